Context: an optimization exercise on an open-source flow, tuned for small area. The choices shown serve that exercise and are no tape-out recipe.
Where RTL was checked, it was by simulation tests only, not by an equivalence proof against the original.
Order is by start time. A run may have started before the one above it ended, and the first run may already hold edits.
Not every run is shown, and edits may drop behaviour that the tests do not exercise.
No functional check of the RTL was part of runs 1 and 2.
In runs 3 to 11 the design's own scripts or RTL, not TritonCTS, make the clock network.
No driver is modelled on the clock port, so clock power and skew are understated where the tree is cut down; a real chip needs a root buffer or a tree.

**flow/config.mk**
```make
export PLATFORM = sky130hd
export DESIGN_NAME = swd_block
export DESIGN_NICKNAME = swd_block
export VERILOG_FILES = /design/flow/design.v
export SDC_FILE = /design/flow/constraint.sdc
export NUM_CORES = 4
export LEC_CHECK = 0
export CAP_MARGIN = 20
export CORE_MARGIN = 2
export CORE_UTILIZATION = 40
export PLACE_DENSITY = 0.6
export SLEW_MARGIN = 20
```
**flow/constraint.sdc**
```tcl
create_clock -name core_clock -period 10.0 [get_ports {clk}]
set_input_delay 2.0000 -clock core_clock [delete_from_list [all_inputs] [get_ports {clk}]]
set_output_delay 2.0000 -clock core_clock [all_outputs]
set_load 0.01 [all_outputs]
```
**flow/design.v**
```verilog
module swd_sync #(
    parameter STAGES = 2
) (
    input  wire clk,
    input  wire rst_n,
    input  wire d,
    output wire q
);
    reg [STAGES-1:0] s;
    always @(posedge clk or negedge rst_n) begin
        if (!rst_n)
            s <= {STAGES{1'b1}};
        else
            s <= {s[STAGES-2:0], d};
    end
    assign q = s[STAGES-1];
endmodule
module swd_block #(
    parameter        CNT_W    = 32,
    parameter [31:0] T_STAB   = 32'd1000,
    parameter [31:0] T_START  = 32'd18000,
    parameter [31:0] T_REL    = 32'd40,
    parameter [31:0] T_TO     = 32'd2000,
    parameter [31:0] T_SETTLE = 32'd30,
    parameter [31:0] T_DEB    = 32'd50000
) (
    input  wire       clk,
    input  wire       rst_n,
    input  wire       tick,
    input  wire       bus_en,
    input  wire       bus_we,
    input  wire [2:0] bus_addr,
    input  wire [7:0] bus_wdata,
    output reg  [7:0] bus_rdata,
    output wire       dq_oe,
    output wire       dq_o,
    input  wire       dq_i,
    input  wire       btn_i,
    output wire       irq_o,
    output wire [1:0] page_o,
    output wire [7:0] hum_o,
    output wire [7:0] temp_o,
    output wire       valid_o,
    output wire       busy_o
);
    localparam [3:0] PH_NONE       = 4'd0,
                     PH_STAB       = 4'd1,
                     PH_START_LOW  = 4'd2,
                     PH_REL_HIGH   = 4'd3,
                     PH_ACK1       = 4'd4,
                     PH_ACK2       = 4'd5,
                     PH_ACK3       = 4'd6,
                     PH_BIT_WH     = 4'd7,
                     PH_BIT_SETTLE = 4'd8,
                     PH_BIT_WL     = 4'd9,
                     PH_DEB_SAMPLE = 4'd10,
                     PH_DEB_WAIT   = 4'd11;
    localparam [1:0] ERR_NONE     = 2'b00,
                     ERR_TIMEOUT  = 2'b01,
                     ERR_CHECKSUM = 2'b10;
    localparam [7:0] CMD_READ_FRAME  = 8'h01,
                     CMD_POLL_BUTTON = 8'h02;
    localparam [2:0] A_CMD    = 3'd0,
                     A_STATUS = 3'd1,
                     A_HUM    = 3'd2,
                     A_TEMP   = 3'd3,
                     A_PAGE   = 3'd4;
    wire dq_s;
    wire btn_s;
    swd_sync #(.STAGES(2)) u_sync_dq  (.clk(clk), .rst_n(rst_n), .d(dq_i),  .q(dq_s));
    swd_sync #(.STAGES(2)) u_sync_btn (.clk(clk), .rst_n(rst_n), .d(btn_i), .q(btn_s));
    reg [3:0]       phase;
    reg [CNT_W-1:0] cnt;
    reg [5:0]       bitn;
    reg [39:0]      shreg;
    reg             dq_oe_r;
    reg             dq_o_r;
    reg [7:0]       frame_hum;
    reg [7:0]       frame_temp;
    reg             frame_valid;
    reg [1:0]       err;
    reg             done;
    reg             pressed;
    reg             rej;
    reg             last_level;
    reg [1:0]       page;
    wire busy = (phase != PH_NONE);
    reg [CNT_W-1:0] limit;
    always @(*) begin
        case (phase)
            PH_STAB:       limit = T_STAB[CNT_W-1:0];
            PH_START_LOW:  limit = T_START[CNT_W-1:0];
            PH_REL_HIGH:   limit = T_REL[CNT_W-1:0];
            PH_BIT_SETTLE: limit = T_SETTLE[CNT_W-1:0];
            PH_DEB_WAIT:   limit = T_DEB[CNT_W-1:0];
            default:       limit = T_TO[CNT_W-1:0];
        endcase
    end
    wire [CNT_W-1:0] cnt_inc  = cnt + 1'b1;
    wire             cnt_last = (cnt_inc >= limit);
    reg wait_level;
    always @(*) begin
        case (phase)
            PH_ACK2, PH_BIT_WH: wait_level = 1'b0;
            default:            wait_level = 1'b1;
        endcase
    end
    wire [7:0] b0 = shreg[39:32];
    wire [7:0] b1 = shreg[31:24];
    wire [7:0] b2 = shreg[23:16];
    wire [7:0] b3 = shreg[15:8];
    wire [7:0] b4 = shreg[7:0];
    wire [7:0] sum = b0 + b1 + b2 + b3;
    wire       sum_ok = (sum == b4);
    wire cmd_wr   = bus_en & bus_we & (bus_addr == A_CMD);
    wire cmd_code = (bus_wdata == CMD_READ_FRAME) | (bus_wdata == CMD_POLL_BUTTON);
    wire accept   = cmd_wr & cmd_code & ~busy;
    wire reject   = cmd_wr & ~accept;
    always @(posedge clk or negedge rst_n) begin
        if (!rst_n) begin
            phase       <= PH_NONE;
            cnt         <= {CNT_W{1'b0}};
            bitn        <= 6'd0;
            shreg       <= 40'd0;
            dq_oe_r     <= 1'b0;
            dq_o_r      <= 1'b1;
            frame_hum   <= 8'h00;
            frame_temp  <= 8'h00;
            frame_valid <= 1'b0;
            err         <= ERR_NONE;
            done        <= 1'b0;
            pressed     <= 1'b0;
            rej         <= 1'b0;
            last_level  <= 1'b0;
            page        <= 2'b00;
        end else begin
            if (accept) begin
                done <= 1'b0;
                rej  <= 1'b0;
                cnt  <= {CNT_W{1'b0}};
                if (bus_wdata == CMD_READ_FRAME) begin
                    phase   <= PH_STAB;
                    bitn    <= 6'd0;
                    shreg   <= 40'd0;
                    err     <= ERR_NONE;
                    dq_oe_r <= 1'b1;
                    dq_o_r  <= 1'b1;
                end else begin
                    phase   <= PH_DEB_SAMPLE;
                    pressed <= 1'b0;
                end
            end else if (reject) begin
                rej <= 1'b1;
            end
            if (tick && busy) begin
                case (phase)
                    PH_STAB: begin
                        if (cnt_last) begin
                            dq_o_r <= 1'b0;
                            phase  <= PH_START_LOW;
                            cnt    <= {CNT_W{1'b0}};
                        end else begin
                            cnt <= cnt_inc;
                        end
                    end
                    PH_START_LOW: begin
                        if (cnt_last) begin
                            dq_o_r <= 1'b1;
                            phase  <= PH_REL_HIGH;
                            cnt    <= {CNT_W{1'b0}};
                        end else begin
                            cnt <= cnt_inc;
                        end
                    end
                    PH_REL_HIGH: begin
                        if (cnt_last) begin
                            dq_oe_r <= 1'b0;
                            phase   <= PH_ACK1;
                            cnt     <= {CNT_W{1'b0}};
                        end else begin
                            cnt <= cnt_inc;
                        end
                    end
                    PH_ACK1, PH_ACK2, PH_ACK3, PH_BIT_WH, PH_BIT_WL: begin
                        if (dq_s != wait_level) begin
                            cnt <= {CNT_W{1'b0}};
                            case (phase)
                                PH_ACK1:   phase <= PH_ACK2;
                                PH_ACK2:   phase <= PH_ACK3;
                                PH_ACK3:   phase <= PH_BIT_WH;
                                PH_BIT_WH: phase <= PH_BIT_SETTLE;
                                default: begin  
                                    if (bitn == 6'd40) begin
                                        phase   <= PH_NONE;
                                        done    <= 1'b1;
                                        dq_oe_r <= 1'b0;
                                        if (sum_ok) begin
                                            frame_hum   <= b0;
                                            frame_temp  <= b2;
                                            frame_valid <= 1'b1;
                                            err         <= ERR_NONE;
                                        end else begin
                                            err <= ERR_CHECKSUM;
                                        end
                                    end else begin
                                        phase <= PH_BIT_WH;
                                    end
                                end
                            endcase
                        end else if (cnt_last) begin
                            phase   <= PH_NONE;
                            cnt     <= {CNT_W{1'b0}};
                            err     <= ERR_TIMEOUT;
                            done    <= 1'b1;
                            dq_oe_r <= 1'b0;
                        end else begin
                            cnt <= cnt_inc;
                        end
                    end
                    PH_BIT_SETTLE: begin
                        if (cnt_last) begin
                            shreg <= {shreg[38:0], dq_s};
                            bitn  <= bitn + 6'd1;
                            phase <= PH_BIT_WL;
                            cnt   <= {CNT_W{1'b0}};
                        end else begin
                            cnt <= cnt_inc;
                        end
                    end
                    PH_DEB_SAMPLE: begin
                        cnt <= {CNT_W{1'b0}};
                        if (btn_s) begin
                            last_level <= 1'b0;
                            phase      <= PH_NONE;
                            pressed    <= 1'b0;
                            done       <= 1'b1;
                        end else if (last_level) begin
                            phase   <= PH_NONE;
                            pressed <= 1'b0;
                            done    <= 1'b1;
                        end else begin
                            phase <= PH_DEB_WAIT;
                        end
                    end
                    PH_DEB_WAIT: begin
                        if (cnt_last) begin
                            phase <= PH_NONE;
                            cnt   <= {CNT_W{1'b0}};
                            done  <= 1'b1;
                            if (!btn_s) begin
                                last_level <= 1'b1;
                                page       <= page + 2'd1;
                                pressed    <= 1'b1;
                            end else begin
                                pressed <= 1'b0;
                            end
                        end else begin
                            cnt <= cnt_inc;
                        end
                    end
                    default: begin
                        phase <= PH_NONE;
                        cnt   <= {CNT_W{1'b0}};
                    end
                endcase
            end
        end
    end
    always @(*) begin
        case (bus_addr)
            A_STATUS: bus_rdata = {1'b0, rej, pressed, frame_valid, err, done, busy};
            A_HUM:    bus_rdata = frame_hum;
            A_TEMP:   bus_rdata = frame_temp;
            A_PAGE:   bus_rdata = {5'b00000, last_level, page};
            default:  bus_rdata = 8'h00;
        endcase
    end
    assign dq_oe   = dq_oe_r;
    assign dq_o    = dq_o_r;
    assign irq_o   = done;
    assign page_o  = page;
    assign hum_o   = frame_hum;
    assign temp_o  = frame_temp;
    assign valid_o = frame_valid;
    assign busy_o  = busy;
endmodule
```
**flow/run.sh**
```bash
#!/bin/bash
# synth_recipe.tcl (not shown) runs the flow's synth.tcl, then flattens the netlist and writes it again
# the make line also repeats each setting of config.mk as NAME=value (left out here)
make -C /OpenROAD-flow-scripts/flow DESIGN_CONFIG=/design/flow/config.mk WORK_HOME=/design/flow/orfs CLKGATE_MAP_FILE= SYNTH_SCRIPT=/design/flow/synth_recipe.tcl finish
```
==> results of run 1 <==
## path summary, 6_finish.rpt
| check | from | to | slack, ps | cells past startpoint |
|---|---|---|---|---|
| worst min register to register | u_sync_dq.s[0] | u_sync_dq.s[1] | 350 | 0 |
| worst max register to register | phase[2] | shreg[14] | 5380 | 17 |
| max in group asynchronous | rst_n | shreg[18] | 7100 | 2 |
| worst min-delay path | u_sync_dq.s[0] | u_sync_dq.s[1] | 350 | 0 |
| worst max-delay path | bus_addr[1] | bus_rdata[1] | 4080 | 5 |
| min in group asynchronous | rst_n | cnt[15] | 1640 | 1 |
## cell families after synthesis
group	count (synthesis)
xor gates and xnor gates	35
and+or+nand+nor	258
AOI/OAI and AO/OA	139
buffers and inverters	107
muxes	59
DFF	113
adders and majority gates	37
## placed cells by master (no fill, tap or decap), types with 6 or more instances in the layout
| cell type | count |
|---|---|
| and3_1 | 24 |
| ha_1 | 23 |
| o21ai_0 | 33 |
| nor2b_1 | 6 |
| xnor2_1 | 28 |
| a31oi_1 | 7 |
| clkbuf_16 | 17 |
| nand4_1 | 16 |
| a32o_1 | 9 |
| a21oi_1 | 21 |
| xor2_1 | 7 |
| buf_4 | 8 |
| inv_1 | 65 |
| nor4_1 | 10 |
| dfrtp_1 | 108 |
| mux2i_1 | 54 |
| a211oi_1 | 7 |
| fa_1 | 14 |
| nand2b_1 | 7 |
| a21o_1 | 8 |
| nand2_1 | 103 |
| nor2_1 | 30 |
| nor3_1 | 9 |
| nand3_1 | 21 |
| a22oi_1 | 8 |
| o211ai_1 | 6 |
| clkdlybuf4s50_1 | 47 |
## sequential cells by signal (all words and copies together) (netlist names)
signal and count:
page 2, u_sync_btn.s 2, cnt 32, done 1, frame_hum 8, rej 1
frame_temp 8, dq_o_r 1, frame_valid 1, bitn 6, dq_oe_r 1, shreg 40
u_sync_dq.s 2, last_level 1, err 2, phase 4, pressed 1
## critical path, delay by kind of cell
family | cells | cell delay, ps
buffers and inverters | 2 | 1310
AOI/OAI and AO/OA | 2 | 280
and+or+nand+nor | 1 | 320
## cell type report
| type | count | area [µm²] |
|---|---|---|
| clock buffers | 19 | 433 |
| clock inverters | 13 | 106 |
| fillers | 1654 | 9020 |
| inverters | 65 | 244 |
| multi-input cells | 528 | 3730 |
| flip-flops and latches | 113 | 2830 |
| well taps | 225 | 282 |
| repair buffers | 55 | 531 |
## stage by stage
| stage | util | instance area, µm² | hold WS (ps) | setup WS, ps | std cells |
|---|---|---|---|---|---|
| final | 0.475 | 8160 | 353 | 4080 | 1018 |
| after global routing | 0.475 | 8160 | 360 | 3990 | 1018 |
| after CTS | 0.474 | 8150 | 356 | 4100 | 1017 |
| after detailed placement | 0.443 | 7610 | 347 | 4110 | 985 |
| after global placement | 0.443 | 7610 | 346 | 4170 | 985 |
| after floorplan | - | 6970 | 345 | 5130 | 748 |
## cells in the mapped netlist, types with 10 or more instances
cell      count
dfrtp_1     108
nand2_1     103
inv_1        65
mux2i_1      54
o21ai_0      33
nor2_1       32
clkbuf_1     30
xnor2_1      28
and3_1       24
ha_1         23
nand3_1      22
a21oi_1      21
nand4_1      16
fa_1         14
nor4_1       10
## per-layer routing
metal / up-vias / wire length [µm] / GRT usage
met3: 24 / 768 / 0.0455
met2: 167 / 8010 / 0.311
met1: 2718 / 8090 / 0.273
met4: 0 / 231 / 0.0619
met5: - / 0 / 0
li1: 2688 / - / -
==> summary.txt, run 1 <==
status=complete, no violations; Syn Nets=803; synth unique cells=62; EDFF count, synth=0; Clock Root Buffer=clkbuf_16; Resize count post-CTS=0; Synth Warn #=2; GPL Wtd Cong=0.876; detailed placement HPWL=12100 µm; Synth Area per Inst=9.32 µm²; maxcap violations=0; adder-cell share of the synthesized area=0.0815; fraction of registers with async set or reset after synthesis=1.00; Final period util=0.592; CTS Hold Bufs=0; crit-path max FO=12; Die Span X=136 µm; complex-gate fraction of the synthesized area=0.137; layout net count=835; crit start category=input pin; Antenna Violating Nets Remaining=0; setup TNS=0 ps; initial DRC count=536; wire length of the first global-routing pass=28600 µm; post-synth top area cell=dfrtp_1; CTS tree=built; Tmin final=5920 ps; die area=18500 µm²; Synth Flop Type=dfrtp_1; synthesis-to-layout area growth=17.1%; Synth Register Bits=113; Arr. time, crit path=3920 ps; Slew HR=0.399; CP required=8000 ps; post-route DRC violation count=0; initial antenna violation count=0; clock latency on the worst-skew pair=420 ps; DRT Pass-1 Iters=6; post-CTS setup buffers=0; total grt overflow=0; CP most frequent cell=clkdlybuf4s50_1; slowest CP cell=clkdlybuf4s50_1; # setup viols final=0; vias in the first global route=5481; Simple-Gate Fraction of Synth Area=0.185; Sink Count=113; drt total wl=17100 µm; Clock Skew=14.6 ps; largest family of logic cells by synthesized area=simple AND/OR/NAND/NOR gates; CP cell instances=clkdlybuf4s50_1, nor2b_1, a22oi_1, o22ai_1, clkdlybuf4s50_1; unrepaired setup endpoints after global routing=false; synthesized area=6970 µm²; Slowest Stage Delay on Critical Path=740 ps; number of port buffers=48; Yosys top cell area share=0.388; max-slew violation count=0; Clock transition at path regs=60 ps; synth top area cells=dfrtp_1 39%, mux2i_1 7.8%, nand2_1 5.5%; hold crit path type=reg2reg; H-tree levels=4; routed vias/inst=5.50; core box area=17200 µm²; Worst-Margin Slew=899 ps; post-synthesis mux area share=0.0856; layout cell share with drive strength beyond 1=0.0832; Tot GR Track Use=0.198; Die Y=136 µm; CP endpoint kind=output pin; sequential share of the synthesized area=0.407; ant diodes=0; Starting Density=0.406; CP Class=in2out; cell count after synthesis=748; # rows=48; wire per inst=16.8 µm; Fmax achieved=169 MHz; Final Hold Viols=0; largest net degree at the start of global routing=63; maximum root-to-sink buffer count=2; XOR/XNOR Fraction of Synth Area=0.0440; clock buffer count from CTS=17; IO Count=49; vias=5597
Power of run 1 is not shown: the default activity estimate is doubtful for this run.
==> run 2: changes to the inputs <==
==> flow/design.v (replaced) <==
module swd_block (
    input  wire       clk,
    input  wire       rst_n,
    input  wire       tick,
    input  wire       bus_en,
    input  wire       bus_we,
    input  wire [2:0] bus_addr,
    input  wire [7:0] bus_wdata,
    output reg  [7:0] bus_rdata,
    output wire       dq_oe,
    output wire       dq_o,
    input  wire       dq_i,
    input  wire       btn_i,
    output wire       irq_o,
    output wire [1:0] page_o,
    output wire [7:0] hum_o,
    output wire [7:0] temp_o,
    output wire       valid_o,
    output wire       busy_o
);
    localparam [3:0] PH_NONE       = 4'd0,
                     PH_STAB       = 4'd1,
                     PH_START_LOW  = 4'd2,
                     PH_REL_HIGH   = 4'd3,
                     PH_ACK1       = 4'd4,
                     PH_ACK2       = 4'd5,
                     PH_ACK3       = 4'd6,
                     PH_BIT_WH     = 4'd7,
                     PH_BIT_SETTLE = 4'd8,
                     PH_BIT_WL     = 4'd9,
                     PH_DEB_SAMPLE = 4'd10,
                     PH_DEB_WAIT   = 4'd11;
    reg dq_m, dq_s;      
    reg btn_m, btn_s;
    always @(posedge clk) begin
        dq_m <= dq_i;
        dq_s <= dq_m;
    end
    always @(posedge clk or negedge rst_n) begin
        if (!rst_n) begin
            btn_m <= 1'b1;
            btn_s <= 1'b1;
        end else begin
            btn_m <= btn_i;
            btn_s <= btn_m;
        end
    end
    reg [3:0]  phase;
    reg [10:0] cnt;
    reg [5:0]  bitn;
    reg [15:0] stage;       
    reg [7:0]  acc;         
    reg [7:0]  frame_hum;
    reg [7:0]  frame_temp;
    reg        frame_valid;
    reg [1:0]  err;
    reg        done;
    reg        pressed;
    reg        rej;
    reg        last_level;
    reg [1:0]  page;
    wire busy = (phase != PH_NONE);
    wire tk   = tick & busy;
    wire in_wait = (phase == PH_ACK1) | (phase == PH_ACK2) | (phase == PH_ACK3) |
                   (phase == PH_BIT_WH) | (phase == PH_BIT_WL);
    wire wait_level = ~((phase == PH_ACK2) | (phase == PH_BIT_WH));
    wire moved = dq_s ^ wait_level;
    wire t_stab   = &{cnt[9:5], cnt[2:0]};                           
    wire t_start  = bitn[3] & cnt[10] & cnt[9] & cnt[6] & (&cnt[3:0]);  
    wire t_rel    = cnt[5] & (&cnt[2:0]);                            
    wire t_to     = (&cnt[10:6]) & (&cnt[3:0]);                      
    wire t_settle = (&cnt[4:2]) & cnt[0];                            
    wire t_deb    = bitn[4] & bitn[3] & cnt[9] & cnt[8] & cnt[6] & cnt[4];  
    wire cmd_wr   = bus_en & bus_we & (bus_addr == 3'd0);
    wire cmd_code = (bus_wdata[7:2] == 6'd0) & (bus_wdata[1] ^ bus_wdata[0]);
    wire accept   = cmd_wr & cmd_code & ~busy;
    wire reject   = cmd_wr & ~accept;
    reg  [3:0] phase_n;
    reg        adv;        
    reg        fin;        
    reg        to;         
    reg        shift;      
    always @(*) begin
        phase_n = phase;
        adv     = 1'b0;
        fin     = 1'b0;
        to      = 1'b0;
        shift   = 1'b0;
        case (phase)
            PH_STAB:       if (t_stab)  begin adv = 1'b1; phase_n = PH_START_LOW; end
            PH_START_LOW:  if (t_start) begin adv = 1'b1; phase_n = PH_REL_HIGH; end
            PH_REL_HIGH:   if (t_rel)   begin adv = 1'b1; phase_n = PH_ACK1; end
            PH_BIT_SETTLE: if (t_settle) begin adv = 1'b1; shift = 1'b1; phase_n = PH_BIT_WL; end
            PH_DEB_SAMPLE: begin
                if (btn_s | last_level) begin fin = 1'b1; phase_n = PH_NONE; end
                else phase_n = PH_DEB_WAIT;
            end
            PH_DEB_WAIT:   if (t_deb)   begin fin = 1'b1; phase_n = PH_NONE; end
            PH_NONE: ;
            default: begin  
                if (moved) begin
                    adv = 1'b1;
                    case (phase)
                        PH_ACK1:   phase_n = PH_ACK2;
                        PH_ACK2:   phase_n = PH_ACK3;
                        PH_ACK3:   phase_n = PH_BIT_WH;
                        PH_BIT_WH: phase_n = PH_BIT_SETTLE;
                        default: begin
                            if (bitn[5] & bitn[3]) begin fin = 1'b1; phase_n = PH_NONE; end
                            else phase_n = PH_BIT_WH;
                        end
                    endcase
                end else if (t_to) begin
                    fin = 1'b1; to = 1'b1; phase_n = PH_NONE;
                end
            end
        endcase
    end
    wire fin_frame = fin & (phase == PH_BIT_WL) & ~to;
    wire sum_ok    = &acc;
    wire take      = tk & shift;
    wire [7:0] add = {7'd0, dq_s ^ bitn[5]} << (3'd7 - bitn[2:0]);
    always @(posedge clk) begin
        if (!busy | (tk & adv))
            cnt <= 11'd0;
        else
            cnt <= cnt + {10'd0, tk};
        if (!busy | (tk & (phase == PH_START_LOW) & t_start))
            bitn <= 6'd0;
        else
            bitn <= bitn + {5'd0, tk & ((&cnt) | shift)};
        if (!busy)
            acc <= 8'd0;
        else if (take)
            acc <= acc + add;
        if (take & ~bitn[5] & ~bitn[3])
            stage <= {stage[14:0], dq_s};
    end
    always @(posedge clk or negedge rst_n) begin
        if (!rst_n) begin
            phase       <= PH_NONE;
            frame_hum   <= 8'h00;
            frame_temp  <= 8'h00;
            frame_valid <= 1'b0;
            err         <= 2'b00;
            done        <= 1'b0;
            pressed     <= 1'b0;
            rej         <= 1'b0;
            last_level  <= 1'b0;
            page        <= 2'b00;
        end else begin
            if (accept) begin
                done <= 1'b0;
                rej  <= 1'b0;
                if (bus_wdata[0]) begin
                    phase <= PH_STAB;
                    err   <= 2'b00;
                end else begin
                    phase   <= PH_DEB_SAMPLE;
                    pressed <= 1'b0;
                end
            end else if (reject) begin
                rej <= 1'b1;
            end
            if (tk) begin
                phase <= phase_n;
                if (fin)
                    done <= 1'b1;
                if (to)
                    err <= 2'b01;
                if (fin_frame) begin
                    if (sum_ok) begin
                        frame_hum   <= stage[15:8];
                        frame_temp  <= stage[7:0];
                        frame_valid <= 1'b1;
                    end else begin
                        err <= 2'b10;
                    end
                end
                if ((phase == PH_DEB_SAMPLE) & btn_s)
                    last_level <= 1'b0;
                if ((phase == PH_DEB_WAIT) & t_deb & ~btn_s) begin
                    last_level <= 1'b1;
                    page       <= page + 2'd1;
                    pressed    <= 1'b1;
                end
            end
        end
    end
    always @(*) begin
        case (bus_addr)
            3'd1:    bus_rdata = {1'b0, rej, pressed, frame_valid, err, done, busy};
            3'd2:    bus_rdata = frame_hum;
            3'd3:    bus_rdata = frame_temp;
            3'd4:    bus_rdata = {5'b00000, last_level, page};
            default: bus_rdata = 8'h00;
        endcase
    end
    assign dq_oe   = (phase == PH_STAB) | (phase == PH_START_LOW) | (phase == PH_REL_HIGH);
    assign dq_o    = (phase != PH_START_LOW);
    assign irq_o   = done;
    assign page_o  = page;
    assign hum_o   = frame_hum;
    assign temp_o  = frame_temp;
    assign valid_o = frame_valid;
    assign busy_o  = busy;
endmodule
==> run 2 against run 1 <==
Net effect:
- sequential share of layout area increased by 2.9 points
- non-clock buffer count decreased by 3
- wire length decreased by 44%
- cell count decreased by 43%
- worst hold slack got worse by 16 ps
- still clean
- flip-flop and latch count decreased by 39
- count of clock-buffer cells in the layout decreased by 9
- worst setup slack improved by 13 ps
- die area decreased by 41%
- via count decreased by 44%
- area after synthesis decreased by 42%
==> summary.txt, run 2 <==
maxcap violations=0; worst r2r path cells=9; Reg2Reg Setup Slack=7080 ps; Yosys top cell area share=0.181; Largest regs=stage x16, cnt x11; routed vias/inst=5.41; Syn Nets=429; met3 routed WL=461 µm; top routing layer in use=met4; Resize count post-CTS=0; Tot GR Track Use=0.184; Synth Register Bits=74; unrepaired setup endpoints after global routing=false; DRT Pass-1 Iters=4; post-synth top area cell=dfrtp_1; count leader, synth=nor2_1; post-CTS setup buffers=0; number of port buffers=48; CP top delay family=buffers and inverters; Met2 Routed Length=4370 µm; WHS Endpoint=dq_s; commonest cells after routing, fill and taps aside=48 x clkdlybuf4s50_1, 43 x nor2_1, 29 x dfrtp_1, 27 x nand2_1, 27 x dfxtp_1; Synth Warn #=1; reg2reg end=cnt[10]; Final Instance Area=4780 µm²; Die Span X=104 µm; sequential share of the synthesized area=0.448; maximum root-to-sink buffer count=2; Antenna Violating Nets Remaining=0; GPL Wtd Cong=0.825; CP endpoint kind=output pin; detailed placement HPWL=6940 µm; vias in the first global route=3089; Hold Path Origin=dq_m; synthesized area=4020 µm²; reg2reg start=phase[0]; layout cell share with drive strength beyond 1=0.123; slowest CP cell=clkdlybuf4s50_1; die area=10900 µm²; drt total wl=9520 µm; # rows=36; Final Non-Filler Cells=579; setup TNS=0 ps; clock buffer count from CTS=9; met1 wire length=4520 µm; Clock transition at path regs=80 ps; max FFs per register=16; Synth Area per Inst=10.1 µm²; Min-Delay Path Depth=0; total grt overflow=0; Buffers & Inverters on Critical Path=2; core box area=9770 µm²; synthesis-to-layout area growth=18.9%; Final period util=0.590; max-slew violation count=0; vias=3134; wire per inst=16.4 µm; crit start category=input pin; wire length of the first global-routing pass=16000 µm; hold crit path type=reg2reg; layout net count=471; CP required=8000 ps; Starting Density=0.411; ant diodes=0; Final Hold Viols=0; post-route DRC violation count=0; synth unique cells=66; Cells after DPL=563; cell count after synthesis=399; Synth Flop Type=dfrtp_1; CP most frequent cell=clkdlybuf4s50_1; largest net degree at the start of global routing=32; Sink Count=74; # setup viols final=0; Die Y=104 µm; fraction of registers with async set or reset after synthesis=0.419; Arr. time, crit path=3900 ps; Clock Skew=5.96 ps; CP Class=in2out; Worst-Margin Slew=751 ps; IO Count=49; Slowest Stage Delay on Critical Path=770 ps; clock latency on the worst-skew pair=340 ps; CTS Hold Bufs=0; Tmin final=5900 ps; initial antenna violation count=0; H-tree levels=3; CP cell instances=clkdlybuf4s50_1, mux2_2, a22oi_1, nor2_1, clkdlybuf4s50_1; EDFF count, synth=16; Fmax achieved=169 MHz; initial DRC count=203; Slew HR=0.496; status=complete, no violations; CTS tree=built; top cells by count, synth=43 x nor2_1, 29 x dfrtp_1, 27 x dfxtp_1, 27 x nand2_1, 21 x o21ai_0; Largest Register=stage; crit-path max FO=12; most common library cell in the layout ignoring fill and taps=clkdlybuf4s50_1; area of placed instances=4600 µm²; synth top area cells=dfrtp_1 18%, dfxtp_1 13%, edfxtp_1 12%; Clock Root Buffer=clkbuf_8; Layout Utilization=0.489
==> run 2: worst register-to-register path: cells and delay by family, from the launching register on <==
family                   cells  cell delay [ps]
AO/OA/AOI/OAI                1              720
flip-flops                   1              650
adder cells (fa/ha/maj)      2              500
AND/OR/NAND/NOR              4              490
buffers and inverters        1              290
XOR/XNOR                     1              140
==> run 2: metal layers <==
layer	track usage	vias up
li1	-	1533
met1	0.249	1515
met2	0.287	75
met3	0.0464	11
met4	0.0637	0
met5	0	-
==> run 2: per-stage QoR <==
| step | hold WS (ps) | worst slack (ps) |
|---|---|---|
| finish | 337 | 4100 |
| global route | 353 | 3980 |
| CTS | 343 | 4100 |
| detailed placement | 323 | 4110 |
| global placement | 311 | 4160 |
| floorplan | 310 | 5130 |
==> run 2: layout make-up <==
| class | instances | area, µm² |
|---|---|---|
| fillers | 927 | 5000 |
| repair buffers | 52 | 510 |
| flip-flops and latches | 74 | 1800 |
| well taps | 133 | 166 |
| clock inverters | 6 | 41.3 |
| clock buffers | 10 | 138 |
| inverters | 13 | 48.8 |
| multi-input cells | 291 | 2070 |
==> run 2: worst max-delay path by stage <==
stage	depth (start not counted)	endpoint	slack, ps	startpoint
2_1_floorplan	4	bus_rdata[3]	5130	bus_addr[1]
3_3_place_gp	5	bus_rdata[6]	4160	bus_addr[1]
3_5_place_dp	5	bus_rdata[6]	4110	bus_addr[1]
4_1_cts	5	bus_rdata[6]	4100	bus_addr[1]
5_1_grt	5	bus_rdata[3]	3980	bus_addr[1]
6_report	5	bus_rdata[6]	4100	bus_addr[1]
==> run 2: kinds of logic after synthesis <==
kind of cell,after synthesis,share of synthesized area
simple gates,156,0.211
mux,26,0.0798
compound gates,74,0.135
flops,74,0.448
fa+ha+maj,12,0.0393
buf+inv,34,0.0371
xor+xnor,23,0.0502
Power of run 2 is not shown: the default activity estimate is doubtful for this run.
==> run 3: changes to the inputs <==
--- a/flow/design.v
+++ b/flow/design.v
@@ -121,3 +121,14 @@
     wire take      = tk & shift;
-    wire [7:0] add = {7'd0, dq_s ^ bitn[5]} << (3'd7 - bitn[2:0]);
+    wire       add_bit = take & (dq_s ^ bitn[5]);
+    wire [7:0] add_pos = 8'h80 >> bitn[2:0];
+    wire [7:0] carry;
+    genvar gi;
+    generate
+        for (gi = 0; gi < 8; gi = gi + 1) begin : g_acc
+            if (gi == 0)
+                assign carry[gi] = add_bit & add_pos[gi];
+            else
+                assign carry[gi] = (add_bit & add_pos[gi]) | (carry[gi-1] & acc[gi-1]);
+        end
+    endgenerate
     always @(posedge clk) begin
@@ -133,4 +144,4 @@
             acc <= 8'd0;
-        else if (take)
-            acc <= acc + add;
+        else
+            acc <= acc ^ carry;
         if (take & ~bitn[5] & ~bitn[3])
==> flow/flow/run.sh (new file) <==
#!/bin/bash
# Own layout flow: the standard flow (standard synthesis unchanged) with
# the smallest buffer on every port and a hand-built clock tree: the clock
# port drives NX x NY clock buffers, one per region of flip-flops.
set -euo pipefail
export OWN_FLOW_DIR="$(pwd)/flow"
export OWN_CTS_NX=2 OWN_CTS_NY=2 OWN_CTS_BUF=sky130_fd_sc_hd__clkbuf_8
if [[ -f flow/cts.env ]]; then source flow/cts.env; fi
export BUFFER_PORTS_ARGS="-buffer_cell sky130_fd_sc_hd__buf_1"
export PRE_CTS_TCL="$OWN_FLOW_DIR/pre_cts.tcl"
bash standard.sh > standard.log 2>&1
==> flow/flow/manual_cts.tcl (new file) <==
# Manual clock tree: the clock port drives NBUF clock buffers, each driving
# the flip-flops of one vertical strip of the core (sinks sorted by x).
proc manual_cts {nx ny bufcell} {
  set block [ord::get_db_block]
  set master [[ord::get_db] findMaster $bufcell]
  set clk [$block findNet clk]
  set sinks {}
  foreach it [$clk getITerms] {
    set inst [$it getInst]
    set bb [$inst getBBox]
    set x [expr {([$bb xMin] + [$bb xMax]) / 2}]
    set y [expr {([$bb yMin] + [$bb yMax]) / 2}]
    lappend sinks [list $x $y $it]
  }
  set sinks [lsort -integer -index 0 $sinks]
  set n [llength $sinks]
  set groups {}
  for {set i 0} {$i < $nx} {incr i} {
    set col [lrange $sinks [expr {$i * $n / $nx}] [expr {($i + 1) * $n / $nx - 1}]]
    set col [lsort -integer -index 1 $col]
    set m [llength $col]
    for {set j 0} {$j < $ny} {incr j} {
      lappend groups [lrange $col [expr {$j * $m / $ny}] [expr {($j + 1) * $m / $ny - 1}]]
    }
  }
  set b 0
  foreach grp $groups {
    set sx 0; set sy 0
    foreach s $grp { incr sx [lindex $s 0]; incr sy [lindex $s 1] }
    set cx [expr {$sx / [llength $grp]}]
    set cy [expr {$sy / [llength $grp]}]
    set inst [odb::dbInst_create $block $master "clkbuf_m_$b"]
    set net [odb::dbNet_create $block "clk_m_$b"]
    $net setSigType CLOCK
    foreach s $grp {
      set it [lindex $s 2]
      $it disconnect
      $it connect $net
    }
    [$inst findITerm A] connect $clk
    [$inst findITerm X] connect $net
    $inst setLocation $cx $cy
    $inst setPlacementStatus PLACED
    incr b
  }
}
==> flow/flow/pre_cts.tcl (new file) <==
# Runs in place of ORFS's clock tree synthesis (sourced by cts.tcl before it
# calls clock_tree_synthesis): a small two-level clock tree built by hand.
source $::env(OWN_FLOW_DIR)/manual_cts.tcl
proc clock_tree_synthesis {args} {
  manual_cts $::env(OWN_CTS_NX) $::env(OWN_CTS_NY) $::env(OWN_CTS_BUF)
  set_propagated_clock [all_clocks]
}
==> flow/standard.sh (new file) <==
#!/bin/bash
# synth_recipe.tcl (not shown) runs the flow's synth.tcl, then flattens the netlist and writes it again
# the make line also repeats each setting of config.mk as NAME=value (left out here)
make -C /OpenROAD-flow-scripts/flow DESIGN_CONFIG=/design/flow/config.mk WORK_HOME=/design/flow/orfs CLKGATE_MAP_FILE= SYNTH_SCRIPT=/design/flow/synth_recipe.tcl "${@:-finish}"
--- a/flow/config.mk
+++ b/flow/config.mk
@@ -9,4 +9,4 @@
 export CORE_MARGIN = 2
-export CORE_UTILIZATION = 40
-export PLACE_DENSITY = 0.6
+export CORE_UTILIZATION = 65
+export PLACE_DENSITY = 0.8
 export SLEW_MARGIN = 20
removed: flow/run.sh
==> run 3 against run 2 <==
Net effect:
- still clean
- worst setup slack improved by 200 ps
- sequential share of layout area rose by 7.2 points
- critical path depth rose by 17
- via count fell by 9.3%
- clock skew rose by 8.7 ps
- global-route usage rose by 6.3 points
- register-to-register slack got worse by 1600 ps
- die area fell by 41%
- synthesized cell count fell by 9.8%
- first-iteration DRC count rose by 17%
- cell count fell by 19%
- worst hold slack improved by 5.3 ps
- highest routed layer unchanged
==> summary.txt, run 3 <==
drt total wl=7750 µm; initial antenna violation count=0; clock latency on the worst-skew pair=170 ps; DRT Pass-1 Iters=4; total grt overflow=0; CP required=10060 ps; worst slack, placed=4120 ps; post-CTS setup buffers=0; Syn Nets=389; top cells by count, synth=35 x nor2_1, 29 x dfrtp_1, 27 x dfxtp_1; Final Hold Viols=0; layout cell share with drive strength beyond 1=0.111; most common library cell in the layout ignoring fill and taps=buf_1; slowest CP cell=and3b_1; largest net degree at the start of global routing=32; GPL Wtd Cong=0.914; Largest Register=stage; Clock Skew=14.7 ps; maxcap violations=0; Tmin final=5700 ps; synthesis-to-layout area growth=6.48%; reg2reg end=acc[7]; CP most frequent cell=ha_1; Die Span X=80.1 µm; IO Count=49; Largest regs=stage x16, cnt x11; Synth Register Bits=74; crit start category=input pin; Tot GR Track Use=0.247; Min-Delay Path Depth=0; Slew HR=0.422; Worst-Margin Slew=867 ps; max-slew violation count=0; CP Class=in2reg; Die Y=80.1 µm; Slowest Stage Delay on Critical Path=250 ps; core box area=5540 µm²; Synth Flop Type=dfrtp_1; synthesized area=3760 µm²; worst r2r path cells=21; Clock transition at path regs=100 ps; Synth Area per Inst=10.5 µm²; count leader, synth=nor2_1; Fmax achieved=175 MHz; CP cell instances=buf_1, and3b_1, nand3_1, nor2_1, nand2_1, nor3_1, ha_1, a41o_1, ha_1, a41o_1, ha_1, a41o_1, ha_1, a31o_2, ha_1, a41o_1, ha_1, a31o_2, ha_1, a31oi_1, xor2_1, nor2_1; die area=6420 µm²; ant diodes=0; WHS Endpoint=dq_s; sequential share of the synthesized area=0.478; # setup viols final=0; wire length of the first global-routing pass=12800 µm; post-route DRC violation count=0; reg2reg start=phase[2]; worst hold margin=342 ps; wire per inst=16.5 µm; max FFs per register=16; CTS Hold Bufs=0; crit-path max FO=7; setup TNS=0 ps; number of port buffers=48; vias in the first global route=2636; Resize count post-CTS=0; hold crit path type=reg2reg; synth unique cells=63; unrepaired setup endpoints after global routing=false; vias=2842; cell count after synthesis=360; layout net count=428; post-synth top area cell=dfrtp_1; Starting Density=0.680; # rows=27; Reg2Reg Setup Slack=5450 ps; Synth Warn #=1; commonest cells after routing, fill and taps aside=47 x buf_1, 35 x nor2_1, 29 x dfrtp_1, 27 x dfxtp_1, 24 x nand2_1; Arr. time, crit path=5770 ps; Final period util=0.570; CP endpoint kind=flip-flop; fraction of registers with async set or reset after synthesis=0.419; Hold Path Origin=dq_m; Yosys top cell area share=0.193; synth top area cells=dfrtp_1 19%, dfxtp_1 14%, edfxtp_1 13%; Worst Slack Setup Final=4300 ps; Antenna Violating Nets Remaining=0; detailed placement HPWL=5750 µm; initial DRC count=238; status=complete, no violations; EDFF count, synth=16; routed vias/inst=6.06
==> run 3: cell count changes after synthesis, sizes merged, moves of 4 or more <==
| cell | change |
|---|---|
| nor3 | +6 |
| buf | +6 |
| nand2b | -4 |
| a21oi | +4 |
| clkbuf | -9 |
| nand4 | -7 |
| nand3 | -4 |
| and3 | +5 |
| o21ai | -13 |
| a41o | +4 |
| nor2b | +8 |
| nor2 | -7 |
==> run 3: critical path: cells and delay by family <==
family | cells | cell delay (ps)
AOI/OAI and AO/OA | 7 | 1420
adders and majority gates | 7 | 1240
buffers and inverters | 1 | 160
xor gates and xnor gates | 1 | 180
and+or+nand+nor | 6 | 770
==> run 3: layer usage <==
metal | track usage | vias up | share of wire
met5 | 0 | - | 0
met1 | 0.381 | 1361 | 0.48
met3 | 0.0157 | 14 | 0.050
met4 | 0.0373 | 0 | 0.016
met2 | 0.393 | 95 | 0.45
li1 | - | 1372 | -
==> run 3: worst max-delay path by stage <==
stage,to,slack [ps],startpoint,cells past startpoint
after floorplan,acc[7],4650,tick,21
after global placement,acc[7],4280,tick,22
after detailed placement,acc[7],4120,tick,22
after CTS,acc[7],4300,tick,22
after global routing,acc[7],4020,tick,22
final,acc[7],4300,tick,22
==> run 3: cell families after synthesis <==
group,synth area share
multiplexers,0.0847
XOR/XNOR,0.0442
adder cells (fa/ha/maj),0.0366
buffers and inverters,0.0412
flip-flops,0.478
AO/OA/AOI/OAI,0.117
AND/OR/NAND/NOR,0.198
==> run 3: area by class of cell <==
class / instances / area, µm²
Tap cell: 72 / 90.1
Buffer: 4 / 55.1
Inverter: 12 / 45.0
Fill cell: 411 / 1530
Multi-Input combinational cell: 256 / 1820
Sequential cell: 74 / 1800
Timing Repair Buffer: 51 / 204
==> run 3: metrics by stage <==
stage                     utilization  area, µm²  cells
after floorplan                     -       3760    360
final                           0.724       4010    469
after detailed placement        0.714       3950    465
after global routing            0.724       4010    469
after global placement          0.714       3950    465
after CTS                       0.724       4010    469
Power of run 3 is not shown: the default activity estimate is doubtful for this run.
==> run 4: changes to the inputs <==
--- a/flow/config.mk
+++ b/flow/config.mk
@@ -9,4 +9,4 @@
 export CORE_MARGIN = 2
-export CORE_UTILIZATION = 65
-export PLACE_DENSITY = 0.8
+export CORE_UTILIZATION = 40
+export PLACE_DENSITY = 0.6
 export SLEW_MARGIN = 20
==> run 4 against run 3 <==
Net effect:
- critical endpoint unchanged
- worst hold slack got worse by 1.4 ps
- critical path depth unchanged
- wire length increased by 3.8%
- synthesized cell count unchanged
- first-iteration DRC count decreased by 14%
- still clean
- area after synthesis unchanged
- largest cell class unchanged
- utilization decreased by 28 points
- via count decreased by 0.67%
- fmax decreased by 0.49%
- global-route usage decreased by 9.2 points
==> summary.txt, run 4 <==
maxcap violations=0; Buffers & Inverters on Critical Path=1; largest net degree at the start of global routing=32; IO Count=49; Synth Area per Inst=10.5 µm²; vias in the first global route=2544; CP endpoint kind=flip-flop; ant diodes=0; core box area=9200 µm²; EDFF count, synth=16; top cells by count, synth=35 x nor2_1, 29 x dfrtp_1, 27 x dfxtp_1; crit start category=input pin; Storage cell area=1800 µm²; post-synth top area cell=dfrtp_1; layout cell share with drive strength beyond 1=0.111; detailed placement HPWL=5940 µm; Arr. time, crit path=5800 ps; Layout Utilization=0.441; Slowest Stage Delay on Critical Path=270 ps; Synth Register Bits=74; Final Hold Viols=0; Die Y=101 µm; Clock Skew=4.31 ps; CP top delay family=compound AO/OA/AOI/OAI gates; wire length of the first global-routing pass=13000 µm; Tot GR Track Use=0.155; initial antenna violation count=0; CP Class=in2reg; layout net count=428; # rows=35; synthesis-to-layout area growth=7.78%; post-route DRC violation count=0; CP cell instances=buf_1, and3b_1, nand3_1, nor2_1, nand2_1, nor3_1, ha_1, a41o_1, ha_1, a41o_1, ha_1, a41o_1, ha_1, a31o_2, ha_1, a41o_1, ha_1, a31o_2, ha_1, a31oi_1, xor2_1, nor2_1; synth top area cells=dfrtp_1 19%, dfxtp_1 14%, edfxtp_1 13%; setup TNS=0 ps; Tmin final=5730 ps; synthesized area=3760 µm²; max FFs per register=16; DRT Pass-1 Iters=5; Die Span X=101 µm; wire per inst=15.8 µm; Worst-Margin Slew=884 ps; Yosys top cell area share=0.193; GPL Wtd Cong=0.894; CP most frequent cell=ha_1; FILL cells=906; Met2 Routed Length=3540 µm; Syn Nets=389; worst hold margin=341 ps; Clock transition at path regs=110 ps; vias=2823; Fmax achieved=174 MHz; synth unique cells=63; clock latency on the worst-skew pair=160 ps; Final period util=0.573; crit-path max FO=7; status=complete, no violations; CP required=10070 ps; die area=10200 µm²; Antenna Violating Nets Remaining=0; max-slew violation count=0; Synth Warn #=1; Starting Density=0.409; cell count after synthesis=360; area of the multi-input gates=1820 µm²; met3 routed WL=477 µm; commonest cells after routing, fill and taps aside=47 x buf_1, 35 x nor2_1, 29 x dfrtp_1, 27 x dfxtp_1, 24 x nand2_1; CTS Hold Bufs=0; routed vias/inst=5.56; met1 wire length=3970 µm; most common library cell in the layout ignoring fill and taps=buf_1; drt total wl=8040 µm; unrepaired setup endpoints after global routing=false; number of port buffers=48; top routing layer in use=met4; fraction of registers with async set or reset after synthesis=0.419; Slew HR=0.411; count leader, synth=nor2_1; hold crit path type=reg2reg; Largest regs=stage x16, cnt x11; sequential share of the synthesized area=0.478; total grt overflow=0; initial DRC count=204; post-CTS setup buffers=0; Resize count post-CTS=0; Largest Register=stage; slowest CP cell=and3b_1; Synth Flop Type=dfrtp_1; # setup viols final=0
==> run 4: kinds of logic (layout without fill, tap and decap cells) <==
logic type               Yosys count  count (layout)  share of synthesized area
buffers and inverters             30              67                     0.0412
flip-flops                        74              74                      0.478
AO/OA/AOI/OAI                     61              61                      0.117
XOR/XNOR                          19              19                     0.0442
multiplexers                      26              26                     0.0847
adder cells (fa/ha/maj)           11              11                     0.0366
AND/OR/NAND/NOR                  139             139                      0.198
==> run 4: final cells by class <==
type                    count  area share
multi-input cells         256       0.447
well taps                 111      0.0342
repair buffers             51      0.0503
plain buffers               4      0.0136
flip-flops and latches     74       0.443
inverters                  12      0.0111
==> run 4: final timing paths <==
path                               start            end  slack, ps  cells past startpoint
worst max-delay path                tick         acc[7]       4270                     22
worst min-delay path                dq_m           dq_s        340                      0
worst max register to register  phase[2]         acc[7]       5420                     21
worst min register to register      dq_m           dq_s        340                      0
max in group asynchronous          rst_n  frame_temp[0]       7610                      1
min in group asynchronous          rst_n     last_level       1890                      1
==> run 4: routing by layer <==
layer	global-route usage	vias up
li1	-	1376
met1	0.238	1353
met2	0.249	92
met3	0.0139	2
met4	0.0104	0
met5	0	-
==> run 4: through the flow <==
step	instance area, µm²	setup WS (ps)	cells
floorplan	3760	4650	360
finish	4060	4270	508
CTS	4060	4260	508
detailed placement	4000	4060	504
global placement	4000	4280	504
global route	4060	4000	508
Power of run 4 is not shown: the default activity estimate is doubtful for this run.
==> run 5: changes to the inputs <==
==> flow/flow/run.sh (replaced) <==
#!/bin/bash
# Own layout flow: the standard flow with
#  - the standard synthesis, but an area-oriented ABC script (flow/area.abc),
#  - the smallest buffer on every port,
#  - a hand-built clock tree (flow/manual_cts.tcl): the clock port drives
#    NX x NY clock buffers, one per region of flip-flops.
# Each tool's full output is in orfs/logs/; make's output is in standard.log.
set -euo pipefail
export OWN_WORK_DIR="$(pwd)"
export OWN_FLOW_DIR="$(pwd)/flow"
export OWN_CTS_NX=2 OWN_CTS_NY=2 OWN_CTS_BUF=sky130_fd_sc_hd__clkbuf_8
if [[ -f flow/cts.env ]]; then source flow/cts.env; fi
export BUFFER_PORTS_ARGS="-buffer_cell sky130_fd_sc_hd__buf_1"
export PRE_CTS_TCL="$OWN_FLOW_DIR/pre_cts.tcl"
sed -e "s|SYNTH_SCRIPT=[^ ]*|SYNTH_SCRIPT=$OWN_FLOW_DIR/own_synth.tcl|" standard.sh > own_standard.sh
grep -q "SYNTH_SCRIPT=$OWN_FLOW_DIR/own_synth.tcl" own_standard.sh
bash own_standard.sh > standard.log 2>&1
==> flow/flow/area.abc (new file) <==
strash
dc2
dch -f
amap
==> flow/flow/own_synth.tcl (new file) <==
# The standard synthesis (synth_recipe.tcl, unchanged) with an area-oriented
# ABC script for the combinational logic. The flip-flops are mapped before ABC
# runs, so they are the standard synthesis's, with the same names and cells.
proc abc {args} {
  set i [lsearch -exact $args -script]
  if {$i >= 0} {
    lset args [expr {$i + 1}] $::env(OWN_FLOW_DIR)/area.abc
  }
  yosys abc {*}$args
}
source $::env(OWN_WORK_DIR)/synth_recipe.tcl
==> run 5 against run 4 <==
Net effect:
- worst setup slack improved by 190 ps
- clock skew grew 9.5 ps
- worst hold slack better by 0.78 ps
- global-route usage up 0.79 points
- utilization grew 1.4 points
- flip-flop and latch count unchanged
- register-to-register slack lost 400 ps
- wire length is 7.7% lower
- via count is 5.1% lower
- still clean
- critical path type unchanged
- cell area fell by 9.3%
- cell count decreased by 2.4%
- sequential share of layout area increased by 4.5 points
==> summary.txt, run 5 <==
setup TNS=0 ps; GPL Wtd Cong=0.945; status=complete, no violations; initial DRC count=114; area of the multi-input gates=1330 µm²; synthesized area=3280 µm²; CP endpoint kind=flip-flop; synthesis-to-layout area growth=12.2%; # setup viols final=0; cell count after synthesis=336; number of port buffers=48; Largest Register=stage; Die Span X=94.6 µm; max FFs per register=16; total grt overflow=0; wire per inst=15.0 µm; max-slew violation count=0; Synth Warn #=1; worst slack, placed=4290 ps; crit start category=input pin; top cells by count, synth=45 x nor2_1, 44 x clkinv_1, 29 x dfrtp_1; vias=2678; initial antenna violation count=0; sequential share of the synthesized area=0.548; count leader, synth=nor2_1; Final period util=0.554; detailed placement HPWL=5700 µm; Final Hold Viols=0; CP Class=in2reg; Storage cell area=1800 µm²; core box area=8090 µm²; Worst-Margin Slew=868 ps; most common library cell in the layout ignoring fill and taps=buf_1; post-route DRC violation count=0; layout cell share with drive strength beyond 1=0.0307; post-synth top area cell=dfrtp_1; Arr. time, crit path=5650 ps; EDFF count, synth=16; Largest regs=stage x16, cnt x11; Resize count post-CTS=0; Synth Flop Type=dfrtp_1; Antenna Violating Nets Remaining=0; FILL cells=814; worst hold margin=341 ps; CP required=10110 ps; Synth Area per Inst=9.76 µm²; crit-path max FO=7; synth top area cells=dfrtp_1 22%, dfxtp_1 16%, edfxtp_1 15%; Fmax achieved=181 MHz; post-CTS setup buffers=0; # rows=33; Syn Nets=365; Synth Register Bits=74; hold crit path type=reg2reg; Slew HR=0.417; synth unique cells=35; largest net degree at the start of global routing=32; Clock transition at path regs=110 ps; CTS Hold Bufs=0; Starting Density=0.405; commonest cells after routing, fill and taps aside=47 x buf_1, 45 x nor2_1, 44 x clkinv_1, 29 x dfrtp_1, 27 x dfxtp_1; Die Y=94.6 µm; routed vias/inst=5.40; fraction of registers with async set or reset after synthesis=0.419; drt total wl=7420 µm; Tot GR Track Use=0.163; maxcap violations=0; Clock Skew=13.8 ps; wire length of the first global-routing pass=11800 µm; unrepaired setup endpoints after global routing=false; die area=8940 µm²; Tmin final=5540 ps; layout net count=422; Worst Slack Setup Final=4460 ps; vias in the first global route=2395; Yosys top cell area share=0.221; clock latency on the worst-skew pair=170 ps; DRT Pass-1 Iters=5; ant diodes=0; IO Count=49
-- run 5: cell types whose count changed after synthesis, moves of 6 or more --
cell / before / now
clkinv_1: 0 / 44
a22o_1: 0 / 15
inv_1: 12 / 0
mux2_2: 11 / 0
xnor2_1: 11 / 0
nor2_1: 35 / 45
mux2_4: 9 / 0
a211oi_1: 0 / 8
xor2_1: 8 / 0
o21ai_0: 6 / 13
mux2i_1: 6 / 0
-- run 5: cell families (layout without fill, tap and decap cells) --
kind of cell | count (synthesis) | count (layout) | synth area share
simple gates | 123 | 123 | 0.173
compound gates | 84 | 84 | 0.186
flops | 74 | 74 | 0.548
buf+inv | 44 | 99 | 0.0503
fa+ha+maj | 11 | 11 | 0.0420
-- run 5: layout make-up --
class,count,area share
sequential,74,0.489
inverter,44,0.0449
timing repair buffer,51,0.0554
tap,105,0.0357
multi-input combinational,218,0.360
buffer,4,0.0150
-- run 5: critical path, cell delays in order --
cell	delay, ps
buf_1	110
clkinv_1	110
nor2_1	350
nand2_1	170
a221oi_1	540
nor2b_1	270
and3_1	190
ha_1	140
o21bai_1	110
ha_1	170
a21o_1	90
ha_1	130
a21o_1	80
ha_1	130
a41o_1	90
ha_1	130
o21bai_1	110
ha_1	170
a31o_1	100
ha_1	150
a31o_1	120
o21ai_0	70
a21oi_1	110
-- run 5: worst paths after layout --
path / from / endpoint / slack (ps) / cells past startpoint
min in group asynchronous: rst_n / frame_temp[5] / 1880 / 1
worst min-delay path: dq_m / dq_s / 340 / 0
worst max register to register: phase[0] / acc[7] / 5020 / 24
max in group asynchronous: rst_n / frame_temp[1] / 7610 / 1
worst max-delay path: tick / acc[7] / 4460 / 23
worst min register to register: dq_m / dq_s / 340 / 0
-- run 5: stage by stage --
stage,area (µm²),std cells,utilization
after floorplan,3280,336,-
after global placement,3630,492,0.448
after detailed placement,3630,492,0.448
after CTS,3680,496,0.455
after global routing,3680,496,0.455
final,3680,496,0.455
-- run 5: routing by layer --
| layer | share of wire | track usage | routed length, µm | vias to the layer above |
|---|---|---|---|---|
| li1 | - | - | - | 1346 |
| met1 | 0.48 | 0.242 | 3540 | 1251 |
| met2 | 0.46 | 0.265 | 3400 | 70 |
| met3 | 0.050 | 0.0160 | 371 | 11 |
| met4 | 0.014 | 0.0217 | 105 | 0 |
| met5 | 0 | 0 | 0 | - |
Power of run 5 is not shown: the default activity estimate is doubtful for this run.
==> run 6: changes to the inputs <==
--- a/flow/design.v
+++ b/flow/design.v
@@ -33,3 +33,4 @@
     reg dq_m, dq_s;      
-    reg btn_m, btn_s;
+    reg btn_mn, btn_sn;   
+    wire btn_s = ~btn_sn;
     always @(posedge clk) begin
@@ -40,7 +41,7 @@
         if (!rst_n) begin
-            btn_m <= 1'b1;
-            btn_s <= 1'b1;
+            btn_mn <= 1'b0;
+            btn_sn <= 1'b0;
         end else begin
-            btn_m <= btn_i;
-            btn_s <= btn_m;
+            btn_mn <= ~btn_i;
+            btn_sn <= btn_mn;
         end
@@ -142,3 +143,3 @@
             bitn <= bitn + {5'd0, tk & ((&cnt) | shift)};
-        if (!busy)
+        if (accept)
             acc <= 8'd0;
==> flow/flow/run.sh (replaced) <==
#!/bin/bash
# Own layout flow: the standard flow (ORFS, with the standard flow's config.mk) with
#  - the standard synthesis, but area-oriented ABC scripts (own_synth.tcl),
#  - the smallest buffer (buf_1) on every port,
#  - a hand-built clock tree in place of ORFS's CTS (pre_cts.tcl).
# Each tool's full output is in orfs/logs/; make's output is in standard.log.
set -euo pipefail
export OWN_WORK_DIR="$(pwd)"
export OWN_FLOW_DIR="$(pwd)/flow"
export OWN_ABC_SCRIPTS="area1.abc area2.abc deep1.abc deep2.abc deep3.abc"
export OWN_CTS_SLEW=0.120
export OWN_CTS_TREES="{2 2 sky130_fd_sc_hd__buf_6} {3 2 sky130_fd_sc_hd__buf_4} {2 2 sky130_fd_sc_hd__clkbuf_8} {3 2 sky130_fd_sc_hd__buf_6} {3 2 sky130_fd_sc_hd__clkbuf_8} {3 3 sky130_fd_sc_hd__clkbuf_8}"
export BUFFER_PORTS_ARGS="-buffer_cell sky130_fd_sc_hd__buf_1"
export PRE_CTS_TCL="$OWN_FLOW_DIR/pre_cts.tcl"
sed -e "s|SYNTH_SCRIPT=[^ ]*|SYNTH_SCRIPT=$OWN_FLOW_DIR/own_synth.tcl|" standard.sh > own_standard.sh
grep -q "SYNTH_SCRIPT=$OWN_FLOW_DIR/own_synth.tcl" own_standard.sh
bash own_standard.sh > standard.log 2>&1
==> flow/flow/area1.abc (new file) <==
strash
dc2
dch -f
amap
==> flow/flow/area2.abc (new file) <==
strash
dch -f
amap
==> flow/flow/deep1.abc (new file) <==
strash
&get -n
&deepsyn -T 60 -S 1
&put
dch -f
amap
==> flow/flow/deep2.abc (new file) <==
strash
&get -n
&deepsyn -T 60 -S 2
&put
dch -f
amap
==> flow/flow/deep3.abc (new file) <==
strash
&get -n
&deepsyn -T 60 -S 3
&put
dc2
dch -f
amap
--- a/flow/flow/manual_cts.tcl
+++ b/flow/flow/manual_cts.tcl
@@ -46 +46,43 @@
 }
+
+# Undo manual_cts: sinks back on the clock net, buffers and their nets removed.
+proc manual_cts_undo {} {
+  set block [ord::get_db_block]
+  set clk [$block findNet clk]
+  foreach inst [$block getInsts] {
+    if {![string match "clkbuf_m_*" [$inst getName]]} continue
+    set net [[$inst findITerm X] getNet]
+    foreach it [$net getITerms] {
+      if {[$it getInst] eq $inst} continue
+      $it disconnect
+      $it connect $clk
+    }
+    odb::dbInst_destroy $inst
+    odb::dbNet_destroy $net
+  }
+}
+
+# Largest slew at a flip-flop clock pin, with placement parasitics.
+proc clk_pin_slew_max {} {
+  estimate_parasitics -placement
+  set mx 0
+  foreach p [get_pins */CLK] {
+    foreach s [list [get_property $p slew_max_rise] [get_property $p slew_max_fall]] {
+      if {$s > $mx} { set mx $s }
+    }
+  }
+  return $mx
+}
+
+# Smallest of the given trees {nx ny cell} whose estimated clock-pin slew is at
+# most limit (ns); the last one if none is.
+proc manual_cts_pick {trees limit} {
+  foreach t $trees {
+    lassign $t nx ny cell
+    manual_cts $nx $ny $cell
+    set s [clk_pin_slew_max]
+    puts "manual_cts: $nx x $ny $cell: estimated clock-pin slew $s ns"
+    if {$s <= $limit || $t eq [lindex $trees end]} { return }
+    manual_cts_undo
+  }
+}
==> flow/flow/own_synth.tcl (replaced) <==
# The standard synthesis (synth_recipe.tcl, unchanged) with area-oriented
# ABC scripts for the combinational logic: each script in $OWN_ABC_SCRIPTS is
# run on the same netlist and the smallest result is kept. The flip-flops are
# mapped before ABC runs, so they are the standard synthesis's, with the same
# names and cells.
proc own_area {lib} {
  set f $::env(OWN_WORK_DIR)/own_abc_stat.txt
  yosys tee -q -o $f stat -liberty $lib
  set fh [open $f r]; set txt [read $fh]; close $fh
  regexp {Chip area for module[^:]*:\s*([0-9.]+)} $txt -> a
  return $a
}
proc abc {args} {
  set i [lsearch -exact $args -script]
  if {$i < 0} { yosys abc {*}$args; return }
  set lib [lindex $args [expr {[lsearch -exact $args -liberty] + 1}]]
  yosys design -save own_pre_abc
  set best -1; set besta 1e18; set k 0
  foreach s $::env(OWN_ABC_SCRIPTS) {
    yosys design -load own_pre_abc
    lset args [expr {$i + 1}] $::env(OWN_FLOW_DIR)/$s
    yosys abc {*}$args
    set a [own_area $lib]
    puts "own_synth: ABC script $s: area $a"
    yosys design -save own_abc_$k
    if {$a < $besta} { set besta $a; set best $k }
    incr k
  }
  puts "own_synth: keeping [lindex $::env(OWN_ABC_SCRIPTS) $best] (area $besta)"
  yosys design -load own_abc_$best
}
source $::env(OWN_WORK_DIR)/synth_recipe.tcl
==> flow/flow/pre_cts.tcl (replaced) <==
# Sourced by ORFS's cts.tcl before it calls clock_tree_synthesis: replaces that
# command with a small hand-built clock tree (manual_cts.tcl). The clock port
# drives a few clock buffers, each driving the flip-flops of one region; the
# smallest tree in $OWN_CTS_TREES whose estimated clock-pin slew is within
# $OWN_CTS_SLEW (ns) is kept.
source $::env(OWN_FLOW_DIR)/manual_cts.tcl
proc clock_tree_synthesis {args} {
  set_propagated_clock [all_clocks]
  manual_cts_pick $::env(OWN_CTS_TREES) $::env(OWN_CTS_SLEW)
}
--- a/flow/config.mk
+++ b/flow/config.mk
@@ -10,2 +10,3 @@
 export CORE_UTILIZATION = 40
+export GPL_TIMING_DRIVEN = 0
 export PLACE_DENSITY = 0.6
removed: flow/flow/area.abc
==> run 6 against run 5 <==
Net effect:
- still clean
- clock skew down 7.4 ps
- via count decreased by 8.4%
- cell count is 5.4% lower
- utilization is 1.0 points higher
- worst setup slack lost 100 ps
- flip-flop and latch count did not move
==> summary.txt, run 6 <==
FILL cells=769; Clock transition at path regs=100 ps; GPL Wtd Cong=0.865; Syn Nets=342; Largest Register=stage; setup TNS=0 ps; drt total wl=6820 µm; Antenna Violating Nets Remaining=0; Synth Warn #=1; CP required=10080 ps; most common library cell in the layout ignoring fill and taps=buf_1; layout cell share with drive strength beyond 1=0.0272; clock latency on the worst-skew pair=160 ps; initial DRC count=132; Final Hold Viols=0; Synth Area per Inst=10.2 µm²; post-CTS setup buffers=0; wire per inst=14.5 µm; routed vias/inst=5.23; synthesized area=3190 µm²; DRT Pass-1 Iters=4; Largest regs=stage x16, cnt x11; Final period util=0.564; Worst-Margin Slew=910 ps; max FFs per register=16; hold crit path type=reg2reg; Synth Flop Type=dfrtp_1; Tmin final=5640 ps; IO Count=49; EDFF count, synth=16; Resize count post-CTS=0; Tot GR Track Use=0.158; post-synth top area cell=dfrtp_1; Final Non-Filler Cells=469; layout net count=398; wire length of the first global-routing pass=11300 µm; synthesis-to-layout area growth=12.8%; largest net degree at the start of global routing=32; top cells by count, synth=41 x clkinv_1, 38 x nor2_1, 31 x dfrtp_1; commonest cells after routing, fill and taps aside=47 x buf_1, 41 x clkinv_1, 38 x nor2_1, 31 x dfrtp_1, 27 x dfxtp_1; # setup viols final=0; max-slew violation count=0; crit-path max FO=4; crit start category=input pin; CP endpoint kind=flip-flop; synth unique cells=32; ant diodes=0; Synth Register Bits=74; vias=2453; fraction of registers with async set or reset after synthesis=0.419; total grt overflow=0; initial antenna violation count=0; CP Class=in2reg; synth top area cells=dfrtp_1 24%, dfxtp_1 17%, edfxtp_1 15%; Die Span X=93.3 µm; area of the multi-input gates=1250 µm²; Storage cell area=1800 µm²; vias in the first global route=2365; cell count after synthesis=313; # rows=32; post-route DRC violation count=0; Slew HR=0.390; sequential share of the synthesized area=0.563; unrepaired setup endpoints after global routing=false; Cells after DPL=465; maxcap violations=0; Yosys top cell area share=0.243; Layout Utilization=0.465; die area=8700 µm²; number of port buffers=48; Die Y=93.3 µm; Clock Skew=6.43 ps; count leader, synth=clkinv_1; Fmax achieved=177 MHz; Starting Density=0.413; status=complete, no violations; Arr. time, crit path=5730 ps; core box area=7730 µm²; CTS Hold Bufs=0; detailed placement HPWL=5250 µm
==> run 6: cell types whose count changed after synthesis, sizes merged, moves of 4 or more <==
| cell | delta |
|---|---|
| o21ai | -7 |
| a31o | +4 |
| o22a | +16 |
| a221o | +6 |
| a22o | -14 |
| nand2 | -6 |
| a221oi | -4 |
| nor2 | -7 |
| o32ai | -4 |
==> run 6: worst paths after layout <==
check | slack (ps) | depth (start not counted) | to | startpoint
worst min register to register | 340 | 0 | dq_s | dq_m
max in group asynchronous | 8060 | 2 | phase[3] | rst_n
min in group asynchronous | 1770 | 2 | frame_temp[6] | rst_n
worst min-delay path | 340 | 0 | dq_s | dq_m
worst max-delay path | 4360 | 24 | acc[7] | tick
worst max register to register | 5120 | 27 | acc[7] | phase[2]
==> run 6: through the flow <==
stage | instance area (µm²) | setup WS, ps | hold WS [ps]
after floorplan | 3190 | 4690 | 310
after CTS | 3600 | 4340 | 341
after detailed placement | 3540 | 4150 | 315
final | 3600 | 4360 | 338
after global placement | 3500 | 4200 | 313
after global routing | 3600 | 4120 | 356
==> run 6: worst max-delay path, cell delays in order <==
cell and delay (ps):
buf_1 70, clkinv_1 100, nor2_1 100, nand2_1 130, clkinv_1 100, o221ai_1 140
nor2b_1 140, and3_1 210, ha_1 170, a31o_1 180, ha_1 170, a31o_1 180
ha_1 170, a31o_1 190, ha_1 180, a31o_1 190, ha_1 180, a31o_1 180
ha_1 170, a31o_1 190, ha_1 170, a31oi_1 190, nor2_1 60, a211oi_1 150
==> run 6: layout make-up <==
type                       instances  share of cell area
sequential                        74               0.500
multi-input combinational        198               0.349
timing repair buffer              50              0.0581
inverter                          41              0.0428
tap                              102              0.0355
buffer                             4              0.0153
==> run 6: kinds of logic (layout without fill, tap and decap cells) <==
kind of cell    Yosys count  count (layout)  share of synthesized area
simple gates            112             112                      0.168
compound gates           75              75                      0.177
flops                    74              74                      0.563
buf+inv                  41              95                     0.0483
fa+ha+maj                11              11                     0.0432
==> run 6: routing by layer <==
| layer | GRT usage | share of wire | up-vias |
|---|---|---|---|
| met4 | 0.0172 | 0.014 | 0 |
| met1 | 0.225 | 0.48 | 1150 |
| li1 | - | - | 1248 |
| met5 | 0 | 0 | - |
| met3 | 0.00725 | 0.036 | 8 |
| met2 | 0.278 | 0.47 | 47 |
Power of run 6 is not shown: the default activity estimate is doubtful for this run.
==> run 7: changes to the inputs <==
--- a/flow/config.mk
+++ b/flow/config.mk
@@ -7,3 +7,3 @@
 export LEC_CHECK = 0
-export CAP_MARGIN = 20
+export CAP_MARGIN = 0
 export CORE_MARGIN = 2
@@ -12,2 +12,2 @@
 export PLACE_DENSITY = 0.6
-export SLEW_MARGIN = 20
+export SLEW_MARGIN = 0
==> run 7 against run 6 <==
Net effect:
- utilization unchanged
- highest routed layer unchanged
- first-iteration DRC count decreased by 26%
- sequential share of layout area unchanged
- register-to-register slack improved by 660 ps
- cell area unchanged
- largest cell class unchanged
- worst setup slack improved by 170 ps
==> summary.txt, run 7 <==
setup TNS=0 ps; crit-path max FO=4; largest family of logic cells by synthesized area=compound AO/OA/AOI/OAI gates; Arr. time, crit path=5550 ps; adder-cell share of the synthesized area=0.0430; synth unique cells=39; crit start category=input pin; # setup viols final=0; Storage cell area=1800 µm²; synth top area cells=dfrtp_1 24%, dfxtp_1 17%, edfxtp_1 15%; layout net count=396; slowest CP cell=and3_1; vias in the first global route=2539; post-synthesis mux area share=0; Min-Delay Path Depth=0; Tmin final=5470 ps; Final Instance Area=3600 µm²; Die Y=93.4 µm; detailed placement HPWL=5570 µm; met1 wire length=3410 µm; Worst-Margin Slew=756 ps; reg2reg start=phase[2]; post-route DRC violation count=0; Largest regs=stage x16, cnt x11; wire length of the first global-routing pass=12300 µm; max FFs per register=16; IO Count=49; Clock transition at path regs=110 ps; clock latency on the worst-skew pair=170 ps; met3 routed WL=251 µm; hold crit path type=reg2reg; Slew HR=0.492; reg2reg end=acc[7]; Slowest Stage Delay on Critical Path=200 ps; top cells by count, synth=48 x nor2_1, 36 x clkinv_1, 31 x dfrtp_1; XOR/XNOR Fraction of Synth Area=0; FILL cells=773; Starting Density=0.414; Synth Flop Type=dfrtp_1; Reg2Reg Setup Slack=5780 ps; fraction of registers with async set or reset after synthesis=0.419; status=complete, no violations; layout cell share with drive strength beyond 1=0.0247; largest net degree at the start of global routing=32; CTS Hold Bufs=0; CP required=10080 ps; CP Class=in2reg; Synth Warn #=1; number of port buffers=48; Largest Register=stage; synthesis-to-layout area growth=12.4%; area of the multi-input gates=1280 µm²; sequential share of the synthesized area=0.562; initial DRC count=98; Fmax achieved=183 MHz; total grt overflow=0; routed vias/inst=5.44; core box area=7730 µm²; Synth Area per Inst=10.3 µm²; Critical Path Source=tick; max-slew violation count=0; Final period util=0.547; initial antenna violation count=0; post-synth top area cell=dfrtp_1; post-CTS setup buffers=0; Tot GR Track Use=0.171; top routing layer in use=met4; complex-gate fraction of the synthesized area=0.187; CP top delay family=compound AO/OA/AOI/OAI gates; # rows=32; Die Span X=93.4 µm; wire per inst=15.8 µm; Antenna Violating Nets Remaining=0; Buffers & Inverters on Critical Path=1; EDFF count, synth=16; ant diodes=0; CP cell instances=buf_1, nand3_1, nor3_1, o221ai_1, nor2b_1, and3_1, ha_1, a31o_1, ha_1, a31o_1, ha_1, a31o_1, ha_1, a31o_1, ha_1, a31o_1, ha_1, a31o_1, ha_1, a31oi_1, nor2_1, a211oi_1; die area=8730 µm²; count leader, synth=nor2_1; worst r2r path cells=22; Yosys top cell area share=0.242; Final Hold Viols=0; Met2 Routed Length=3560 µm; Syn Nets=340; Hold Path Origin=dq_m; CP most frequent cell=ha_1; synthesized area=3200 µm²; GPL Wtd Cong=0.972; maxcap violations=0; area of placed instances=3540 µm²; unrepaired setup endpoints after global routing=false; cell count after synthesis=311; Clock Skew=8.60 ps; Simple-Gate Fraction of Synth Area=0.166; Synth Register Bits=74; commonest cells after routing, fill and taps aside=48 x nor2_1, 47 x buf_1, 36 x clkinv_1, 31 x dfrtp_1, 27 x dfxtp_1; most common library cell in the layout ignoring fill and taps=nor2_1; DRT Pass-1 Iters=4; vias=2542; drt total wl=7390 µm; CP endpoint kind=flip-flop; WHS Endpoint=dq_s; Resize count post-CTS=0
==> run 7: cell types whose count changed in the layout (fill, tap and decap cells not counted), sizes merged, moves of 3 or more <==
cell / change
clkinv: -5
nand2: -5
nor2: +10
nor4: -4
or2: +3
or3: -3
==> run 7: metal layers <==
layer / GRT usage / vias up
li1: - / 1250
met3: 0.00806 / 17
met4: 0.0343 / 0
met2: 0.301 / 65
met1: 0.235 / 1210
met5: 0 / -
==> run 7: cell type report <==
class | count | share of cell area
Buffer | 4 | 0.0153
Sequential cell | 74 | 0.500
Multi-Input combinational cell | 201 | 0.355
Inverter | 36 | 0.0376
Tap cell | 102 | 0.0355
Timing Repair Buffer | 50 | 0.0567
==> run 7: worst max-delay path by stage <==
stage               depth (start not counted)      endpoint  slack, ps
finish                                     22        acc[7]       4530
global route                               22        acc[7]       4280
CTS                                        22        acc[7]       4510
detailed placement                         22        acc[7]       4330
global placement                            8  frame_hum[0]       3280
floorplan                                  21        acc[7]       4830
==> run 7: cell families after synthesis <==
group	after synthesis
and+or+nand+nor	111
AOI/OAI and AO/OA	79
DFF	74
buffers and inverters	36
adders and majority gates	11
==> run 7: through the flow <==
step           hold slack, ps  cells  setup slack, ps  utilization
6_report                  342    467             4530        0.465
5_1_grt                   355    467             4280        0.465
4_1_cts                   349    467             4510        0.465
3_5_place_dp              316    463             4330        0.458
3_3_place_gp              317    461             3280        0.454
2_1_floorplan             310    311             4830            -
==> run 7: worst reg2reg max path: cells and delay by family, from the launching register on <==
kind / cells / cell delay [ps]
flops: 1 / 500
simple gates: 6 / 830
compound gates: 9 / 1590
fa+ha+maj: 7 / 1210
Power of run 7 is not shown: the default activity estimate is doubtful for this run.
==> run 8: changes to the inputs <==
--- a/flow/config.mk
+++ b/flow/config.mk
@@ -9,5 +9,5 @@
 export CORE_MARGIN = 2
-export CORE_UTILIZATION = 40
+export CORE_UTILIZATION = 60
 export GPL_TIMING_DRIVEN = 0
-export PLACE_DENSITY = 0.6
+export PLACE_DENSITY = 0.75
 export SLEW_MARGIN = 0
==> run 8 against run 7 <==
Net effect:
- still clean
- critical path depth stayed put
- register-to-register slack worse by 40 ps
- sequential share of layout area increased by 0.62 points
- synthesized cell count unchanged
- area after synthesis did not move
- clock skew barely moved
- via count rose by 0.87%
- fmax shrank 1.4%
- worst setup slack worse by 75 ps
- utilization grew 23 points
- cell area is 1.2% lower
- critical path type unchanged
==> summary.txt, run 8 <==
CP endpoint kind=flip-flop; crit start category=input pin; total grt overflow=0; layout net count=396; Die Y=77.0 µm; setup TNS=0 ps; wire length of the first global-routing pass=11700 µm; largest net degree at the start of global routing=32; Synth Flop Type=dfrtp_1; Resize count post-CTS=0; worst hold margin=337 ps; routed vias/inst=5.89; Synth Area per Inst=10.3 µm²; cell count after synthesis=311; Clock transition at path regs=110 ps; Starting Density=0.622; Arr. time, crit path=5620 ps; EDFF count, synth=16; sequential share of the synthesized area=0.562; die area=5930 µm²; post-synth top area cell=dfrtp_1; DRT Pass-1 Iters=4; # rows=26; Slew HR=0.507; Reg2Reg Setup Slack=5740 ps; max FFs per register=16; commonest cells after routing, fill and taps aside=48 x nor2_1, 47 x buf_1, 36 x clkinv_1, 31 x dfrtp_1, 27 x dfxtp_1; fraction of registers with async set or reset after synthesis=0.419; layout cell share with drive strength beyond 1=0.0247; count leader, synth=nor2_1; post-route DRC violation count=0; synthesis-to-layout area growth=11.0%; Clock Skew=8.53 ps; crit-path max FO=4; slowest CP cell=a31oi_1; CP most frequent cell=ha_1; Worst-Margin Slew=736 ps; wire per inst=15.8 µm; Hold Path Origin=dq_m; synthesized area=3200 µm²; Antenna Violating Nets Remaining=0; Final period util=0.554; vias in the first global route=2456; reg2reg start=phase[2]; most common library cell in the layout ignoring fill and taps=nor2_1; maxcap violations=0; status=complete, no violations; Critical Path Source=tick; initial antenna violation count=0; worst r2r path cells=22; Layout Utilization=0.691; Tmin final=5540 ps; CP Class=in2reg; Synth Register Bits=74; Synth Warn #=1; clock latency on the worst-skew pair=170 ps; CTS Hold Bufs=0; WHS Endpoint=dq_s; top cells by count, synth=48 x nor2_1, 36 x clkinv_1, 31 x dfrtp_1; post-CTS setup buffers=0; Syn Nets=340; Tot GR Track Use=0.237; Yosys top cell area share=0.242; # setup viols final=0; initial DRC count=167; Die Span X=77.0 µm; ant diodes=0; reg2reg end=acc[7]; vias=2564; unrepaired setup endpoints after global routing=false; Min-Delay Path Depth=0; Final Hold Viols=0; Slowest Stage Delay on Critical Path=210 ps; Largest regs=stage x16, cnt x11; detailed placement HPWL=5180 µm; Fmax achieved=180 MHz; FILL cells=431; synth top area cells=dfrtp_1 24%, dfxtp_1 17%, edfxtp_1 15%; CP cell instances=buf_1, nand3_1, nor3_1, o221ai_1, nor2b_1, and3_1, ha_1, a31o_1, ha_1, a31o_1, ha_1, a31o_1, ha_1, a31o_1, ha_1, a31o_1, ha_1, a31o_1, ha_1, a31oi_1, nor2_1, a211oi_1; GPL Wtd Cong=0.929; core box area=5140 µm²; drt total wl=6880 µm; max-slew violation count=0; hold crit path type=reg2reg; number of port buffers=48; CP required=10070 ps; Storage cell area=1800 µm²; Largest Register=stage; synth unique cells=39; area of the multi-input gates=1280 µm²; IO Count=49
[run 8: changes by cell type in the layout (fill, tap and decap cells not counted)]
| cell | change |
|---|---|
| buf_4 | +1 |
| buf_6 | -1 |
[run 8: cell type report]
| class | instances | share of cell area |
|---|---|---|
| buffer | 4 | 0.0155 |
| inverter | 36 | 0.0380 |
| multi-input combinational | 201 | 0.360 |
| sequential | 74 | 0.506 |
| tap | 70 | 0.0247 |
| timing repair buffer | 50 | 0.0564 |
[run 8: cell families after synthesis]
group,synth area share
AND/OR/NAND/NOR,0.166
AO/OA/AOI/OAI,0.187
flip-flops,0.562
buffers and inverters,0.0422
adder cells (fa/ha/maj),0.0430
[run 8: through the flow]
stage                     instances  cell area, µm²  worst slack (ps)
after global routing            435            3550              4150
final                           435            3550              4460
after global placement          429            3470              3610
after CTS                       435            3550              4410
after detailed placement        431            3500              4270
after floorplan                 311            3200              4830
[run 8: worst max-delay path by stage]
| stage | slack, ps | end | cells after the start |
|---|---|---|---|
| floorplan | 4830 | acc[7] | 21 |
| global placement | 3610 | frame_hum[0] | 8 |
| detailed placement | 4270 | acc[7] | 22 |
| CTS | 4410 | acc[7] | 22 |
| global route | 4150 | acc[7] | 22 |
| finish | 4460 | acc[7] | 22 |
[run 8: metal layers]
metal / wire [µm] / GRT usage / vias up
li1: - / - / 1255
met1: 3150 / 0.343 / 1222
met2: 3270 / 0.408 / 79
met3: 358 / 0.0141 / 8
met4: 95 / 0.0321 / 0
met5: 0 / 0 / -
[run 8: critical path: cells and delay by family]
kind / cells / cell delay, ps
AND/OR/NAND/NOR: 5 / 630
adder cells (fa/ha/maj): 7 / 1210
buffers and inverters: 1 / 120
AO/OA/AOI/OAI: 9 / 1660
Power of run 8 is not shown: the default activity estimate is doubtful for this run.
==> run 9: changes to the inputs <==
--- a/flow/flow/run.sh
+++ b/flow/flow/run.sh
@@ -9,3 +9,3 @@
 export OWN_FLOW_DIR="$(pwd)/flow"
-export OWN_ABC_SCRIPTS="area1.abc area2.abc deep1.abc deep2.abc deep3.abc"
+export OWN_ABC_SCRIPTS="area1.abc area2.abc deep4.abc deep5.abc deep6.abc deep7.abc"
 export OWN_CTS_SLEW=0.120
==> flow/flow/deep4.abc (new file) <==
strash
&get -n
&deepsyn -T 120 -S 4
&put
dch -f
amap
==> flow/flow/deep5.abc (new file) <==
strash
&get -n
&deepsyn -T 120 -S 5
&put
dch -f
amap
==> flow/flow/deep6.abc (new file) <==
strash
&get -n
&deepsyn -T 120 -S 6
&put
dch -f
amap
==> flow/flow/deep7.abc (new file) <==
strash
&get -n
&deepsyn -T 120 -S 7
&put
dch -f
amap
==> flow/flow/own_synth.tcl (replaced) <==
# The standard synthesis (synth_recipe.tcl, unchanged) with area-oriented
# ABC scripts for the combinational logic. Each script in $OWN_ABC_SCRIPTS is
# run on the same pre-ABC netlist, in parallel Yosys processes (logs in
# own_abc/), and the smallest result is kept. The flip-flops are mapped before
# ABC runs, so they are the standard synthesis's, with the same names and
# cells; ABC only maps the logic between them.
proc own_area_of {f} {
  set fh [open $f r]; set txt [read $fh]; close $fh
  if {[regexp {Chip area for module[^:]*:\s*([0-9.]+)} $txt -> a]} { return $a }
  return 1e18
}
proc abc {args} {
  set i [lsearch -exact $args -script]
  if {$i < 0} { yosys abc {*}$args; return }
  set lib [lindex $args [expr {[lsearch -exact $args -liberty] + 1}]]
  set d $::env(OWN_WORK_DIR)/own_abc
  file mkdir $d
  yosys write_rtlil $d/pre.il
  set k 0
  set jobs {}
  foreach s $::env(OWN_ABC_SCRIPTS) {
    lset args [expr {$i + 1}] $::env(OWN_FLOW_DIR)/$s
    set fh [open $d/run_$k.ys w]
    puts $fh "read_rtlil $d/pre.il"
    puts $fh "abc $args"
    puts $fh "write_rtlil $d/out_$k.il"
    puts $fh "tee -o $d/stat_$k.txt stat -liberty $lib"
    close $fh
    lappend jobs "$::env(YOSYS_EXE) -q -s $d/run_$k.ys > $d/log_$k.txt 2>&1 &"
    incr k
  }
  exec bash -c "[join $jobs { }] wait"
  set best -1; set besta 1e18
  for {set j 0} {$j < $k} {incr j} {
    set a 1e18
    if {[file exists $d/stat_$j.txt]} { set a [own_area_of $d/stat_$j.txt] }
    puts "own_synth: ABC script [lindex $::env(OWN_ABC_SCRIPTS) $j]: area $a"
    if {$a < $besta} { set besta $a; set best $j }
  }
  if {$best < 0} { error "own_synth: no ABC script finished" }
  puts "own_synth: keeping [lindex $::env(OWN_ABC_SCRIPTS) $best] (area $besta)"
  yosys design -reset
  yosys read_rtlil $d/out_$best.il
}
source $::env(OWN_WORK_DIR)/synth_recipe.tcl
removed: flow/flow/deep1.abc
removed: flow/flow/deep2.abc
removed: flow/flow/deep3.abc
==> run 9 against run 8 <==
Net effect:
- die area shrank 1.6%
- first-iteration DRC count grew 21%
- clock skew grew 1.5 ps
- fmax grew 1.6%
- area after synthesis shrank 1.7%
- largest cell class unchanged
- global-route usage shrank 0.83 points
- worst setup slack gained 86 ps
- wire length shrank 7.9%
- highest routed layer unchanged
- cell count shrank 1.8%
==> summary.txt, run 9 <==
max FFs per register=16; Synth Register Bits=74; post-synth top area cell=dfrtp_1; Cells after DPL=423; initial antenna violation count=0; Die Y=76.4 µm; # setup viols final=0; Die Span X=76.4 µm; routed vias/inst=5.72; detailed placement HPWL=4700 µm; hold crit path type=reg2reg; CP Class=in2reg; Slew HR=0.379; Worst-Margin Slew=931 ps; largest net degree at the start of global routing=32; synthesis-to-layout area growth=10.3%; fraction of registers with async set or reset after synthesis=0.419; Final Hold Viols=0; Final period util=0.546; DRT Pass-1 Iters=4; adder-cell share of the synthesized area=0.0438; complex-gate fraction of the synthesized area=0.179; Synth Area per Inst=10.3 µm²; Tmin final=5460 ps; vias=2443; CP endpoint kind=flip-flop; initial DRC count=202; Synth Warn #=1; clock latency on the worst-skew pair=170 ps; Largest Register=stage; status=complete, no violations; setup TNS=0 ps; core box area=5070 µm²; Largest regs=stage x16, cnt x11; CTS Hold Bufs=0; synth top area cells=dfrtp_1 25%, dfxtp_1 17%, edfxtp_1 15%; Yosys top cell area share=0.247; sequential share of the synthesized area=0.571; Fmax achieved=183 MHz; layout cell share with drive strength beyond 1=0.0140; total grt overflow=0; EDFF count, synth=16; crit-path max FO=4; number of port buffers=48; maxcap violations=0; wire per inst=14.8 µm; synthesized area=3150 µm²; drt total wl=6340 µm; GPL Wtd Cong=0.892; Synth Flop Type=dfrtp_1; FILL cells=417; Arr. time, crit path=5540 ps; top cells by count, synth=48 x nor2_1, 31 x dfrtp_1, 30 x clkinv_1; Tot GR Track Use=0.229; Starting Density=0.620; CP required=10080 ps; synth unique cells=36; count leader, synth=nor2_1; IO Count=49; post-CTS setup buffers=0; XOR/XNOR Fraction of Synth Area=0; commonest cells after routing, fill and taps aside=48 x nor2_1, 47 x buf_1, 31 x dfrtp_1, 30 x clkinv_1, 27 x dfxtp_1; crit start category=input pin; most common library cell in the layout ignoring fill and taps=nor2_1; Final Non-Filler Cells=427; layout net count=388; post-route DRC violation count=0; ant diodes=0; cell count after synthesis=305; Clock Skew=10.0 ps; post-synthesis mux area share=0; largest family of logic cells by synthesized area=compound AO/OA/AOI/OAI gates; Clock transition at path regs=110 ps; # rows=26; Layout Utilization=0.684; Syn Nets=334; Antenna Violating Nets Remaining=0; vias in the first global route=2356; Simple-Gate Fraction of Synth Area=0.171; Resize count post-CTS=0; max-slew violation count=0; unrepaired setup endpoints after global routing=false; wire length of the first global-routing pass=11200 µm; die area=5840 µm²
[run 9: cell types whose count changed in the layout (fill, tap and decap cells not counted), moves of 4 or more]
cell      delta
a221o_1      -4
and3_1       +6
clkinv_1     -6
o21ai_0      +7
or2_0        -4
[run 9: logic make-up (layout without fill, tap and decap cells)]
group	Yosys count	in the layout
buffers and inverters	30	82
AND/OR/NAND/NOR	114	114
AO/OA/AOI/OAI	76	76
adder cells (fa/ha/maj)	11	11
flip-flops	74	74
[run 9: cell type report]
cell class | count | area (µm²) | share of cell area
Buffer | 4 | 55.1 | 0.0159
Tap cell | 70 | 87.6 | 0.0252
Multi-Input combinational cell | 201 | 1240 | 0.356
Inverter | 30 | 113 | 0.0325
Timing Repair Buffer | 48 | 181 | 0.0523
Sequential cell | 74 | 1800 | 0.518
[run 9: path summary, 6_finish.rpt]
path / start / end / slack [ps] / cells past startpoint
worst max-delay path: tick / acc[7] / 4540 / 21
worst min-delay path: dq_m / dq_s / 350 / 0
worst max register to register: phase[2] / acc[7] / 5840 / 21
worst min register to register: dq_m / dq_s / 350 / 0
max in group asynchronous: rst_n / phase[1] / 7700 / 1
min in group asynchronous: rst_n / frame_temp[5] / 1860 / 1
[run 9: metrics by stage]
stage	area (µm²)	hold WS, ps	setup WS [ps]
after global routing	3470	362	4360
after detailed placement	3410	320	4330
after floorplan	3150	310	4790
after global placement	3410	312	4360
after CTS	3470	351	4530
final	3470	351	4540
[run 9: critical path, stage by stage]
cell and delay, ps:
buf_1 120, nand3_1 120, nor3_1 90, o21ai_0 150
nor2b_1 140, and3_1 200, ha_1 170, a31o_1 190
ha_1 170, a31o_1 180, ha_1 170, a31o_1 180
ha_1 180, a31o_1 180, ha_1 170, a31o_1 180
ha_1 170, a31o_1 180, ha_1 170, a31o_1 190
a211oi_1 210
[run 9: layer usage]
metal  wire (µm)  global-route usage  vias to the layer above
met5           0                   0                        -
met4         125              0.0418                        0
li1            -                   -                     1221
met2        2990               0.385                       62
met3         289              0.0142                        9
met1        2940               0.334                     1151
Power of run 9 is not shown: the default activity estimate is doubtful for this run.
==> run 10: changes to the inputs <==
--- a/flow/design.v
+++ b/flow/design.v
@@ -68,7 +68,7 @@
     wire moved = dq_s ^ wait_level;
-    wire t_stab   = &{cnt[9:5], cnt[2:0]};                           
-    wire t_start  = bitn[3] & cnt[10] & cnt[9] & cnt[6] & (&cnt[3:0]);  
-    wire t_rel    = cnt[5] & (&cnt[2:0]);                            
-    wire t_to     = (&cnt[10:6]) & (&cnt[3:0]);                      
-    wire t_settle = (&cnt[4:2]) & cnt[0];                            
+    wire t_stab   = &{cnt[9:5], cnt[3]};                              
+    wire t_start  = bitn[3] & cnt[10] & cnt[9] & cnt[6] & cnt[4];      
+    wire t_rel    = cnt[5] & cnt[3];                                  
+    wire t_to     = (&cnt[10:6]) & cnt[4];                            
+    wire t_settle = &cnt[4:1];                                        
     wire t_deb    = bitn[4] & bitn[3] & cnt[9] & cnt[8] & cnt[6] & cnt[4];  
@@ -95,2 +95,3 @@
             PH_DEB_SAMPLE: begin
+                adv = 1'b1;
                 if (btn_s | last_level) begin fin = 1'b1; phase_n = PH_NONE; end
@@ -136,3 +137,3 @@
         if (!busy | (tk & adv))
-            cnt <= 11'd0;
+            cnt <= 11'd1;
         else
@@ -143,3 +144,3 @@
             bitn <= bitn + {5'd0, tk & ((&cnt) | shift)};
-        if (accept)
+        if (!busy)
             acc <= 8'd0;
--- a/flow/flow/run.sh
+++ b/flow/flow/run.sh
@@ -9,3 +9,4 @@
 export OWN_FLOW_DIR="$(pwd)/flow"
-export OWN_ABC_SCRIPTS="area1.abc area2.abc deep4.abc deep5.abc deep6.abc deep7.abc"
+export OWN_ABC_SCRIPTS="tdeep4.abc tdeep5.abc tdeep6.abc tdeep7.abc area1.abc area2.abc deep1.abc deep2.abc deep3.abc deep4.abc deep5.abc deep6.abc deep7.abc deep8.abc deep9.abc deep10.abc deep11.abc deep12.abc deep13.abc deep14.abc deep15.abc deep16.abc"
+export OWN_ABC_JOBS=8
 export OWN_CTS_SLEW=0.120
==> flow/flow/deep1.abc (new file) <==
strash
&get -n
&deepsyn -J 100 -T 900 -S 1
&put
dch -f
amap
==> flow/flow/deep10.abc (new file) <==
strash
&get -n
&deepsyn -J 100 -T 900 -S 10
&put
dch -f
amap
==> flow/flow/deep11.abc (new file) <==
strash
&get -n
&deepsyn -J 100 -T 900 -S 11
&put
dch -f
amap
==> flow/flow/deep12.abc (new file) <==
strash
&get -n
&deepsyn -J 100 -T 900 -S 12
&put
dch -f
amap
==> flow/flow/deep13.abc (new file) <==
strash
&get -n
&deepsyn -J 100 -T 900 -S 13
&put
dch -f
amap
==> flow/flow/deep14.abc (new file) <==
strash
&get -n
&deepsyn -J 100 -T 900 -S 14
&put
dch -f
amap
==> flow/flow/deep15.abc (new file) <==
strash
&get -n
&deepsyn -J 100 -T 900 -S 15
&put
dch -f
amap
==> flow/flow/deep16.abc (new file) <==
strash
&get -n
&deepsyn -J 100 -T 900 -S 16
&put
dch -f
amap
==> flow/flow/deep2.abc (new file) <==
strash
&get -n
&deepsyn -J 100 -T 900 -S 2
&put
dch -f
amap
==> flow/flow/deep3.abc (new file) <==
strash
&get -n
&deepsyn -J 100 -T 900 -S 3
&put
dch -f
amap
==> flow/flow/deep4.abc (replaced) <==
strash
&get -n
&deepsyn -J 100 -T 900 -S 4
&put
dch -f
amap
==> flow/flow/deep5.abc (replaced) <==
strash
&get -n
&deepsyn -J 100 -T 900 -S 5
&put
dch -f
amap
==> flow/flow/deep6.abc (replaced) <==
strash
&get -n
&deepsyn -J 100 -T 900 -S 6
&put
dch -f
amap
==> flow/flow/deep7.abc (replaced) <==
strash
&get -n
&deepsyn -J 100 -T 900 -S 7
&put
dch -f
amap
==> flow/flow/deep8.abc (new file) <==
strash
&get -n
&deepsyn -J 100 -T 900 -S 8
&put
dch -f
amap
==> flow/flow/deep9.abc (new file) <==
strash
&get -n
&deepsyn -J 100 -T 900 -S 9
&put
dch -f
amap
--- a/flow/flow/own_synth.tcl
+++ b/flow/flow/own_synth.tcl
@@ -2,4 +2,4 @@
 # ABC scripts for the combinational logic. Each script in $OWN_ABC_SCRIPTS is
-# run on the same pre-ABC netlist, in parallel Yosys processes (logs in
-# own_abc/), and the smallest result is kept. The flip-flops are mapped before
+# run on the same pre-ABC netlist, in $OWN_ABC_JOBS parallel Yosys processes
+# (logs in own_abc/), and the smallest result is kept. The flip-flops are mapped before
 # ABC runs, so they are the standard synthesis's, with the same names and
@@ -28,6 +28,7 @@
     close $fh
-    lappend jobs "$::env(YOSYS_EXE) -q -s $d/run_$k.ys > $d/log_$k.txt 2>&1 &"
+    lappend jobs $k
     incr k
   }
-  exec bash -c "[join $jobs { }] wait"
+  set fh [open $d/jobs.txt w]; puts $fh [join $jobs "\n"]; close $fh
+  exec bash -c "xargs -P $::env(OWN_ABC_JOBS) -I@ sh -c '$::env(YOSYS_EXE) -q -s $d/run_@.ys > $d/log_@.txt 2>&1' < $d/jobs.txt; true"
   set best -1; set besta 1e18
==> flow/flow/tdeep4.abc (new file) <==
strash
&get -n
&deepsyn -T 120 -S 4
&put
dch -f
amap
==> flow/flow/tdeep5.abc (new file) <==
strash
&get -n
&deepsyn -T 120 -S 5
&put
dch -f
amap
==> flow/flow/tdeep6.abc (new file) <==
strash
&get -n
&deepsyn -T 120 -S 6
&put
dch -f
amap
==> flow/flow/tdeep7.abc (new file) <==
strash
&get -n
&deepsyn -T 120 -S 7
&put
dch -f
amap
==> run 10 against run 9 <==
Net effect:
- still clean on timing, DRC and antenna
- synthesized cell count is 0.33% lower
- fmax fell by 3.5%
- register-to-register slack worse by 50 ps
- first-iteration DRC count shrank 33%
- cell count is 0.23% higher
- largest cell class unchanged
- highest routed layer unchanged
==> summary.txt, run 10 <==
die area=5850 µm²; Tot GR Track Use=0.235; Synth Register Bits=74; CP most frequent cell=buf_1; EDFF count, synth=16; Starting Density=0.621; Reg2Reg Setup Slack=5790 ps; vias in the first global route=2385; Arr. time, crit path=3650 ps; count leader, synth=nor2_1; reg2reg end=acc[7]; post-synthesis mux area share=0; unrepaired setup endpoints after global routing=false; Clock Skew=9.71 ps; wire length of the first global-routing pass=11400 µm; met1 wire length=3050 µm; ant diodes=0; synthesis-to-layout area growth=11.2%; Antenna Violating Nets Remaining=0; largest family of logic cells by synthesized area=compound AO/OA/AOI/OAI gates; drt total wl=6670 µm; DRT Pass-1 Iters=5; Synth Flop Type=dfrtp_1; post-route DRC violation count=0; max FFs per register=16; Final Hold Viols=0; CP endpoint kind=output pin; CP top delay family=simple AND/OR/NAND/NOR gates; Storage cell area=1800 µm²; Fmax achieved=177 MHz; Synth Warn #=1; slowest CP cell=nor3_1; commonest cells after routing, fill and taps aside=47 x buf_1, 39 x nor2_1, 33 x clkinv_1, 31 x dfrtp_1, 27 x dfxtp_1; Die Span X=76.5 µm; area of the multi-input gates=1240 µm²; cell count after synthesis=304; Worst-Margin Slew=1080 ps; maxcap violations=0; worst r2r path cells=22; CP cell instances=buf_1, clkinv_1, nor3_1, a22oi_1, o21ai_0, buf_1; hold crit path type=reg2reg; Met2 Routed Length=3270 µm; CP Class=in2out; post-synth top area cell=dfrtp_1; core box area=5070 µm²; # rows=26; FILL cells=407; max-slew violation count=0; Syn Nets=333; IO Count=49; setup TNS=0 ps; GPL Wtd Cong=0.962; met3 routed WL=241 µm; Min-Delay Path Depth=0; post-CTS setup buffers=0; largest net degree at the start of global routing=32; Tmin final=5650 ps; initial antenna violation count=0; sequential share of the synthesized area=0.570; # setup viols final=0; top cells by count, synth=39 x nor2_1, 33 x clkinv_1, 31 x dfrtp_1; Resize count post-CTS=0; Yosys top cell area share=0.246; CP required=8000 ps; initial DRC count=135; Slowest Stage Delay on Critical Path=890 ps; Die Y=76.5 µm; layout net count=389; synth unique cells=37; vias=2473; Hold Path Origin=dq_m; number of port buffers=48; XOR/XNOR Fraction of Synth Area=0.00278; Final period util=0.565; routed vias/inst=5.78; wire per inst=15.6 µm; Slew HR=0.277; worst slack, placed=4230 ps; adder-cell share of the synthesized area=0.0437; Simple-Gate Fraction of Synth Area=0.160; Critical Path Source=bus_addr[1]; complex-gate fraction of the synthesized area=0.185; detailed placement HPWL=5090 µm; Clock transition at path regs=100 ps; Buffers & Inverters on Critical Path=3; fraction of registers with async set or reset after synthesis=0.419; layout cell share with drive strength beyond 1=0.0251; Synth Area per Inst=10.4 µm²; synthesized area=3150 µm²; Largest regs=stage x16, cnt x11; crit-path max FO=8; clock latency on the worst-skew pair=160 ps; WHS Endpoint=dq_s; Worst Slack Setup Final=4350 ps; crit start category=input pin; synth top area cells=dfrtp_1 25%, dfxtp_1 17%, edfxtp_1 15%; top routing layer in use=met4; status=complete, no violations; CTS Hold Bufs=0; reg2reg start=phase[2]; Largest Register=stage; most common library cell in the layout ignoring fill and taps=buf_1; total grt overflow=0
-- run 10: cell types whose count changed after synthesis, moves of 3 or more --
| cell | change |
|---|---|
| nor3_1 | +4 |
| nor2b_1 | -5 |
| a211oi_1 | -4 |
| or2_0 | +4 |
| clkinv_1 | +3 |
| nand4_1 | +3 |
| nand2_1 | +3 |
| nand3_1 | -4 |
| nor2_1 | -9 |
-- run 10: worst max path at each step --
stage,endpoint,slack [ps],cells past startpoint
2_1_floorplan,acc[7],4790,21
3_3_place_gp,frame_hum[1],4140,7
3_5_place_dp,acc[7],4230,22
4_1_cts,bus_rdata[0],4380,6
5_1_grt,acc[7],4200,22
6_report,bus_rdata[6],4350,6
-- run 10: cells by family after synthesis --
family                   after synthesis
buffers and inverters                 33
adder cells (fa/ha/maj)               11
AO/OA/AOI/OAI                         79
AND/OR/NAND/NOR                      106
XOR/XNOR                               1
flip-flops                            74
-- run 10: metrics by stage --
stage / instances / hold WS, ps / util / area [µm²]
floorplan: 304 / 310 / - / 3150
global placement: 422 / 309 / 0.674 / 3420
detailed placement: 424 / 318 / 0.680 / 3450
CTS: 428 / 343 / 0.691 / 3510
global route: 428 / 352 / 0.691 / 3510
finish: 428 / 339 / 0.691 / 3510
-- run 10: layout make-up --
| cell class | instances | share of cell area |
|---|---|---|
| Sequential cell | 74 | 0.512 |
| Inverter | 33 | 0.0353 |
| Tap cell | 70 | 0.0250 |
| Buffer | 4 | 0.0157 |
| Timing Repair Buffer | 50 | 0.0571 |
| Multi-Input combinational cell | 197 | 0.354 |
-- run 10: routing by layer --
metal | vias up | global-route usage
met3 | 15 | 0.0130
met1 | 1178 | 0.338
met5 | - | 0
li1 | 1227 | -
met2 | 53 | 0.408
met4 | 0 | 0.0327
Power of run 10 is not shown: the default activity estimate is doubtful for this run.
==> run 11: changes to the inputs <==
==> flow/flow/run.sh (replaced) <==
#!/bin/bash
# Own layout flow: the standard flow (ORFS, with the standard flow's config.mk) with
#  - the standard synthesis, but area-oriented ABC scripts for the logic
#    (own_synth.tcl runs each script below and keeps the smallest netlist),
#  - the smallest buffer (buf_1) on every port,
#  - a hand-built clock tree in place of ORFS's CTS (pre_cts.tcl): the clock
#    port drives four clock buffers, one per quarter of the flip-flops.
# Each tool's full output is in orfs/logs/ and own_abc/; make's output is in
# standard.log.
set -euo pipefail
export OWN_WORK_DIR="$(pwd)"
export OWN_FLOW_DIR="$(pwd)/flow"

# ABC scripts: two plain area mappings, and AIG restructuring with &deepsyn
# (time-limited, then step-limited) from several random seeds before mapping.
mkdir -p own_abc
scripts=""
printf 'strash\ndc2\ndch -f\namap\n' > own_abc/area1.abc
printf 'strash\ndch -f\namap\n' > own_abc/area2.abc
for s in 4 5 6 7 8 9 10 11; do
  printf 'strash\n&get -n\n&deepsyn -T 120 -S %s\n&put\ndch -f\namap\n' $s > own_abc/tdeep$s.abc
  scripts="$scripts tdeep$s.abc"
done
scripts="$scripts area1.abc area2.abc"
for s in $(seq 1 16); do
  printf 'strash\n&get -n\n&deepsyn -J 100 -T 900 -S %s\n&put\ndch -f\namap\n' $s > own_abc/deep$s.abc
  scripts="$scripts deep$s.abc"
done
export OWN_ABC_DIR="$OWN_WORK_DIR/own_abc"
export OWN_ABC_SCRIPTS="$scripts"
export OWN_ABC_JOBS=8

export OWN_CTS_SLEW=0.120
export OWN_CTS_TREES="{2 2 sky130_fd_sc_hd__buf_6} {2 2 sky130_fd_sc_hd__clkbuf_8} {2 2 sky130_fd_sc_hd__clkbuf_16}"
export PRE_CTS_TCL="$OWN_FLOW_DIR/pre_cts.tcl"

export BUFFER_PORTS_ARGS="-buffer_cell sky130_fd_sc_hd__buf_1"

sed -e "s|SYNTH_SCRIPT=[^ ]*|SYNTH_SCRIPT=$OWN_FLOW_DIR/own_synth.tcl|" standard.sh > own_standard.sh
grep -q "SYNTH_SCRIPT=$OWN_FLOW_DIR/own_synth.tcl" own_standard.sh
bash own_standard.sh > standard.log 2>&1
--- a/flow/flow/own_synth.tcl
+++ b/flow/flow/own_synth.tcl
@@ -15,3 +15,3 @@
   set lib [lindex $args [expr {[lsearch -exact $args -liberty] + 1}]]
-  set d $::env(OWN_WORK_DIR)/own_abc
+  set d $::env(OWN_ABC_DIR)
   file mkdir $d
@@ -21,3 +21,3 @@
   foreach s $::env(OWN_ABC_SCRIPTS) {
-    lset args [expr {$i + 1}] $::env(OWN_FLOW_DIR)/$s
+    lset args [expr {$i + 1}] $::env(OWN_ABC_DIR)/$s
     set fh [open $d/run_$k.ys w]
removed: flow/flow/area1.abc
removed: flow/flow/area2.abc
removed: flow/flow/deep1.abc
removed: flow/flow/deep10.abc
removed: flow/flow/deep11.abc
removed: flow/flow/deep12.abc
removed: flow/flow/deep13.abc
removed: flow/flow/deep14.abc
removed: flow/flow/deep15.abc
removed: flow/flow/deep16.abc
removed: flow/flow/deep2.abc
removed: flow/flow/deep3.abc
removed: flow/flow/deep4.abc
removed: flow/flow/deep5.abc
removed: flow/flow/deep6.abc
removed: flow/flow/deep7.abc
removed: flow/flow/deep8.abc
removed: flow/flow/deep9.abc
removed: flow/flow/tdeep4.abc
removed: flow/flow/tdeep5.abc
removed: flow/flow/tdeep6.abc
removed: flow/flow/tdeep7.abc
==> run 11 against run 10 <==
Net effect:
- cell count unchanged
- global-route usage unchanged
- worst hold slack unchanged
- flip-flop and latch count unchanged
- area after synthesis unchanged
- clock skew unchanged
- cell area unchanged
- utilization unchanged
- fmax unchanged
- sequential share of layout area unchanged
- first-iteration DRC count unchanged
==> summary.txt, run 11 <==
die area=5850 µm²; initial DRC count=135; most common library cell in the layout ignoring fill and taps=buf_1; largest net degree at the start of global routing=32; Cells after DPL=424; top cells by count, synth=39 x nor2_1, 33 x clkinv_1, 31 x dfrtp_1; Yosys top cell area share=0.246; unrepaired setup endpoints after global routing=false; wire length of the first global-routing pass=11400 µm; EDFF count, synth=16; routed vias/inst=5.78; clock latency on the worst-skew pair=160 ps; layout cell share with drive strength beyond 1=0.0251; DRT Pass-1 Iters=5; synthesized area=3150 µm²; largest family of logic cells by synthesized area=compound AO/OA/AOI/OAI gates; CTS Hold Bufs=0; post-synthesis mux area share=0; synth unique cells=37; CP required=8000 ps; Resize count post-CTS=0; maxcap violations=0; CP endpoint kind=output pin; max-slew violation count=0; post-route DRC violation count=0; Simple-Gate Fraction of Synth Area=0.160; Worst-Margin Slew=1080 ps; IO Count=49; Final Non-Filler Cells=428; Final period util=0.565; sequential share of the synthesized area=0.570; synthesis-to-layout area growth=11.2%; fraction of registers with async set or reset after synthesis=0.419; max FFs per register=16; Starting Density=0.621; cell count after synthesis=304; Syn Nets=333; Fmax achieved=177 MHz; Clock transition at path regs=100 ps; Synth Flop Type=dfrtp_1; # rows=26; Tot GR Track Use=0.235; total grt overflow=0; Arr. time, crit path=3650 ps; ant diodes=0; # setup viols final=0; crit start category=input pin; Tmin final=5650 ps; Largest Register=stage; crit-path max FO=8; XOR/XNOR Fraction of Synth Area=0.00278; CP Class=in2out; detailed placement HPWL=5090 µm; Die Y=76.5 µm; layout net count=389; commonest cells after routing, fill and taps aside=47 x buf_1, 39 x nor2_1, 33 x clkinv_1, 31 x dfrtp_1, 27 x dfxtp_1; initial antenna violation count=0; Largest regs=stage x16, cnt x11; post-synth top area cell=dfrtp_1; status=complete, no violations; Final Hold Viols=0; number of port buffers=48; Die Span X=76.5 µm; drt total wl=6670 µm; Synth Register Bits=74; wire per inst=15.6 µm; Slew HR=0.277; synth top area cells=dfrtp_1 25%, dfxtp_1 17%, edfxtp_1 15%; vias in the first global route=2385; count leader, synth=nor2_1; core box area=5070 µm²; vias=2473; Clock Skew=9.71 ps; hold crit path type=reg2reg; Synth Area per Inst=10.4 µm²; setup TNS=0 ps; adder-cell share of the synthesized area=0.0437; Synth Warn #=1; Antenna Violating Nets Remaining=0; complex-gate fraction of the synthesized area=0.185; GPL Wtd Cong=0.962; post-CTS setup buffers=0
run 11: area by class of cell:
class,instances,area [µm²]
Tap cell,70,87.6
Sequential cell,74,1800
Multi-Input combinational cell,197,1240
Fill cell,407,1570
Buffer,4,55.1
Timing Repair Buffer,50,200
Inverter,33,124
run 11: layer usage:
metal / GRT usage / wire length, µm / up-vias
li1: - / - / 1227
met1: 0.338 / 3050 / 1178
met2: 0.408 / 3270 / 53
met3: 0.0130 / 241 / 15
met4: 0.0327 / 112 / 0
met5: 0 / 0 / -
run 11: logic make-up after synthesis:
group / after synthesis
AND/OR/NAND/NOR: 106
AO/OA/AOI/OAI: 79
flip-flops: 74
buffers and inverters: 33
adder cells (fa/ha/maj): 11
XOR/XNOR: 1
run 11: worst paths after layout:
kind	depth (start not counted)	start	end	slack (ps)
max	6	bus_addr[1]	bus_rdata[6]	4350
min	0	dq_m	dq_s	340
max reg2reg	22	phase[2]	acc[7]	5790
min reg2reg	0	dq_m	dq_s	340
max in group asynchronous	1	rst_n	btn_mn	7690
min in group asynchronous	1	rst_n	frame_hum[6]	1860
run 11: critical path: stages:
cell	delay (ps)
buf_1	130
clkinv_1	130
nor3_1	890
a22oi_1	220
o21ai_0	120
buf_1	170
run 11: per-stage QoR:
stage	util	area, µm²	hold WS [ps]	setup slack [ps]
floorplan	-	3150	310	4790
global placement	0.674	3420	309	4140
detailed placement	0.680	3450	318	4230
CTS	0.691	3510	343	4380
global route	0.691	3510	352	4200
finish	0.691	3510	339	4350
Power of run 11 is not shown: the default activity estimate is doubtful for this run.

## re-timing with driven ports
In the flow no input, the clock included, has a driving cell. The finished layouts below were timed again as built, in two steps. Step 1, drivers: a clkbuf_16 drives clk and a buf_2 each remaining input, both assumed. Step 2 times the ports against the registers' clock, not the clock port: input delays grow and output delays shrink by t, the midpoint of the rising clock arrivals with the driver on. Slacks: no drivers / after step 1 / after step 2; pairs: no drivers / after step 1.
run	shift t [ns]	setup slack, ns	worst hold slack (ns)	worst setup path at the end	latest minus earliest clock arrival (ns)
run 1	0.457	4.084 / 4.062 / 4.062	0.353 / 0.353 / 0.353	input to output	0.015 / 0.014
run 2	0.371	4.098 / 4.060 / 4.060	0.337 / 0.337 / 0.337	input to output	0.006 / 0.006
run 3	0.218	4.295 / 4.329 / 4.111	0.342 / 0.342 / 0.342	input to register	0.015 / 0.015
run 4	0.227	4.267 / 4.312 / 4.085	0.341 / 0.341 / 0.341	input to register	0.004 / 0.004
run 5	0.228	4.460 / 4.481 / 4.277	0.341 / 0.341 / 0.341	input to register	0.015 / 0.015
run 6	0.221	4.357 / 4.397 / 4.176	0.338 / 0.338 / 0.338	input to register	0.008 / 0.007
run 7	0.224	4.531 / 4.569 / 4.346	0.342 / 0.342 / 0.342	input to register	0.009 / 0.009
run 8	0.220	4.456 / 4.495 / 4.275	0.337 / 0.337 / 0.337	input to register	0.009 / 0.009
run 9	0.220	4.542 / 4.578 / 4.358	0.351 / 0.351 / 0.351	input to register	0.010 / 0.010
run 10	0.215	4.345 / 4.309 / 4.237	0.339 / 0.339 / 0.339	input to register	0.010 / 0.010
run 11	0.215	4.345 / 4.309 / 4.237	0.339 / 0.339 / 0.339	input to register	0.010 / 0.010
After both steps setup and hold are still met in every run listed. The setup slack of run 7, which loses most, moves by +0.038 ns with the drivers and by -0.185 ns with both steps.
